Context: an optimization exercise on an open-source flow, tuned for small area, a short achievable clock period and few clock cycles per item. The choices shown serve that exercise and are no tape-out recipe.
The RTL was checked by simulation tests, not by an equivalence proof against the original design.
Runs are listed by start time; runs that overlapped did not see each other's results, and the first one shown may already differ from the original design.
The series may have gaps, and a smaller design here may also do less where the tests do not look.

==> run.sh <==
#!/bin/bash
# synth_recipe.tcl (not shown) runs the flow's synth.tcl, then flattens the netlist and writes it again
# the make line also repeats each setting of config.mk as NAME=value (left out here)
make -C /OpenROAD-flow-scripts/flow DESIGN_CONFIG=/design/flow/config.mk WORK_HOME=/design/flow/orfs CLKGATE_MAP_FILE= SYNTH_SCRIPT=/design/flow/synth_recipe.tcl finish
==> config.mk <==
export PLATFORM = sky130hd
export DESIGN_NAME = tc_lzw_enc
export DESIGN_NICKNAME = tc_lzw_enc
export VERILOG_FILES = /design/flow/design.v
export SDC_FILE = /design/flow/constraint.sdc
export NUM_CORES = 4
export LEC_CHECK = 0
export CAP_MARGIN = 20
export CORE_MARGIN = 2
export CORE_UTILIZATION = 40
export SLEW_MARGIN = 20
export SYNTH_MEMORY_MAX_BITS = 16384
==> constraint.sdc <==
create_clock -name core_clock -period 10.0 [get_ports {clk}]
set_input_delay 2.0000 -clock core_clock [delete_from_list [all_inputs] [get_ports {clk}]]
set_output_delay 2.0000 -clock core_clock [all_outputs]
set_load 0.01 [all_outputs]
==> design.v <==
module tc_lzw_enc (
    input  wire        clk,
    input  wire        rst,         
    input  wire        in_valid,
    output wire        in_ready,
    input  wire [6:0]  in_sym,
    input  wire        in_last,
    output wire        out_valid,
    input  wire        out_ready,
    output wire [15:0] out_code,
    output wire        out_last
);
    localparam integer NENT = 256;           
    reg         ib_v;                        
    reg  [6:0]  ib_sym;
    reg         ib_last;
    reg         wv;                          
    reg  [8:0]  wc;                          
    reg  [8:0]  count;                       
    reg  [1:0]  occ;                         
    reg  [8:0]  h_code, t_code;              
    reg         h_last, t_last;
    wire fire = ib_v && (ib_last ? (occ == 2'd0) : (occ != 2'd2));
    assign in_ready  = !ib_v || fire;
    assign out_valid = (occ != 2'd0);
    assign out_code  = {7'd0, h_code};
    assign out_last  = h_last;
    reg  [15:0] ent [0:NENT-1];
    wire [255:0] hitv;
    wire [3:0] chi = count[7:4];
    wire [3:0] clo = count[3:0];
    wire [15:0] hi_gt, hi_eq, lo_gt;
    genvar g;
    generate
        for (g = 0; g < 16; g = g + 1) begin : g_cmp
            assign hi_gt[g] = count[8] | (chi > g);
            assign hi_eq[g] = (chi == g);
            assign lo_gt[g] = (clo > g);
        end
        for (g = 0; g < NENT; g = g + 1) begin : g_ent
            always @(posedge clk)
                if (count == g)
                    ent[g] <= {wc, ib_sym};
            assign hitv[g] = (hi_gt[g/16] | (hi_eq[g/16] & lo_gt[g%16])) &&
                             (ent[g] == {wc, ib_sym});
        end
    endgenerate
    reg [7:0] hidx;
    integer k;
    always @* begin
        hidx = 8'd0;
        for (k = 0; k < NENT; k = k + 1)
            if (hitv[k]) hidx = hidx | k[7:0];
    end
    wire hit = |hitv;
    reg        npush0, npush1;               
    reg [9:0]  d0, d1;                       
    always @* begin
        npush0 = 1'b0; npush1 = 1'b0;
        d0 = {1'b0, wc};
        d1 = {1'b1, 2'b00, ib_sym};
        if (fire) begin
            if (!wv) begin
                npush0 = ib_last;
                d0 = {1'b1, 2'b00, ib_sym};
            end else if (hit) begin
                npush0 = ib_last;
                d0 = {1'b1, 1'b1, hidx};
            end else begin
                npush0 = 1'b1;
                npush1 = ib_last;
            end
        end
    end
    wire       pop = (occ != 2'd0) && out_ready;
    wire [1:0] rem = occ - {1'b0, pop};
    always @(posedge clk) begin
        if (rst) begin
            ib_v  <= 1'b0;
            wv    <= 1'b0;
            count <= 9'd0;
            occ   <= 2'd0;
        end else begin
            if (in_valid && in_ready) begin
                ib_v    <= 1'b1;
                ib_sym  <= in_sym;
                ib_last <= in_last;
            end else if (fire) begin
                ib_v    <= 1'b0;
            end
            if (fire) begin
                if (!wv) begin
                    wc    <= {2'b00, ib_sym};
                    count <= 9'd0;
                    wv    <= !ib_last;
                end else begin
                    if (hit) begin
                        wc <= {1'b1, hidx};
                    end else begin
                        wc <= {2'b00, ib_sym};
                        if (count != NENT)
                            count <= count + 9'd1;
                    end
                    if (ib_last) begin
                        wv    <= 1'b0;
                        count <= 9'd0;
                    end
                end
            end
            occ <= rem + {1'b0, npush0} + {1'b0, npush1};
            case (rem)
                2'd0: begin
                    {h_last, h_code} <= d0;
                    {t_last, t_code} <= d1;
                end
                2'd1: begin
                    if (pop) {h_last, h_code} <= {t_last, t_code};
                    {t_last, t_code} <= d0;
                end
                default: ;
            endcase
        end
    end
endmodule
==> results of run 1 <==
[area by class of cell]
type / count / area share
flip-flops and latches: 4146 / 0.6138
clock buffers: 549 / 0.05552
diodes: 19 / 0.0002347
multi-input cells: 6866 / 0.2591
repair buffers: 487 / 0.02331
inverters: 13 / 0.0002408
clock inverters: 236 / 0.01089
well taps: 5976 / 0.03690
[placed cells by master, fill, tap and decap left out, drive strengths merged, types with 13 or more instances in the layout]
cell type / count
or3: 27
diode: 19
buf: 464
o211ai: 15
a21o: 17
nor4: 875
inv: 18
clkbuf: 549
nor2: 426
o22ai: 34
dfxtp: 13
nor3: 126
and2: 14
clkdlybuf4s50: 23
mux2: 15
xnor2: 911
a31oi: 22
o21ai: 77
clkinv: 195
xor2: 3187
a21oi: 156
nand3: 81
bufinv: 29
nand2: 282
o32ai: 60
nand4: 332
edfxtp: 4133
or4: 25
[cell usage after synthesis, types with 8 or more instances]
cell	number	area share
or3_1	27	0.00093
xnor2_1	911	0.044
and3_1	10	0.00034
xor2_1	3187	0.15
and2_1	13	0.00045
buf_8	38	0.0031
nor4_1	872	0.030
edfxtp_1	4133	0.68
a32oi_1	8	0.00039
buf_4	158	0.0065
clkbuf_1	87	0.0018
inv_1	11	0.00023
or4_1	23	0.00095
buf_6	250	0.016
o211ai_1	15	0.00062
a21oi_1	155	0.0043
o32ai_1	60	0.0029
nand3_1	80	0.0022
nor3_1	125	0.0034
buf_12	8	0.00088
nand3b_1	10	0.00041
nand4b_1	9	0.00043
buf_2	37	0.0010
nand4_1	331	0.011
o2111ai_1	9	0.00043
o21ai_0	73	0.0020
o22ai_1	34	0.0012
mux2_2	12	0.00075
dfxtp_1	13	0.0014
nor2_1	424	0.0088
nand2b_1	9	0.00031
nand2_1	281	0.0058
a31oi_1	21	0.00072
a21o_1	17	0.00070
[per-stage QoR]
stage | std cells | instance area, sq um
3_3_place_gp | 17470 | 188500
4_1_cts | 18270 | 202500
3_5_place_dp | 17490 | 189000
6_report | 18290 | 202600
5_1_grt | 18280 | 202600
2_1_floorplan | 11610 | 181400
[worst reg2reg max path, cell delays in order, from the launching register on]
cell	delay, ps
dfxtp_1	400
inv_1	180
ha_1	650
o21bai_4	400
and2_1	600
a21oi_1	1150
o32ai_1	310
nor4_1	1050
nand4_1	230
nor4_1	690
nor3b_1	650
a21oi_1	150
a22o_1	220
mux2_2	270
[final timing paths]
| kind | start | to | slack (ps) | cells after the start |
|---|---|---|---|---|
| max | count[1]$_SDFFE_PP0P_ | h_code[6]$_DFFE_PP_ | 2780 | 13 |
| max reg2reg | count[1]$_SDFFE_PP0P_ | h_code[6]$_DFFE_PP_ | 2780 | 13 |
| min reg2reg | t_last$_SDFFCE_PN1P_ | h_last$_DFFE_PP_ | 550 | 2 |
| min | t_last$_SDFFCE_PN1P_ | h_last$_DFFE_PP_ | 550 | 2 |
[routing by layer]
layer,vias up,part of all wire,GRT usage
met5,-,0.00011,0
met4,8,0.049,0.09375
li1,43270,-,-
met2,3772,0.45,0.3371
met3,999,0.082,0.04966
met1,50970,0.42,0.2990
[registers in the layout, summed over array words and instances, names as in the netlist]
| signal | cells |
|---|---|
| t_last | 1 |
| ib_last | 1 |
| wv | 1 |
| ent | 4096 |
| count | 9 |
| h_last | 1 |
| t_code | 9 |
| wc | 9 |
| h_code | 9 |
| occ | 2 |
| ib_sym | 7 |
| ib_v | 1 |
[cells by family (layout without fill, tap and decap cells)]
logic type | count (synthesis) | after routing | share of synthesized area
multiplexers | 16 | 16 | 0.0009865
adder cells (fa/ha/maj) | 8 | 8 | 0.0005933
AO/OA/AOI/OAI | 466 | 466 | 0.01680
flip-flops | 4146 | 4146 | 0.6857
XOR/XNOR | 4098 | 4098 | 0.1979
AND/OR/NAND/NOR | 2271 | 2271 | 0.06868
other | 1 | 26 | 0.00002068
buffers and inverters | 596 | 1285 | 0.02931
==> summary.md, run 1 <==
| Metric | Value |
|---|---|
| GPL Wtd Cong | `between 1 and 1.5` |
| Crit path buf inv count | `1` |
| Fraction of registers with async set/reset | `0` |
| Drt wl/cell | `28.17 um` |
| Core Util, Final | `0.4481` |
| Critical-path maximum fanout | `12` |
| Worst-path clk slew | `60 ps` |
| Multi-input gate area | `approximately 52000 sq um` |
| WP data required | `10760 ps` |
| Pin count of the biggest net entering global routing | `a little under 100` |
| RSZ-0062 raised after global routing | `false` |
| Gr usage total | `0.2192` |
| Layout Nets | `11960` |
| Fill cell count | `39230` |
| Layout cell share with drive strength beyond 1 | `0.1022` |
| Detail Route Antenna Nets | `0` |
| Die area | `458800 sq um` |
| Die Ht | `677.4 um` |
| Crit Path Class | `reg2reg` |
| Final setup fails | `0` |
| CP Cell Sequence | `inv_1 > ha_1 > o21bai_4 > and2_1 > a21oi_1 > o32ai_1 > nor4_1 > nand4_1 > nor4_1 > nor3b_1 > a21oi_1 > a22o_1 > mux2_2` |
| Peak Freq | `138.6 MHz` |
| Synth Register Bits | `4146` |
| CTS tree | `done` |
| CTS Buffer Depth | `4` |
| Seq/Total Area, Yosys | `0.6857` |
| Tcrit/Tclk final | `0.7218` |
| Crit path DAT | `7980 ps` |
| H-Tree Level Count | `5` |
| Core ar. | `452100 sq um` |
| Clk_skew | `86.06 ps` |
| TritonCTS Sinks | `4146` |
| Max incr delay on CP | `1140 ps` |
| Initial antenna violation count | `29` |
| Clk Latency, worst-skew pair | `slightly above 1000 ps` |
| Dpl hpwl | `between 300 and 400 mm` |
| Nature of the critical path endpoint | `flop` |
| Port bufs | `23` |
| Critical path's top delay family | `simple AND/OR/NAND/NOR gates` |
| Number of buffers created by CTS | `~430` |
| Overall die width | `677.4 um` |
| Fin Setup TNS | `0 ps` |
| Hold_ws | `548.2 ps` |
| EDFF count, synth | `4133` |
| Post-CTS Resized | `0` |
| Iter 0 DRT Violations | `10800` |
| Post-CTS Hold Buffers | `0` |
| Synth unique cells | `100` |
| Vias/cell | `5.413` |
| # rows | `247` |
| Final Hold Fails | `0` |
| Status | `no timing/DRC/antenna violations` |
| Rel. slew slack | `0.1170` |
| P&R area growth vs syn | `11.72%` |
| Total of max-cap violations | `0` |
| Setup WS post-layout | `2782 ps` |
| Crit start category | `flop` |
| Hold crit path type | `reg2reg` |
| Clock root buffer master | `clkbuf_16` |
| Worst slew pin tran | `1312 ps` |
| I/O pin count | `31` |
| First-pass GRT wire length | `734.0 mm` |
| Synthesized instance count | `11600` |
| FF/Latch Area | `124400 sq um` |
| Post-route minimum period | `7218 ps` |
| Final WL | `515.3 mm` |
| CP max-delay cell | `a21oi_1` |
| Initial core utilization | `0.4011` |
| Global route total overflow | `0` |
| Synth Cell Area | `181400 sq um` |
| Via count | `99020` |
| Syn Area/Cell | `15.63 sq um` |
| Primary FF master, synth | `edfxtp_1` |
| Postcts setup bufs | `0` |
| DRC errors left | `0` |
| Vias in the first global route | `about 98000` |
| Max Slew Vio Count | `0` |
| Post-Place Worst Slack | `3371 ps` |
| Drt pass-1 iters | `7` |
| Synth Warn # | `2` |
Testbench counts, summed over its fixed seeds: cycles 33,198, bytes 33,138.
Power of run 1 is not shown: the default activity estimate is doubtful for this run.
==> run 2, diff against run 1 <==
==> design.v (replaced) <==
module tc_lzw_enc (
    input  wire        clk,
    input  wire        rst,         
    input  wire        in_valid,
    output wire        in_ready,
    input  wire [6:0]  in_sym,
    input  wire        in_last,
    output wire        out_valid,
    input  wire        out_ready,
    output wire [15:0] out_code,
    output wire        out_last
);
    localparam integer NENT = 256;           
    reg         ib_v;                        
    reg  [6:0]  ib_sym;
    reg         ib_last;
    reg         wv;                          
    reg  [8:0]  wc;                          
    reg  [8:0]  count;                       
    reg         hv, tv;                      
    reg  [8:0]  h_code, t_code;              
    reg         h_last, t_last;
    wire fire = ib_v && (ib_last ? !hv : !tv);
    assign in_ready  = !ib_v || fire;
    assign out_valid = hv;
    assign out_code  = {7'd0, h_code};
    assign out_last  = h_last;
    reg  [15:0] ent [0:NENT-1];
    wire [255:0] hitv;
    reg  [15:0] vhi_gt, vhi_eq, vlo_gt;
    wire [8:0]  count_inc = count + 9'd1;
    reg  [15:0] nhi_gt, nhi_eq, nlo_gt;
    integer     m;
    always @* begin
        for (m = 0; m < 16; m = m + 1) begin
            nhi_gt[m] = count_inc[8] | (count_inc[7:4] > m);
            nhi_eq[m] = !count_inc[8] & (count_inc[7:4] == m);
            nlo_gt[m] = (count_inc[3:0] > m);
        end
    end
    genvar g;
    generate
        for (g = 0; g < NENT; g = g + 1) begin : g_ent
            always @(posedge clk)
                if (count == g)
                    ent[g] <= {wc, ib_sym};
            assign hitv[g] = (vhi_gt[g/16] | (vhi_eq[g/16] & vlo_gt[g%16])) &&
                             (ent[g] == {wc, ib_sym});
        end
    endgenerate
    reg [7:0] hidx;
    integer k;
    always @* begin
        hidx = 8'd0;
        for (k = 0; k < NENT; k = k + 1)
            if (hitv[k]) hidx = hidx | k[7:0];
    end
    wire hit = |hitv;
    reg        npush0, npush1;               
    reg [9:0]  d0, d1;                       
    always @* begin
        npush0 = 1'b0; npush1 = 1'b0;
        d0 = {1'b0, wc};
        d1 = {1'b1, 2'b00, ib_sym};
        if (fire) begin
            if (!wv) begin
                npush0 = ib_last;
                d0 = {1'b1, 2'b00, ib_sym};
            end else if (hit) begin
                npush0 = ib_last;
                d0 = {1'b1, 1'b1, hidx};
            end else begin
                npush0 = 1'b1;
                npush1 = ib_last;
            end
        end
    end
    wire       pop = hv && out_ready;
    wire       rh  = pop ? tv : hv;
    wire       rt  = !pop && tv;
    always @(posedge clk) begin
        if (rst) begin
            ib_v   <= 1'b0;
            wv     <= 1'b0;
            count  <= 9'd0;
            vhi_gt <= 16'd0;
            vhi_eq <= 16'd1;
            vlo_gt <= 16'd0;
            hv     <= 1'b0;
            tv     <= 1'b0;
        end else begin
            if (in_valid && in_ready) begin
                ib_v    <= 1'b1;
                ib_sym  <= in_sym;
                ib_last <= in_last;
            end else if (fire) begin
                ib_v    <= 1'b0;
            end
            if (fire) begin
                if (!wv) begin
                    wc    <= {2'b00, ib_sym};
                    count  <= 9'd0;
                    vhi_gt <= 16'd0;
                    vhi_eq <= 16'd1;
                    vlo_gt <= 16'd0;
                    wv     <= !ib_last;
                end else begin
                    if (hit) begin
                        wc <= {1'b1, hidx};
                    end else begin
                        wc <= {2'b00, ib_sym};
                        if (count != NENT) begin
                            count  <= count_inc;
                            vhi_gt <= nhi_gt;
                            vhi_eq <= nhi_eq;
                            vlo_gt <= nlo_gt;
                        end
                    end
                    if (ib_last) begin
                        wv     <= 1'b0;
                        count  <= 9'd0;
                        vhi_gt <= 16'd0;
                        vhi_eq <= 16'd1;
                        vlo_gt <= 16'd0;
                    end
                end
            end
            hv <= rh || npush0;
            tv <= rt || (rh && npush0) || npush1;
            if (!rh) begin
                {h_last, h_code} <= d0;
                {t_last, t_code} <= d1;
            end else begin
                if (pop) {h_last, h_code} <= {t_last, t_code};
                if (!rt) {t_last, t_code} <= d0;
            end
        end
    end
endmodule
--- a/config.mk
+++ b/config.mk
@@ -7,6 +7,7 @@
 export LEC_CHECK = 0
 export CAP_MARGIN = 20
 export CORE_MARGIN = 2
-export CORE_UTILIZATION = 40
+export CORE_UTILIZATION = 55
+export SETUP_SLACK_MARGIN = 5
 export SLEW_MARGIN = 20
 export SYNTH_MEMORY_MAX_BITS = 16384
==> run 2 against run 1 <==
Highest routed layer unchanged. Clock skew is 44 ps lower. Die area is 26% lower. Via count is 6.1% higher. Count of clock-buffer cells in the layout is 21 lower.
==> summary.md, run 2 <==
| Metric | Value |
|---|---|
| Status | `no timing/DRC/antenna violations` |
| Top cells by area, synth | `edfxtp_1, xor2_1, xnor2_1` |
| WP data required | `about 11000 ps` |
| Total of max-cap violations | `0` |
| Nature of the critical path endpoint | `flop` |
| Post-synth top area share | `0.6728` |
| Top reg by flops | `ent` |
| DRC errors left | `0` |
| Critical-path maximum fanout | `45` |
| CTS tree | `done` |
| Layout cell share with drive strength beyond 1 | `0.1154` |
| EDFF count, synth | `4133` |
| Drt pass-1 iters | `8` |
| TritonCTS Sinks | `4191` |
| First-pass GRT wire length | `759.7 mm` |
| Worst hold path endpoint | `vhi_gt[13]$_SDFFE_PP0P_` |
| Clk Latency, worst-skew pair | `1000 ps` |
| Hold crit path type | `reg2reg` |
| Via count | `105100` |
| CP dominant cell by count | `nor4_1` |
| Clk_skew | `42.11 ps` |
| Peak Freq | `196.1 MHz` |
| Synth Warn # | `2` |
| Crit start category | `flop` |
| CP Cell Sequence | `buf_4 > buf_12 > buf_8 > xor2_1 > nor4_1 > nand4_1 > o22ai_1 > or3_1 > nor4_2 > nand3_1 > nor4_1 > a41oi_1 > o21ai_1 > a21oi_1` |
| P&R area growth vs syn | `12.21%` |
| Endpoint of the worst-slack reg-to-reg timing path | `h_code[1]$_DFFE_PP_` |
| Layout Nets | `between 10000 and 15000` |
| Initial antenna violation count | `45` |
| Vias/cell | `6.065` |
| CP max-delay cell | `o22ai_1` |
| Critical path's top delay family | `simple AND/OR/NAND/NOR gates` |
| I/O pin count | `31` |
| Max Slew Vio Count | `0` |
| Core Util, Final | `0.6203` |
| Synth Register Bits | `4191` |
| Pin count of the biggest net entering global routing | `105` |
| Number of buffers created by CTS | `442` |
| Most frequent cells in the layout | `edfxtp_1, xor2_1, xnor2_1` |
| Iter 0 DRT Violations | `11860` |
| Max reg flops | `4096` |
| Register-to-Register Path Depth | `14` |
| Most common cell after layout, fill and taps aside | `edfxtp_1` |
| Core ar. | `333700 sq um` |
| Gr usage total | `0.3140` |
| Initial core utilization | `0.5528` |
| Cell taking the most area after synthesis | `edfxtp_1` |
| Synth unique cells | `79` |
| Drt wl/cell | `32.16 um` |
| RR Startpoint | `ib_sym[1]$_DFFE_PP_` |
| Worst reg2reg setup slack | `4900 ps` |
| Most frequent cells after synthesis | `edfxtp_1, xor2_1, xnor2_1` |
| Rel. slew slack | `0.08778` |
| Die area | `340000 sq um` |
| Max incr delay on CP | `roughly 800 ps` |
| Post-route minimum period | `5099 ps` |
| Vias in the first global route | `101300` |
| Crit path buf inv count | `3` |
| Synthesized instance count | `12090` |
| Seq/Total Area, Yosys | `0.6791` |
| Clock root buffer master | `clkbuf_16` |
| Count leader, synth | `edfxtp_1` |
| Crit Path Class | `reg2reg` |
| Crit path DAT | `5940 ps` |
| Final WL | `557.2 mm` |
| Global route total overflow | `0` |
| Dpl hpwl | `319.6 mm` |
| # rows | `212` |
| Worst slew pin tran | `about 1400 ps` |
| Synth Cell Area | `184500 sq um` |
| H-Tree Level Count | `5` |
| Tcrit/Tclk final | `0.5099` |
| RSZ-0062 raised after global routing | `true` |
| Fraction of registers with async set/reset | `0` |
| CTS Buffer Depth | `4` |
| Die Ht | `a little under 600 um` |
| Detail Route Antenna Nets | `0` |
| Overall die width | `583.1 um` |
| Syn Area/Cell | `15.26 sq um` |
| Post-CTS Hold Buffers | `0` |
| WHS Path Cells | `2` |
| GPL Wtd Cong | `0.9275` |
| Primary FF master, synth | `edfxtp_1` |
| Port bufs | `23` |
| Final setup fails | `0` |
| Worst-path clk slew | `70 ps` |
| Top Registers | `ent (4096), vhi_eq (16), vhi_gt (16)` |
| Min-Delay Startpoint | `vhi_gt[13]$_SDFFE_PP0P_` |
| Hold_ws | `486.8 ps` |
| Fin Setup TNS | `0 ps` |
| Final Hold Fails | `0` |
[run 2: cell types whose count changed in the layout (fill, tap and decap cells not counted), sizes merged, moves of 115 or more]
cell,previous run,this run
nor4,875,718
nand3,81,350
nor3,126,283
xor2,3187,2973
xnor2,911,1128
buf,464,579
[run 2: what timing repair did]
action	in CTS	in global routing
gates resized for setup	117	103
endpoints found under the setup margin	86	68
setup buffers	43	4
gates cloned	12	25
pin swaps	8	9
[run 2: worst max-delay path by stage]
stage,start,endpoint,cells past startpoint,slack [ps]
final,ib_sym[1]$_DFFE_PP_,h_code[1]$_DFFE_PP_,14,4900
after global placement,wc[1]$_DFFE_PP_,t_code[4]$_DFFE_PP_,13,2410
after CTS,ib_sym[0]$_DFFE_PP_,t_code[4]$_DFFE_PP_,13,4910
after detailed placement,wc[5]$_DFFE_PP_,t_code[4]$_DFFE_PP_,13,3020
after global routing,ib_sym[1]$_DFFE_PP_,vhi_eq[10]$_SDFFE_PP0P_,15,4950
after floorplan,wc[2]$_DFFE_PP_,vlo_gt[0]$_SDFFE_PP0P_,17,3370
[run 2: cells by family after synthesis]
logic type | synth area share
compound gates | 0.01861
xor+xnor | 0.1947
fa+ha+maj | 0.0004070
buf+inv | 0.03215
flops | 0.6791
mux | 0.0002916
other cells | 0.00002033
simple gates | 0.07473
[run 2: worst min-delay path, delay by kind of cell (launching register included)]
kind	cells	cell delay [ps]
AO/OA/AOI/OAI	2	130
flip-flops	1	310
[run 2: final cells by class]
cell class	count	area, sq um
fill	24650	126700
sequential	4191	125300
multi-input combinational	7245	54490
clock buffer	528	11530
timing repair buffer	639	7178
tap	4387	5489
clock inverter	295	2860
inverter	30	115.1
antenna	9	22.52
[run 2: metal layers]
layer	GRT usage	wire (um)	vias up	part of all wire
li1	-	-	45060	-
met1	0.4501	233800	54430	0.42
met2	0.4779	249600	4590	0.45
met3	0.05403	48330	969	0.087
met4	0.1283	25360	18	0.046
met5	0	126	-	0.00023
[run 2: per-stage QoR]
| step | setup slack (ps) | cell area (sq um) | cells |
|---|---|---|---|
| 5_1_grt | 4954 | 207000 | 17320 |
| 6_report | 4901 | 207000 | 17320 |
| 4_1_cts | 4907 | 205800 | 17290 |
| 2_1_floorplan | 3371 | 184800 | 12090 |
| 3_5_place_dp | 3019 | 190100 | 16410 |
| 3_3_place_gp | 2412 | 189600 | 16390 |
Testbench counts for the RTL of run 2, summed over its fixed seeds: cycles 33,198, bytes 33,138.
Power of run 2 is not shown: the default activity estimate is doubtful for this run.
==> run 3, diff against run 2 <==
==> design.v (replaced) <==
module tc_lzw_enc (
    input  wire        clk,
    input  wire        rst,         
    input  wire        in_valid,
    output wire        in_ready,
    input  wire [6:0]  in_sym,
    input  wire        in_last,
    output wire        out_valid,
    input  wire        out_ready,
    output wire [15:0] out_code,
    output wire        out_last
);
    localparam integer NENT = 256;           
    reg         ib_v;                        
    reg  [6:0]  ib_sym;
    reg         ib_last;
    reg         wv;                          
    reg  [8:0]  wc;                          
    wire [15:0] key = {wc, ib_sym};          
    reg         hv, tv;                      
    reg  [8:0]  h_code, t_code;              
    reg         h_last, t_last;
    wire fire = ib_v && (ib_last ? !hv : !tv);
    assign in_ready  = !ib_v || fire;
    assign out_valid = hv;
    assign out_code  = {7'd0, h_code};
    assign out_last  = h_last;
    reg  [8:0]  acnt;                        
    reg         pv;                          
    reg  [15:0] pkey;
    reg         full;                        
    reg  [15:0] ent [0:NENT-1];
    wire [255:0] hitv;
    reg  [15:0] vhi_gt, vhi_eq, vlo_gt;
    wire [8:0]  acnt_inc = acnt + 9'd1;
    reg  [15:0] nhi_gt, nhi_eq, nlo_gt;
    integer     m;
    always @* begin
        for (m = 0; m < 16; m = m + 1) begin
            nhi_gt[m] = acnt_inc[8] | (acnt_inc[7:4] > m);
            nhi_eq[m] = !acnt_inc[8] & (acnt_inc[7:4] == m);
            nlo_gt[m] = (acnt_inc[3:0] > m);
        end
    end
    genvar g;
    generate
        for (g = 0; g < NENT; g = g + 1) begin : g_ent
            always @(posedge clk)
                if (acnt == g)
                    ent[g] <= pkey;
            assign hitv[g] = (vhi_gt[g/16] | (vhi_eq[g/16] & vlo_gt[g%16])) &&
                             (ent[g] == key);
        end
    endgenerate
    wire phit = pv && (pkey == key);
    reg [7:0] hidx;
    integer k;
    always @* begin
        hidx = phit ? acnt[7:0] : 8'd0;
        for (k = 0; k < NENT; k = k + 1)
            if (hitv[k]) hidx = hidx | k[7:0];
    end
    wire hit = phit || (|hitv);
    reg        npush0, npush1;               
    reg [9:0]  d0, d1;                       
    always @* begin
        npush0 = 1'b0; npush1 = 1'b0;
        d0 = {1'b0, wc};
        d1 = {1'b1, 2'b00, ib_sym};
        if (fire) begin
            if (!wv) begin
                npush0 = ib_last;
                d0 = {1'b1, 2'b00, ib_sym};
            end else if (hit) begin
                npush0 = ib_last;
                d0 = {1'b1, 1'b1, hidx};
            end else begin
                npush0 = 1'b1;
                npush1 = ib_last;
            end
        end
    end
    wire learn = fire && wv && !ib_last && !hit && !full;
    wire clear = fire && (!wv || ib_last);   
    wire       pop = hv && out_ready;
    wire       rh  = pop ? tv : hv;
    wire       rt  = !pop && tv;
    always @(posedge clk) begin
        if (rst) begin
            ib_v   <= 1'b0;
            wv     <= 1'b0;
            acnt   <= 9'd0;
            pv     <= 1'b0;
            full   <= 1'b0;
            vhi_gt <= 16'd0;
            vhi_eq <= 16'd1;
            vlo_gt <= 16'd0;
            hv     <= 1'b0;
            tv     <= 1'b0;
        end else begin
            if (in_valid && in_ready) begin
                ib_v    <= 1'b1;
                ib_sym  <= in_sym;
                ib_last <= in_last;
            end else if (fire) begin
                ib_v    <= 1'b0;
            end
            if (fire) begin
                if (!wv || !hit)
                    wc <= {2'b00, ib_sym};
                else
                    wc <= {1'b1, hidx};
                wv <= !ib_last;
            end
            if (clear) begin
                acnt   <= 9'd0;
                pv     <= 1'b0;
                full   <= 1'b0;
                vhi_gt <= 16'd0;
                vhi_eq <= 16'd1;
                vlo_gt <= 16'd0;
            end else begin
                if (pv) begin
                    acnt   <= acnt_inc;
                    vhi_gt <= nhi_gt;
                    vhi_eq <= nhi_eq;
                    vlo_gt <= nlo_gt;
                end
                pv <= learn;
                if (learn) begin
                    pkey <= key;
                    full <= (acnt + {8'd0, pv} == 9'd255);
                end
            end
            hv <= rh || npush0;
            tv <= rt || (rh && npush0) || npush1;
            if (!rh) begin
                {h_last, h_code} <= d0;
                {t_last, t_code} <= d1;
            end else begin
                if (pop) {h_last, h_code} <= {t_last, t_code};
                if (!rt) {t_last, t_code} <= d0;
            end
        end
    end
endmodule
==> run 3 against run 2 <==
Critical path type unchanged. Count of clock-buffer cells in the layout up 31. Wire length grew 16%. Sequential share of layout area up 1.0 points. Hold slack got worse by 0.77 ps. Die area decreased by 1.1%. Still clean. Register-to-register slack got worse by 190 ps. Setup slack worse by 190 ps. Synthesized cell count is 2.4% lower. Global-route usage increased by 6.3 points. Via count is 3.9% higher.
==> summary.md, run 3 <==
| Metric | Value |
|---|---|
| Peak Freq | `189.0 MHz` |
| Hold crit path type | `reg2reg` |
| Clk Latency, worst-skew pair | `1010 ps` |
| First-pass GRT wire length | `between 800 and 900 mm` |
| Status | `no timing/DRC/antenna violations` |
| Crit Path Class | `reg2reg` |
| Drt wl/cell | `~38 um` |
| Vias/cell | `6.436` |
| RSZ-0062 raised after global routing | `false` |
| Tcrit/Tclk final | `0.5290` |
| Dpl hpwl | `329.5 mm` |
| Crit path DAT | `6040 ps` |
| Global route total overflow | `0` |
| Pin count of the biggest net entering global routing | `121` |
| Die area | `336300 sq um` |
| Final setup fails | `0` |
| Top reg by flops | `ent` |
| Most frequent cells after synthesis | `edfxtp_1, xor2_1, xnor2_1` |
| Vias in the first global route | `104200` |
| Synth Warn # | `2` |
| Gr busiest metal | `met2` |
| Iter 0 DRT Violations | `16300` |
| Seq/Total Area, Yosys | `0.6896` |
| EDFF count, synth | `4149` |
| Post-route minimum period | `5290 ps` |
| Crit start category | `flop` |
| Count leader, synth | `edfxtp_1` |
| WP data required | `approximately 11000 ps` |
| H-Tree Level Count | `5` |
| Total of max-cap violations | `0` |
| Clock root buffer master | `clkbuf_16` |
| Critical-path maximum fanout | `15` |
| Port bufs | `23` |
| Drt pass-1 iters | `9` |
| Primary FF master, synth | `edfxtp_1` |
| I/O pin count | `31` |
| Worst-path clk slew | `roughly 60 ps` |
| Most common cell after layout, fill and taps aside | `edfxtp_1` |
| Synth unique cells | `67` |
| Final Hold Fails | `0` |
| Initial core utilization | `0.5523` |
| DRC errors left | `0` |
| P&R area growth vs syn | `12.10%` |
| Max reg flops | `between 4000 and 5000` |
| Overall die width | `~580 um` |
| Core ar. | `330300 sq um` |
| Final WL | `645.6 mm` |
| Die Ht | `579.9 um` |
| Detail Route Antenna Nets | `0` |
| Number of buffers created by CTS | `~440` |
| Met3 Resource Use GR | `0.07829` |
| Top cells by area, synth | `edfxtp_1, xor2_1, xnor2_1` |
| GR Util met2 | `0.5826` |
| Synth Cell Area | `182400 sq um` |
| Synth Register Bits | `4209` |
| Worst slew pin tran | `roughly 1400 ps` |
| GPL Wtd Cong | `between 0.9 and 1` |
| Clk_skew | `between 50 and 60 ps` |
| Post-synth top area share | `0.6831` |
| Cell taking the most area after synthesis | `edfxtp_1` |
| Gr usage total | `0.3766` |
| Synthesized instance count | `11790` |
| Fraction of registers with async set/reset | `0` |
| Rel. slew slack | `0.09844` |
| Initial antenna violation count | `44` |
| Max Slew Vio Count | `0` |
| Syn Area/Cell | `15.47 sq um` |
| CTS Buffer Depth | `4` |
| Met1 Use GR | `0.5147` |
| Fin Setup TNS | `0 ps` |
| TritonCTS Sinks | `4209` |
| Nature of the critical path endpoint | `flop` |
| # rows | `211` |
| Layout cell share with drive strength beyond 1 | `0.1122` |
| Most frequent cells in the layout | `edfxtp_1, xor2_1, xnor2_1` |
| CTS tree | `done` |
| Via count | `109200` |
| Layout Nets | `12200` |
[run 3: cell types whose count changed in the layout (fill, tap and decap cells not counted), sizes merged, moves of 48 or more]
cell,before,now
buf,579,523
nand2,299,153
nand3,350,237
nand4,252,310
nor2,431,557
nor3,283,163
o22ai,86,134
or3,85,22
xnor2,1128,961
xor2,2973,3165
[run 3: final timing paths]
path / from / endpoint / slack (ps) / cells after the start
worst max-delay path: ib_sym[4]$_DFFE_PP_ / t_code[2]$_DFFE_PP_ / 4710 / 13
worst max register to register: ib_sym[4]$_DFFE_PP_ / t_code[2]$_DFFE_PP_ / 4710 / 13
worst min-delay path: vhi_eq[8]$_SDFFE_PP0P_ / vhi_eq[8]$_SDFFE_PP0P_ / 490 / 2
worst min register to register: vhi_eq[8]$_SDFFE_PP0P_ / vhi_eq[8]$_SDFFE_PP0P_ / 490 / 2
[run 3: routing by layer]
metal	part of all wire	up-vias	wire, um
met5	0.00026	-	165
met4	0.055	24	35740
met3	0.11	1381	70950
met2	0.45	6966	292200
met1	0.38	56970	246500
li1	-	43810	-
[run 3: through the flow]
stage	instances	hold WS [ps]	instance area [sq um]	worst slack, ps	utilization
after floorplan	11800	427.7	182400	4199	-
after global placement	16010	459.5	187500	1559	0.5678
after detailed placement	16030	456.6	188000	3423	0.5693
after CTS	16910	466.1	204000	4991	0.6177
after global routing	16940	502.3	204400	4866	0.6189
final	16960	486.1	204500	4710	0.6191
[run 3: area by class of cell]
| cell class | instances | area, sq um |
|---|---|---|
| Multi-Input combinational cell | 6938 | 52390 |
| Tap cell | 4366 | 5463 |
| Clock buffer | 559 | 11810 |
| Sequential cell | 4209 | 125800 |
| Clock inverter | 257 | 2175 |
| Antenna cell | 37 | 92.59 |
| Fill cell | 24460 | 125800 |
| Timing Repair Buffer | 576 | 6641 |
| Inverter | 17 | 63.81 |
[run 3: critical path, stage by stage, from the launching register on]
cell and delay, ps:
edfxtp_1 550, buf_6 350, buf_16 280, xor2_1 200, nor4_1 90, nand4_1 190
o22ai_1 250, nor2_2 340, nand4b_1 860, nand4b_1 900, nor3_1 320, nand2_1 200
o21ai_2 260, a31oi_1 140
[run 3: kinds of logic after synthesis]
group	Yosys count	share of synthesized area
simple gates	2267	0.06579
fa+ha+maj	8	0.0005488
mux	9	0.0005350
other cells	1	0.00002056
buf+inv	650	0.02884
xor+xnor	4126	0.1981
flops	4209	0.6896
compound gates	521	0.01650
[run 3: timing repair]
action,CTS,global route
endpoints found under the setup margin,49,28
resized for setup,150,19
pin swaps,8,6
setup buffers,38,5
hold buffers,0,0
cloned,26,4
Testbench counts for the RTL of run 3, summed over its fixed seeds: cycles 33,198, bytes 33,138.
Power of run 3 is not shown: the default activity estimate is doubtful for this run.
==> run 4, diff against run 3 <==
--- a/design.v
+++ b/design.v
@@ -14,14 +14,27 @@
     reg         ib_v;                        
     reg  [6:0]  ib_sym;
     reg         ib_last;
+    reg         sk_v;                        
+    reg  [6:0]  sk_sym;
+    reg         sk_last;
     reg         wv;                          
     reg  [8:0]  wc;                          
     wire [15:0] key = {wc, ib_sym};          
+    function [15:0] QMASK(input integer q);
+        QMASK = (q == 1) ? 16'hffff : (q == 2) ? 16'h5555 : (q == 3) ? 16'haaaa : 16'h0000;
+    endfunction
+    reg  [8:0]  wcq  [1:3];
+    reg  [6:0]  ibq  [1:3];
+    wire [15:0] keyq [0:3];
+    assign keyq[0] = key;
+    assign keyq[1] = {wcq[1], ibq[1]};
+    assign keyq[2] = {wcq[2], ibq[2]};
+    assign keyq[3] = {wcq[3], ibq[3]};
     reg         hv, tv;                      
     reg  [8:0]  h_code, t_code;              
     reg         h_last, t_last;
     wire fire = ib_v && (ib_last ? !hv : !tv);
-    assign in_ready  = !ib_v || fire;
+    assign in_ready  = !sk_v;
     assign out_valid = hv;
     assign out_code  = {7'd0, h_code};
     assign out_last  = h_last;
@@ -47,9 +60,9 @@
         for (g = 0; g < NENT; g = g + 1) begin : g_ent
             always @(posedge clk)
                 if (acnt == g)
-                    ent[g] <= pkey;
+                    ent[g] <= pkey ^ QMASK(g / 64);
             assign hitv[g] = (vhi_gt[g/16] | (vhi_eq[g/16] & vlo_gt[g%16])) &&
-                             (ent[g] == key);
+                             (ent[g] == keyq[g / 64]);
         end
     endgenerate
     wire phit = pv && (pkey == key);
@@ -82,12 +95,17 @@
     end
     wire learn = fire && wv && !ib_last && !hit && !full;
     wire clear = fire && (!wv || ib_last);   
+    integer    qi;
+    wire [8:0] nwc = (!wv || !hit) ? {2'b00, ib_sym} : {1'b1, hidx};
+    wire       ib_load = sk_v ? fire : (in_valid && (!ib_v || fire));
+    wire [6:0] ib_src  = sk_v ? sk_sym : in_sym;
     wire       pop = hv && out_ready;
     wire       rh  = pop ? tv : hv;
     wire       rt  = !pop && tv;
     always @(posedge clk) begin
         if (rst) begin
             ib_v   <= 1'b0;
+            sk_v   <= 1'b0;
             wv     <= 1'b0;
             acnt   <= 9'd0;
             pv     <= 1'b0;
@@ -98,18 +116,26 @@
             hv     <= 1'b0;
             tv     <= 1'b0;
         end else begin
-            if (in_valid && in_ready) begin
+            if (sk_v) begin
+                if (fire) sk_v <= 1'b0;
+            end else if (in_valid && ib_v && !fire) begin
+                sk_v    <= 1'b1;
+                sk_sym  <= in_sym;
+                sk_last <= in_last;
+            end
+            if (ib_load) begin
                 ib_v    <= 1'b1;
-                ib_sym  <= in_sym;
-                ib_last <= in_last;
+                ib_sym  <= ib_src;
+                ib_last <= sk_v ? sk_last : in_last;
+                for (qi = 1; qi < 4; qi = qi + 1)
+                    ibq[qi] <= ib_src ^ QMASK(qi);
             end else if (fire) begin
                 ib_v    <= 1'b0;
             end
             if (fire) begin
-                if (!wv || !hit)
-                    wc <= {2'b00, ib_sym};
-                else
-                    wc <= {1'b1, hidx};
+                wc <= nwc;
+                for (qi = 1; qi < 4; qi = qi + 1)
+                    wcq[qi] <= nwc ^ (QMASK(qi) >> 7);
                 wv <= !ib_last;
             end
             if (clear) begin
==> run 4 against run 3 <==
Setup slack better by 230 ps. Register-to-register slack improved by 230 ps. Final area is 1.7% higher. Sequential share of layout area shrank 0.65 points. Count of clock-buffer cells in the layout up 21. Die area grew 1.9%. Hold slack is essentially flat. Wire length grew 3.2%. Final cell count up 4.2%. Clock skew shrank 12 ps. Synthesized cell count is 4.7% higher. Highest routed layer unchanged.
==> summary.md, run 4 <==
| Metric | Value |
|---|---|
| Layout Nets | `approximately 13000` |
| Placement Cell Area | `192500 sq um` |
| Clock root buffer master | `clkbuf_16` |
| Nature of the critical path endpoint | `flop` |
| Placed insts | `16770` |
| Drt wl/cell | `37.67 um` |
| Finished Layout Cells | `around 18000` |
| CTS Buffer Depth | `4` |
| Max Slew Vio Count | `0` |
| Multi-input gate area | `55670 sq um` |
| Detail Route Antenna Nets | `0` |
| Initial antenna violation count | `71` |
| Crit Path Class | `reg2reg` |
| # rows | `213` |
| Iter 0 DRT Violations | `17100` |
| Gr usage total | `0.3796` |
| CP dominant cell by count | `nand4_1` |
| Final Hold Fails | `0` |
| Min-Delay Startpoint | `vhi_eq[11]$_SDFFE_PP0P_` |
| RR Startpoint | `ibq[3][2]$_DFFE_PP_` |
| GPL Wtd Cong | `slightly below 1` |
| Tcrit/Tclk final | `0.5060` |
| Primary FF master, synth | `edfxtp_1` |
| Die Ht | `roughly 590 um` |
| Most common cell after layout, fill and taps aside | `edfxtp_1` |
| Worst hold path endpoint | `vhi_eq[11]$_SDFFE_PP0P_` |
| EDFF count, synth | `around 4200` |
| CP max-delay cell | `nor4_2` |
| Final setup fails | `0` |
| Count leader, synth | `edfxtp_1` |
| Fin Setup TNS | `0 ps` |
| Crit path DAT | `about 5800 ps` |
| Cell taking the most area after synthesis | `edfxtp_1` |
| Final WL | `666.0 mm` |
| WHS Path Cells | `2` |
| Dpl hpwl | `between 300 and 400 mm` |
| Post-synth top area share | `0.6740` |
| Synth Register Bits | `4234` |
| P&R area growth vs syn | `11.80%` |
| Top reg by flops | `ent` |
| CTS tree | `done` |
| Core ar. | `336600 sq um` |
| Synth unique cells | `84` |
| Vias/cell | `6.397` |
| Pin count of the biggest net entering global routing | `130` |
| Seq/Total Area, Yosys | `0.6806` |
| Register-to-Register Path Depth | `13` |
| WP data required | `10750 ps` |
| Critical-path maximum fanout | `25` |
| Layout cell share with drive strength beyond 1 | `0.1129` |
| Syn Area/Cell | `15.06 sq um` |
| Worst reg2reg setup slack | `between 4000 and 5000 ps` |
| Endpoint of the worst-slack reg-to-reg timing path | `t_code[2]$_DFFE_PP_` |
| Fraction of registers with async set/reset | `0` |
| FF/Latch Area | `126600 sq um` |
| Overall die width | `approximately 600 um` |
| Peak Freq | `between 150 and 200 MHz` |
| Status | `no timing/DRC/antenna violations` |
| Max incr delay on CP | `between 900 and 1000 ps` |
| RSZ-0062 raised after global routing | `false` |
| Rel. slew slack | `0.05860` |
| Hold crit path type | `reg2reg` |
| H-Tree Level Count | `5` |
| Synth Cell Area | `185900 sq um` |
| Die area | `342700 sq um` |
| Number of buffers created by CTS | `447` |
| Max reg flops | `4096` |
| Synth Warn # | `4` |
| First-pass GRT wire length | `888.9 mm` |
| Worst slew pin tran | `1394 ps` |
| I/O pin count | `31` |
| Drt pass-1 iters | `7` |
| CP Cell Sequence | `clkbuf_16 > buf_4 > xor2_1 > nor4_1 > nand4_1 > o22ai_1 > nor4_2 > nand4_1 > nor4_1 > nand4_1 > a21oi_2 > inv_2 > o221a_2` |
| Fill cell count | `about 25000` |
| Crit start category | `flop` |
| Port bufs | `23` |
| Post-Place Worst Slack | `4038 ps` |
| Clk_skew | `44.70 ps` |
| Clk Latency, worst-skew pair | `1020 ps` |
| Worst-path clk slew | `70 ps` |
| Fin area | `207800 sq um` |
| Top cells by area, synth | `edfxtp_1, xor2_1, xnor2_1` |
| Most frequent cells in the layout | `edfxtp_1, xor2_1, xnor2_1` |
| Global route total overflow | `0` |
| Vias in the first global route | `around 110k` |
| Post-route minimum period | `a little over 5000 ps` |
| Most frequent cells after synthesis | `edfxtp_1, xor2_1, xnor2_1` |
| Total of max-cap violations | `0` |
| Via count | `113100` |
| Synthesized instance count | `roughly 12000` |
| Initial core utilization | `0.5523` |
| Setup WS post-layout | `4940 ps` |
| DRC errors left | `0` |
| TritonCTS Sinks | `4234` |
## run 4: cell types whose count changed in the layout (fill, tap and decap cells not counted), sizes merged, moves of 47 or more
cell,previous run,this run
nor2,557,510
o22ai,134,80
nand3,237,293
xor2,3165,3020
o32ai,6,63
nor3,163,264
nand2,153,350
or3,22,74
xnor2,961,1108
inv,30,77
## run 4: kinds of logic (layout without fill, tap and decap cells)
logic type,after synthesis,in the layout,share of synthesized area
mux,14,14,0.0007874
flops,4234,4234,0.6806
other cells,1,52,0.00002017
xor+xnor,4128,4128,0.1945
simple gates,2677,2677,0.07592
fa+ha+maj,8,8,0.0005384
compound gates,572,572,0.01960
buf+inv,707,1478,0.02807
## run 4: stage by stage
stage / utilization / hold WS, ps
6_report: 0.6175 / 485.8
5_1_grt: 0.6174 / 517.1
4_1_cts: 0.6148 / 483.3
3_5_place_dp: 0.5720 / 473.9
3_3_place_gp: 0.5697 / 461.3
2_1_floorplan: - / 420.6
## run 4: cell type report
type | count | share of cell area
antenna | 45 | 0.0005418
clock buffer | 580 | 0.05769
clock inverter | 221 | 0.007194
inverter | 72 | 0.001698
multi-input combinational | 7406 | 0.2679
sequential | 4234 | 0.6089
tap | 4515 | 0.02718
timing repair buffer | 605 | 0.02891
## run 4: routing by layer
metal / track usage / wire [um] / vias to the layer above
met5: 0 / 150 / -
met4: 0.1810 / 37220 / 22
met3: 0.07886 / 77490 / 1401
met2: 0.5814 / 298200 / 7055
met1: 0.5214 / 252900 / 58700
li1: - / - / 45900
## run 4: worst max-delay path by stage
stage,from,end,slack [ps],depth (start not counted)
floorplan,pkey[15]$_DFFE_PP_,pkey[0]$_DFFE_PP_,5690,8
global placement,ibq[2][3]$_DFFE_PP_,wc[2]$_DFFE_PP_,3280,13
detailed placement,wcq[1][5]$_DFFE_PP_,wc[2]$_DFFE_PP_,4040,13
CTS,ibq[3][3]$_DFFE_PP_,wc[2]$_DFFE_PP_,4940,14
global route,ibq[3][3]$_DFFE_PP_,t_code[2]$_DFFE_PP_,4970,15
finish,ibq[3][2]$_DFFE_PP_,t_code[2]$_DFFE_PP_,4940,13
## run 4: worst max-delay path: cells and delay by family, from the launching register on
family,cells,cell delay [ps]
AO/OA/AOI/OAI,3,880
XOR/XNOR,1,190
buffers and inverters,3,910
flip-flops,1,430
AND/OR/NAND/NOR,6,2220
## run 4: repair_timing
action / 4_1_cts / 5_1_grt
hold buffers: 0 / 0
gates cloned: 7 / 13
setup endpoints to repair: 58 / 47
setup buffers: 16 / 22
gates resized for setup: 97 / 71
pin swaps: 6 / 5
Testbench counts for the RTL of run 4, summed over its fixed seeds: cycles 33,198, bytes 33,138.
Power of run 4 is not shown: the default activity estimate is doubtful for this run.
==> run 5, diff against run 4 <==
==> flow/run.sh (new file) <==
#!/bin/bash
set -euo pipefail
bash standard.sh SETUP_SLACK_MARGIN=6.5 finish > standard_flow.log 2>&1
==> standard.sh (new file) <==
#!/bin/bash
# synth_recipe.tcl (not shown) runs the flow's synth.tcl, then flattens the netlist and writes it again
# the make line also repeats each setting of config.mk as NAME=value (left out here)
make -C /OpenROAD-flow-scripts/flow DESIGN_CONFIG=/design/flow/config.mk WORK_HOME=/design/flow/orfs CLKGATE_MAP_FILE= SYNTH_SCRIPT=/design/flow/synth_recipe.tcl "${@:-finish}"
--- a/config.mk
+++ b/config.mk
@@ -8,6 +8,5 @@
 export CAP_MARGIN = 20
 export CORE_MARGIN = 2
 export CORE_UTILIZATION = 55
-export SETUP_SLACK_MARGIN = 5
 export SLEW_MARGIN = 20
 export SYNTH_MEMORY_MAX_BITS = 16384
removed: run.sh
==> run 5 against run 4 <==
Global-route usage increased by 3.8 points. Die area unchanged. Register-to-register slack improved by 750 ps. Clock skew decreased by 4.0 ps. Sequential share of layout area decreased by 3.0 points. Sequential cell count unchanged. First-iteration DRC count increased by 2.0%. Final area increased by 5.2%. Non-clock buffer count increased by 354. Wire length increased by 8.7%. Critical path depth increased by 2.
==> summary.md, run 5 <==
| Metric | Value |
|---|---|
| WP data required | `10770 ps` |
| Crit Path Class | `reg2reg` |
| Seq/Total Area, Yosys | `0.6806` |
| Critical-path maximum fanout | `27` |
| P&R area growth vs syn | `17.58%` |
| Dpl hpwl | `around 360 mm` |
| Fill cell count | `23970` |
| Most common cell after layout, fill and taps aside | `edfxtp_1` |
| Primary FF master, synth | `edfxtp_1` |
| Post-synth top area share | `0.6740` |
| Layout cell share with drive strength beyond 1 | `0.1591` |
| Post-CTS Hold Buffers | `0` |
| Top cells by area, synth | `edfxtp_1, xor2_1, xnor2_1` |
| Core Util, Final | `0.6494` |
| Crit start category | `flop` |
| Worst-path clk slew | `about 60 ps` |
| Layout Nets | `13140` |
| Total of max-cap violations | `0` |
| Max Slew Vio Count | `0` |
| TritonCTS Sinks | `4234` |
| Fin Setup TNS | `0 ps` |
| Vias in the first global route | `110900` |
| Max reg flops | `4096` |
| Hold crit path type | `reg2reg` |
| GR Util met2 | `0.6115` |
| Gr busiest metal | `met2` |
| Overall die width | `between 500 and 600 um` |
| Finished Layout Cells | `18050` |
| Pin count of the biggest net entering global routing | `130` |
| Detail Route Antenna Nets | `0` |
| DRC errors left | `0` |
| Fin area | `218600 sq um` |
| Placed insts | `16750` |
| Synth unique cells | `84` |
| H-Tree Level Count | `5` |
| Met3 Resource Use GR | `0.1160` |
| Final Hold Fails | `0` |
| Drt pass-1 iters | `8` |
| Synth Register Bits | `4234` |
| Global route total overflow | `0` |
| CTS tree | `done` |
| Met1 Use GR | `0.5571` |
| First-pass GRT wire length | `just under 1000 mm` |
| # rows | `approximately 210` |
| Port bufs | `23` |
| Placement Cell Area | `a little under 200000 sq um` |
| Core ar. | `336600 sq um` |
| Drt wl/cell | `about 40 um` |
| Post-route minimum period | `4310 ps` |
| Final setup fails | `0` |
| Die area | `342700 sq um` |
| Status | `no timing/DRC/antenna violations` |
| Clk Latency, worst-skew pair | `a little over 1000 ps` |
| EDFF count, synth | `roughly 4200` |
| Most frequent cells in the layout | `edfxtp_1, xor2_1, xnor2_1` |
| Final WL | `slightly above 700 mm` |
| Worst slew pin tran | `1213 ps` |
| Syn Area/Cell | `about 15 sq um` |
| Initial antenna violation count | `61` |
| CTS Buffer Depth | `4` |
| Synth Cell Area | `185900 sq um` |
| Initial core utilization | `0.5523` |
| Most frequent cells after synthesis | `edfxtp_1, xor2_1, xnor2_1` |
| Crit path DAT | `around 5100 ps` |
| Rel. slew slack | `0.1885` |
| Synthesized instance count | `about 12000` |
| Vias/cell | `6.575` |
| Nature of the critical path endpoint | `flop` |
| Die Ht | `585.4 um` |
| RSZ-0062 raised after global routing | `true` |
| Fraction of registers with async set/reset | `0` |
| Tcrit/Tclk final | `0.4310` |
| Peak Freq | `232.0 MHz` |
| Top reg by flops | `ent` |
| Clock root buffer master | `clkbuf_16` |
| Via count | `118700` |
| Gr usage total | `0.4178` |
| Synth Warn # | `4` |
| Number of buffers created by CTS | `444` |
| Iter 0 DRT Violations | `17450` |
| Count leader, synth | `edfxtp_1` |
| Clk_skew | `40.73 ps` |
| GPL Wtd Cong | `0.9749` |
| I/O pin count | `31` |
| Cell taking the most area after synthesis | `edfxtp_1` |
==> run 5: cell families after synthesis <==
group / after synthesis / synth area share
other cells: 1 / 0.00002017
fa+ha+maj: 8 / 0.0005384
buf+inv: 707 / 0.02807
flops: 4234 / 0.6806
xor+xnor: 4128 / 0.1945
compound gates: 572 / 0.01960
mux: 14 / 0.0007874
simple gates: 2677 / 0.07592
==> run 5: layer usage <==
metal  routed length [um]  vias up
li1                     -    46760
met1               262500    61260
met2               312600     8716
met3                95720     1906
met4                52780       20
met5                  167        -
==> run 5: timing repair <==
item | 4_1_cts | 5_1_grt
setup buffers | 265 | 48
cloned | 120 | 1
pin swaps | 75 | 53
resized for setup | 870 | 125
endpoints found under the setup margin | 2594 | 728
==> run 5: stage by stage <==
stage / hold WS (ps) / setup WS (ps)
6_report: 474.8 / 5690
5_1_grt: 503.1 / 5773
4_1_cts: 471.9 / 5935
3_5_place_dp: 462.3 / 3892
3_3_place_gp: 457.6 / 3523
2_1_floorplan: 420.6 / 5909
==> run 5: final timing paths <==
check | startpoint | end | slack [ps] | depth (start not counted)
worst max register to register | ibq[2][6]$_DFFE_PP_ | t_code[2]$_DFFE_PP_ | 5690 | 15
worst max-delay path | ibq[2][6]$_DFFE_PP_ | t_code[2]$_DFFE_PP_ | 5690 | 15
worst min register to register | vhi_eq[11]$_SDFFE_PP0P_ | vhi_eq[11]$_SDFFE_PP0P_ | 470 | 2
worst min-delay path | vhi_eq[11]$_SDFFE_PP0P_ | vhi_eq[11]$_SDFFE_PP0P_ | 470 | 2
==> run 5: cell type report <==
cell class	instances	area, sq um	share of cell area
diodes	50	125.1	0.0005724
clock buffers	539	11700	0.05352
clock inverters	272	2671	0.01222
inverters	72	355.3	0.001626
multi-input cells	7406	58280	0.2666
flip-flops and latches	4234	126600	0.5791
well taps	4515	5649	0.02584
repair buffers	959	13220	0.06050
==> run 5: critical path, stage by stage (launching register included) <==
cell and delay, ps:
edfxtp_1 420, buf_4 220, buf_4 210, buf_16 330, xor2_1 180, nor4_1 90, nand3_1 110, o22ai_2 200
nor3_2 550, nand4_1 380, nor4_4 420, nand4_1 190, buf_4 190, a21oi_4 190, inv_4 70, o221a_2 260
Power of run 5 is not shown: the default activity estimate is doubtful for this run.
==> run 6, diff against run 5 <==
--- a/design.v
+++ b/design.v
@@ -18,6 +18,7 @@
     reg  [6:0]  sk_sym;
     reg         sk_last;
     reg         wv;                          
+    reg         fl;                          
     reg  [8:0]  wc;                          
     wire [15:0] key = {wc, ib_sym};          
     function [15:0] QMASK(input integer q);
@@ -33,14 +34,14 @@
     reg         hv, tv;                      
     reg  [8:0]  h_code, t_code;              
     reg         h_last, t_last;
-    wire fire = ib_v && (ib_last ? !hv : !tv);
+    wire fire = ib_v && !fl && (ib_last ? !hv : !tv);
     assign in_ready  = !sk_v;
     assign out_valid = hv;
     assign out_code  = {7'd0, h_code};
     assign out_last  = h_last;
     reg  [8:0]  acnt;                        
     reg         pv;                          
-    reg  [15:0] pkey;
+    reg  [15:0] pkey;                        
     reg         full;                        
     reg  [15:0] ent [0:NENT-1];
     wire [255:0] hitv;
@@ -74,25 +75,11 @@
             if (hitv[k]) hidx = hidx | k[7:0];
     end
     wire hit = phit || (|hitv);
-    reg        npush0, npush1;               
-    reg [9:0]  d0, d1;                       
-    always @* begin
-        npush0 = 1'b0; npush1 = 1'b0;
-        d0 = {1'b0, wc};
-        d1 = {1'b1, 2'b00, ib_sym};
-        if (fire) begin
-            if (!wv) begin
-                npush0 = ib_last;
-                d0 = {1'b1, 2'b00, ib_sym};
-            end else if (hit) begin
-                npush0 = ib_last;
-                d0 = {1'b1, 1'b1, hidx};
-            end else begin
-                npush0 = 1'b1;
-                npush1 = ib_last;
-            end
-        end
-    end
+    wire       flush  = fl && !tv;           
+    wire       npush0 = flush || (fire && (wv ? !hit : ib_last));
+    wire       npush1 = fire && wv && !hit && ib_last;
+    wire [9:0] d0     = (fl || wv) ? {fl, wc} : {1'b1, 2'b00, ib_sym};    
+    wire [9:0] d1     = {1'b1, 2'b00, ib_sym};
     wire learn = fire && wv && !ib_last && !hit && !full;
     wire clear = fire && (!wv || ib_last);   
     integer    qi;
@@ -102,11 +89,14 @@
     wire       pop = hv && out_ready;
     wire       rh  = pop ? tv : hv;
     wire       rt  = !pop && tv;
+    always @(posedge clk)
+        pkey <= key;
     always @(posedge clk) begin
         if (rst) begin
             ib_v   <= 1'b0;
             sk_v   <= 1'b0;
             wv     <= 1'b0;
+            fl     <= 1'b0;
             acnt   <= 9'd0;
             pv     <= 1'b0;
             full   <= 1'b0;
@@ -138,6 +128,10 @@
                     wcq[qi] <= nwc ^ (QMASK(qi) >> 7);
                 wv <= !ib_last;
             end
+            if (fire)
+                fl <= wv && hit && ib_last;
+            else if (flush)
+                fl <= 1'b0;
             if (clear) begin
                 acnt   <= 9'd0;
                 pv     <= 1'b0;
@@ -153,10 +147,8 @@
                     vlo_gt <= nlo_gt;
                 end
                 pv <= learn;
-                if (learn) begin
-                    pkey <= key;
+                if (learn)
                     full <= (acnt + {8'd0, pv} == 9'd255);
-                end
             end
             hv <= rh || npush0;
             tv <= rt || (rh && npush0) || npush1;
--- a/config.mk
+++ b/config.mk
@@ -7,6 +7,6 @@
 export LEC_CHECK = 0
 export CAP_MARGIN = 20
 export CORE_MARGIN = 2
-export CORE_UTILIZATION = 55
+export CORE_UTILIZATION = 65
 export SLEW_MARGIN = 20
 export SYNTH_MEMORY_MAX_BITS = 16384
==> run 6 against run 5 <==
Count of clock-buffer cells in the layout fell by 10. Final cell count down 7.3%. Critical path depth is 3 lower. Synthesized area is 2.2% lower. Register-to-register slack improved by 100 ps. Non-clock buffer count increased by 111. Final area decreased by 2.2%. Largest cell class unchanged. Highest routed layer unchanged.
==> summary.md, run 6 <==
| Metric | Value |
|---|---|
| Fin Setup TNS | `0 ps` |
| Max reg flops | `4096` |
| Hold crit path type | `reg2reg` |
| Post-route minimum period | `4209 ps` |
| Layout cell share with drive strength beyond 1 | `0.1695` |
| Pin count of the biggest net entering global routing | `approximately 130` |
| Vias/cell | `7.029` |
| Die Ht | `533.0 um` |
| Tcrit/Tclk final | `0.4209` |
| XOR/XNOR Fraction of Synth Area | `0.1986` |
| I/O pin count | `31` |
| Status | `no timing/DRC/antenna violations` |
| Synth Cell Area | `181900 sq um` |
| Crit Path Class | `reg2reg` |
| Vias in the first global route | `109600` |
| Core Util, Final | `0.7665` |
| Clk_skew | `68.87 ps` |
| Global route total overflow | `0` |
| Worst-path clk slew | `70 ps` |
| Gr usage total | `0.4766` |
| Final Hold Fails | `0` |
| Compound-cell area share of the yosys netlist | `0.01450` |
| Placed insts | `approximately 15000` |
| Worst slew pin tran | `1266 ps` |
| Synth unique cells | `70` |
| Most common cell after layout, fill and taps aside | `edfxtp_1` |
| Initial antenna violation count | `55` |
| Number of buffers created by CTS | `419` |
| DRC errors left | `0` |
| Finished Layout Cells | `about 17000` |
| Syn Area/Cell | `about 15 sq um` |
| Clock root buffer master | `clkbuf_16` |
| Largest family of logic cells by synthesized area | `XOR/XNOR gates` |
| Rel. slew slack | `0.1530` |
| Detail Route Antenna Nets | `0` |
| Most frequent cells after synthesis | `edfxtp_1, xor2_1, xnor2_1` |
| Synth Warn # | `4` |
| Layout Nets | `12630` |
| Final setup fails | `0` |
| WHS Path Cells | `1` |
| Via count | `117600` |
| Primary FF master, synth | `edfxtp_1` |
| Hold_ws | `478.5 ps` |
| Seq/Total Area, Yosys | `0.6950` |
| Final WL | `689.0 mm` |
| Core ar. | `278900 sq um` |
| RSZ-0062 raised after global routing | `true` |
| Drt pass-1 iters | `13` |
| Peak Freq | `237.6 MHz` |
| Max Slew Vio Count | `0` |
| EDFF count, synth | `4157` |
| GPL Wtd Cong | `~0.98` |
| Most frequent cells in the layout | `edfxtp_1, xor2_1, xnor2_1` |
| Top cells by area, synth | `edfxtp_1, xor2_1, xnor2_1` |
| Top reg by flops | `ent` |
| Drt wl/cell | `41.17 um` |
| Synth Register Bits | `4235` |
| First-pass GRT wire length | `915.6 mm` |
| Port bufs | `23` |
| CTS tree | `done` |
| Cell taking the most area after synthesis | `edfxtp_1` |
| P&R area growth vs syn | `17.55%` |
| Overall die width | `~530 um` |
| Register-to-Register Path Depth | `12` |
| WP data required | `10770 ps` |
| Total of max-cap violations | `0` |
| Synthesized instance count | `11750` |
| Post-synthesis mux area share | `0.002030` |
| Clk Latency, worst-skew pair | `1020 ps` |
| Simple-gate area share of the yosys netlist | `0.06557` |
| # rows | `194` |
| Die area | `284000 sq um` |
| Crit path DAT | `~5000 ps` |
| Post-synth top area share | `0.6864` |
| Initial core utilization | `0.6521` |
| Count leader, synth | `edfxtp_1` |
| Crit start category | `flop` |
| TritonCTS Sinks | `4235` |
| Critical-path maximum fanout | `19` |
| Iter 0 DRT Violations | `~22000` |
| Nature of the critical path endpoint | `flop` |
| H-Tree Level Count | `5` |
| Dpl hpwl | `305.3 mm` |
| Fraction of registers with async set/reset | `0` |
| CTS Buffer Depth | `4` |
| Adder-Cell Fraction of Synth Area | `0.0005504` |
## run 6: changes by cell type after synthesis, sizes merged, moves of 53 or more
cell	previous run	this run
nand3	293	193
o32ai	63	9
nor3	264	106
or3	74	21
nand2	350	109
nor4	721	803
xor2	3020	3199
xnor2	1108	925
## run 6: what timing repair did
| item | 4_1_cts | 5_1_grt |
|---|---|---|
| cloned | 134 | 13 |
| resized for setup | 804 | 112 |
| setup buffers | 370 | 105 |
| endpoints found under the setup margin | 2914 | 346 |
| pin swaps | 106 | 50 |
| hold buffers | 0 | 0 |
## run 6: path summary, 6_finish.rpt
kind | slack [ps] | start | to
worst max-delay path | 5790 | wcq[2][6]$_DFFE_PP_ | wcq[2][0]$_DFFE_PP_
worst min-delay path | 480 | vhi_gt[7]$_SDFFE_PP0P_ | vhi_gt[7]$_SDFFE_PP0P_
worst max register to register | 5790 | wcq[2][6]$_DFFE_PP_ | wcq[2][0]$_DFFE_PP_
worst min register to register | 480 | vhi_gt[7]$_SDFFE_PP0P_ | vhi_gt[7]$_SDFFE_PP0P_
## run 6: cell families after synthesis
| group | Yosys count |
|---|---|
| AND/OR/NAND/NOR | 2201 |
| AO/OA/AOI/OAI | 453 |
| multiplexers | 35 |
| XOR/XNOR | 4124 |
| other | 1 |
| buffers and inverters | 688 |
| adder cells (fa/ha/maj) | 8 |
| flip-flops | 4235 |
## run 6: area by class of cell
cell class                 instances  area [sq um]
clock buffer                     529         11160
inverter                          51         274.0
sequential                      4235        126500
multi-input combinational       6828         54540
fill                           16130         65120
tap                             3724          4659
timing repair buffer            1070         14450
clock inverter                   242          2076
antenna                           56         140.1
## run 6: through the flow
| step | setup slack (ps) | instance area, sq um |
|---|---|---|
| 5_1_grt | 5932 | 213700 |
| 3_3_place_gp | 1940 | 186600 |
| 6_report | 5791 | 213800 |
| 2_1_floorplan | 6575 | 181900 |
| 4_1_cts | 6150 | 211700 |
| 3_5_place_dp | 4067 | 187300 |
## run 6: metal layers
metal / track usage / wire [um] / vias to the layer above
met2: 0.6759 / 289800 / 11150
li1: - / - / 44660
met3: 0.1717 / 116000 / 2663
met5: 0.003165 / 527 / -
met1: 0.6217 / 226700 / 59110
met4: 0.3144 / 56110 / 48
## run 6: critical path, cell delays in order (launching register included)
cell and delay [ps]:
edfxtp_1 550, buf_4 300, buf_16 320, xor2_1 210
nor4_1 90, nand4_1 160, nor4_4 80, buf_4 190
nor4_1 780, nand2_1 440, nor4_4 360, nand4_1 170
mux2_4 300
Testbench counts for the RTL of run 6, summed over its fixed seeds: cycles 33,229, bytes 33,138.
Power of run 6 is not shown: the default activity estimate is doubtful for this run.
==> run 7, diff against run 6 <==
--- a/design.v
+++ b/design.v
@@ -21,16 +21,9 @@
     reg         fl;                          
     reg  [8:0]  wc;                          
     wire [15:0] key = {wc, ib_sym};          
-    function [15:0] QMASK(input integer q);
-        QMASK = (q == 1) ? 16'hffff : (q == 2) ? 16'h5555 : (q == 3) ? 16'haaaa : 16'h0000;
-    endfunction
-    reg  [8:0]  wcq  [1:3];
-    reg  [6:0]  ibq  [1:3];
-    wire [15:0] keyq [0:3];
-    assign keyq[0] = key;
-    assign keyq[1] = {wcq[1], ibq[1]};
-    assign keyq[2] = {wcq[2], ibq[2]};
-    assign keyq[3] = {wcq[3], ibq[3]};
+    reg  [8:0]  wcn;                         
+    reg  [6:0]  ibn;                         
+    wire [15:0] keyn = {wcn, ibn};
     reg         hv, tv;                      
     reg  [8:0]  h_code, t_code;              
     reg         h_last, t_last;
@@ -61,9 +54,9 @@
         for (g = 0; g < NENT; g = g + 1) begin : g_ent
             always @(posedge clk)
                 if (acnt == g)
-                    ent[g] <= pkey ^ QMASK(g / 64);
+                    ent[g] <= (g < 128) ? pkey : ~pkey;
             assign hitv[g] = (vhi_gt[g/16] | (vhi_eq[g/16] & vlo_gt[g%16])) &&
-                             (ent[g] == keyq[g / 64]);
+                             (ent[g] == ((g < 128) ? key : keyn));
         end
     endgenerate
     wire phit = pv && (pkey == key);
@@ -82,13 +75,23 @@
     wire [9:0] d1     = {1'b1, 2'b00, ib_sym};
     wire learn = fire && wv && !ib_last && !hit && !full;
     wire clear = fire && (!wv || ib_last);   
-    integer    qi;
-    wire [8:0] nwc = (!wv || !hit) ? {2'b00, ib_sym} : {1'b1, hidx};
+    wire [8:0] nwc = {hit, hidx | ({1'b0, ib_sym} & {8{!hit}})};
     wire       ib_load = sk_v ? fire : (in_valid && (!ib_v || fire));
     wire [6:0] ib_src  = sk_v ? sk_sym : in_sym;
     wire       pop = hv && out_ready;
     wire       rh  = pop ? tv : hv;
     wire       rt  = !pop && tv;
+    always @(posedge clk) begin
+        ib_sym <= ib_load ?  ib_src : ~ibn;
+        ibn    <= ib_load ? ~ib_src : ~ib_sym;
+        wc     <= fire    ?  nwc    : ~wcn;
+        wcn    <= fire    ? ~nwc    : ~wc;
+    end
+    wire [9:0] h_next = ({10{!rh}}         & d0) |
+                        ({10{rh && pop}}   & {t_last, t_code}) |
+                        ({10{rh && !pop}}  & {h_last, h_code});
+    always @(posedge clk)
+        {h_last, h_code} <= h_next;
     always @(posedge clk)
         pkey <= key;
     always @(posedge clk) begin
@@ -115,19 +118,12 @@
             end
             if (ib_load) begin
                 ib_v    <= 1'b1;
-                ib_sym  <= ib_src;
                 ib_last <= sk_v ? sk_last : in_last;
-                for (qi = 1; qi < 4; qi = qi + 1)
-                    ibq[qi] <= ib_src ^ QMASK(qi);
             end else if (fire) begin
                 ib_v    <= 1'b0;
             end
-            if (fire) begin
-                wc <= nwc;
-                for (qi = 1; qi < 4; qi = qi + 1)
-                    wcq[qi] <= nwc ^ (QMASK(qi) >> 7);
+            if (fire)
                 wv <= !ib_last;
-            end
             if (fire)
                 fl <= wv && hit && ib_last;
             else if (flush)
@@ -152,13 +148,10 @@
             end
             hv <= rh || npush0;
             tv <= rt || (rh && npush0) || npush1;
-            if (!rh) begin
-                {h_last, h_code} <= d0;
+            if (!rh)
                 {t_last, t_code} <= d1;
-            end else begin
-                if (pop) {h_last, h_code} <= {t_last, t_code};
-                if (!rt) {t_last, t_code} <= d0;
-            end
+            else if (!rt)
+                {t_last, t_code} <= d0;
         end
     end
 endmodule
==> run 7 against run 6 <==
Wire length down 2.6%. Core utilization down 0.45 points. Critical endpoint is now wc[1]$_DFF_P_. Critical path depth up 1. Critical path type unchanged. Final cell count up 0.37%. Register-to-register slack better by 330 ps. Sequential cell count unchanged. Maximum frequency up 8.6%. Synthesized area up 0.63%. Largest cell class unchanged. Via count down 2.0%.
==> summary.md, run 7 <==
| Metric | Value |
|---|---|
| Status | `no timing/DRC/antenna violations` |
| Vias in the first global route | `109300` |
| Die area | `285800 sq um` |
| Pin count of the biggest net entering global routing | `105` |
| H-Tree Level Count | `5` |
| Top cells by area, synth | `edfxtp_1, xor2_1, xnor2_1` |
| Nature of the critical path endpoint | `flop` |
| Rel. slew slack | `0.1886` |
| Synth Warn # | `2` |
| Synthesized instance count | `11850` |
| Fraction of registers with async set/reset | `0` |
| Most frequent cells after synthesis | `edfxtp_1, xor2_1, xnor2_1` |
| Final Hold Fails | `0` |
| # rows | `between 150 and 200` |
| Tcrit/Tclk final | `0.3874` |
| GPL Wtd Cong | `between 0.9 and 1` |
| Detail Route Antenna Nets | `0` |
| Crit path DAT | `just under 5000 ps` |
| Clk Latency, worst-skew pair | `between 1000 and 1500 ps` |
| Gr usage total | `0.4611` |
| First-pass GRT wire length | `895.9 mm` |
| Post-route minimum period | `a little under 4000 ps` |
| Cell taking the most area after synthesis | `edfxtp_1` |
| Global route total overflow | `0` |
| Primary FF master, synth | `edfxtp_1` |
| Final WL | `670.9 mm` |
| Crit start category | `flop` |
| Overall die width | `534.6 um` |
| Port bufs | `23` |
| Hold_ws | `452.4 ps` |
| Initial core utilization | `0.6545` |
| Clk_skew | `about 47 ps` |
| Total of max-cap violations | `0` |
| P&R area growth vs syn | `16.43%` |
| Initial antenna violation count | `41` |
| Hold crit path type | `reg2reg` |
| Crit Path Class | `reg2reg` |
| Most common cell after layout, fill and taps aside | `edfxtp_1` |
| Placed insts | `~15000` |
| Post-CTS Hold Buffers | `0` |
| Drt pass-1 iters | `10` |
| I/O pin count | `31` |
| Most frequent cells in the layout | `edfxtp_1, xor2_1, xnor2_1` |
| Worst-path clk slew | `70 ps` |
| Count leader, synth | `edfxtp_1` |
| Worst slew pin tran | `around 1200 ps` |
| Seq/Total Area, Yosys | `0.6883` |
| TritonCTS Sinks | `4235` |
| Vias/cell | `slightly below 7` |
| DRC errors left | `0` |
| Fin Setup TNS | `0 ps` |
| Core ar. | `279600 sq um` |
| Final setup fails | `0` |
| Layout cell share with drive strength beyond 1 | `0.1639` |
| Post-synth top area share | `0.6752` |
| Synth Cell Area | `183000 sq um` |
| RSZ-0062 raised after global routing | `true` |
| Layout Nets | `around 13000` |
| Critical-path maximum fanout | `16` |
| Number of buffers created by CTS | `425` |
| Dpl hpwl | `320.4 mm` |
| Synth Register Bits | `4235` |
| CTS Buffer Depth | `4` |
| CTS tree | `done` |
| Finished Layout Cells | `16800` |
| Syn Area/Cell | `15.45 sq um` |
| Top reg by flops | `ent` |
| Max Slew Vio Count | `0` |
| Clock root buffer master | `clkbuf_16` |
| Via count | `115300` |
| Peak Freq | `~260 MHz` |
| Iter 0 DRT Violations | `19730` |
| Synth unique cells | `83` |
| WP data required | `between 10000 and 15000 ps` |
| Die Ht | `534.6 um` |
| Max reg flops | `approximately 4100` |
| Drt wl/cell | `around 40 um` |
| EDFF count, synth | `4115` |
-- run 7: cell count changes after synthesis, sizes merged, moves of 17 or more --
cell,previous run,this run
dfxtp,78,120
edfxtp,4157,4115
nand2,109,137
nand4,330,300
nor2,529,512
nor3,106,154
nor4,803,780
o22ai,68,120
xnor2,925,815
xor2,3199,3312
-- run 7: path summary, 6_finish.rpt --
kind / from / to / slack [ps] / depth (start not counted)
setup reg to reg: wc[3]$_DFF_P_ / wc[1]$_DFF_P_ / 6130 / 13
setup / recovery: wc[3]$_DFF_P_ / wc[1]$_DFF_P_ / 6130 / 13
hold reg to reg: full$_SDFFE_PP0P_ / pv$_SDFF_PP0_ / 450 / 1
hold / removal: full$_SDFFE_PP0P_ / pv$_SDFF_PP0_ / 450 / 1
-- run 7: cells by family (layout without fill, tap and decap cells) --
logic type,after synthesis,count (layout),share of synthesized area
simple gates,2226,2226,0.06608
flops,4235,4235,0.6883
mux,14,14,0.0007999
xor+xnor,4127,4127,0.1975
compound gates,538,538,0.01730
buf+inv,699,1880,0.02944
other cells,1,45,0.00002049
fa+ha+maj,8,8,0.0005470
-- run 7: per-stage QoR --
| stage | worst slack [ps] | util | cell area, sq um |
|---|---|---|---|
| 2_1_floorplan | 6502 | - | 183100 |
| 4_1_cts | 6270 | 0.7514 | 210100 |
| 5_1_grt | 6205 | 0.7618 | 213000 |
| 6_report | 6126 | 0.7620 | 213100 |
| 3_5_place_dp | 4909 | 0.6710 | 187600 |
| 3_3_place_gp | 3423 | 0.6690 | 187100 |
-- run 7: critical path: stages (launching register included) --
cell and delay, ps:
dfxtp_4 440, buf_4 290, buf_16 280, xor2_1 220, nor4_1 90, nand4_1 120, o22ai_1 130, a311oi_1 310
buf_4 260, nand4_1 430, nor4_4 420, nand4_4 250, o211ai_1 330, a21boi_2 210
-- run 7: area by class of cell --
class                   count  area (sq um)
inverters                  48         262.8
diodes                     38         95.09
repair buffers           1046         13750
well taps                3724          4659
clock inverters           261          2361
fillers                 16420         66550
multi-input cells        6920         54530
clock buffers             525         11200
flip-flops and latches   4235        126200
-- run 7: routing by layer --
| metal | share of wire | track usage |
|---|---|---|
| met1 | 0.33 | 0.5806 |
| met4 | 0.092 | 0.3278 |
| met2 | 0.44 | 0.6873 |
| met5 | 0.00081 | 0.0001666 |
| met3 | 0.15 | 0.1376 |
-- run 7: repair_timing --
action | 4_1_cts | 5_1_grt
setup buffers | 290 | 154
gates resized for setup | 605 | 187
pin swaps | 70 | 80
gates cloned | 91 | 15
setup endpoints to repair | 1700 | 546
Testbench counts for the RTL of run 7, summed over its fixed seeds: cycles 33,229, bytes 33,138.
Power of run 7 is not shown: the default activity estimate is doubtful for this run.

[re-timing with driven ports]
The flow's constraints put no driver on any port. The routed layouts listed below were extracted and timed again, unchanged, in two steps.
Step 1, drivers: a clkbuf_16 drives clk and a buf_2 each remaining input, both assumed.
Step 2, shift: input delay + t, output delay - t, t = (earliest + latest rising clock arrival at the registers) / 2. This alone moves slack from input paths to output paths.
a / b / c = no drivers / after step 1 / after step 2; a / b = the first two.
run	shift t [ns]	setup slack, ns	clock arrival spread, ns
run 1	1.091	2.782 / 2.782 / 2.782	0.086 / 0.086
run 2	1.092	4.901 / 4.901 / 4.901	0.054 / 0.054
run 3	1.099	4.710 / 4.710 / 4.710	0.068 / 0.069
run 4	1.099	4.940 / 4.940 / 4.940	0.051 / 0.051
run 5	1.103	5.690 / 5.690 / 5.248	0.053 / 0.053
run 6	1.091	5.791 / 5.791 / 5.587	0.069 / 0.069
run 7	1.101	6.126 / 6.126 / 5.497	0.049 / 0.049
After both steps every run listed still meets setup and hold. For run 7, which loses most, drivers alone change the setup slack by 0.000 ns; drivers and shift together by -0.629 ns.
